From an optimization exercise on the open Yosys and OpenROAD flow, aimed at small area, a short achievable clock period and few clock cycles; shortcuts taken in it are not production practice.
At most, simulation tests tie the RTL to the original design; equivalence was not proved.
Order is by start time. A run may have started before the one above it ended, and the first run may already hold edits.
Some runs may be left out. An edit can pass the tests and still lose a function that they never use.
Function not checked in runs 3 and 4: the RTL went through the layout flow alone.
No activity file was given, so power comes from the tool's default toggle rates.

<file path="design/flow/config.mk">
export PLATFORM = sky130hd
export DESIGN_NAME = cfd128
export DESIGN_NICKNAME = cfd128
export VERILOG_FILES = /design/flow/design.v
export SDC_FILE = /design/flow/constraint.sdc
export NUM_CORES = 8
export LEC_CHECK = 0
export CAP_MARGIN = 20
export CORE_MARGIN = 2
export CORE_UTILIZATION = 30
export PLACE_DENSITY = 0.45
export SLEW_MARGIN = 20
</file>
<file path="design/flow/constraint.sdc">
create_clock -name core_clock -period 10.0 [get_ports {clk}]
set_input_delay 2.0000 -clock core_clock [delete_from_list [all_inputs] [get_ports {clk}]]
set_output_delay 2.0000 -clock core_clock [all_outputs]
set_load 0.01 [all_outputs]
</file>
<file path="design/flow/design.v">
module cfd128 (
    input  wire        clk,
    input  wire        rst,
    input  wire        host_we,
    input  wire        host_re,
    input  wire [7:0]  host_addr,
    input  wire [63:0] host_wdata,
    output reg  [63:0] host_rdata,
    output wire        busy
);
    localparam [7:0] R_ALO = 8'h00, R_AHI = 8'h01, R_M = 8'h02, R_V = 8'h03,
                     R_Q = 8'h04, R_LEN = 8'h05, R_DP = 8'h06,
                     R_STATUS = 8'h07, R_CMD = 8'h08;
    localparam [7:0] OP_NOP = 8'h00, OP_MUL = 8'h01, OP_SHF = 8'h02,
                     OP_DIVP2 = 8'h03, OP_BITAT = 8'h04, OP_ISZ = 8'h05,
                     OP_DTOA = 8'h10;
    localparam [3:0] C_MUL_OVF = 4'h1, C_SHIFT_RANGE = 4'h2, C_DIV_QOVF = 4'h3,
                     C_DIV_RANGE = 4'h4, C_BIT_RANGE = 4'h5, C_ILLEGAL_CMD = 4'h6,
                     C_BUSY_VIOL = 4'h7, C_BAD_ACCESS = 4'h8, C_DTOA_INPUT = 4'h9;
    localparam [3:0] S_IDLE    = 4'd0,
                     S_EXEC    = 4'd1,    
                     S_MUL     = 4'd2,    
                     S_MULDONE = 4'd3,
                     S_DDEC    = 4'd4,    
                     S_DBCD    = 4'd5,    
                     S_DFRAC   = 4'd6,    
                     S_DROUND  = 4'd7,    
                     S_DNORM   = 4'd8,    
                     S_DDONE   = 4'd9;    
    reg [127:0] a_q;
    reg [63:0]  m_q;
    reg [63:0]  v_q;
    reg [31:0]  q_q;
    reg [5:0]   len_q;
    reg [7:0]   dp_q;           
    reg         busy_q, fault_q, z_q, bit_q, ok_q;
    reg [3:0]   cause_q;
    reg [7:0]   buf_q [0:41];
    assign busy = busy_q;
    wire [31:0] status = {20'd0, cause_q, 3'd0, ok_q, bit_q, z_q, fault_q, busy_q};
    reg [3:0]   state;
    reg [7:0]   op_q;
    reg [7:0]   imm_q;
    reg [6:0]   cnt;            
    reg [127:0] macc;
    reg [63:0]  mq;
    reg [72:0]  ipart;          
    reg [127:0] frac;           
    reg [167:0] digits;         
    reg [5:0]   lz;             
    integer i, j, k, n;
    wire addr_is_buf = (host_addr >= 8'h40) && (host_addr <= 8'h69);
    wire [5:0] buf_idx = host_addr[5:0];    
    reg        rd_mapped;
    reg [63:0] rd_val;
    always @(*) begin
        rd_mapped = 1'b1;
        rd_val    = 64'd0;
        case (host_addr)
            R_ALO:    rd_val = a_q[63:0];
            R_AHI:    rd_val = a_q[127:64];
            R_M:      rd_val = m_q;
            R_V:      rd_val = v_q;
            R_Q:      rd_val = {32'd0, q_q};
            R_LEN:    rd_val = {58'd0, len_q};
            R_DP:     rd_val = {{56{dp_q[7]}}, dp_q};
            R_STATUS: rd_val = {32'd0, status};
            R_CMD:    rd_val = 64'd0;
            default: begin
                if (addr_is_buf) rd_val = {56'd0, buf_q[buf_idx]};
                else             rd_mapped = 1'b0;
            end
        endcase
    end
    wire [7:0] w_opc = host_wdata[7:0];
    wire [7:0] w_imm = host_wdata[15:8];
    reg        w_legal;
    always @(*) begin
        w_legal = 1'b0;
        if (host_wdata[63:16] == 48'd0) begin
            case (w_opc)
                OP_NOP, OP_MUL, OP_ISZ:        w_legal = (w_imm == 8'd0);
                OP_SHF, OP_DIVP2, OP_BITAT,
                OP_DTOA:                       w_legal = 1'b1;
                default:                       w_legal = 1'b0;
            endcase
        end
    end
    wire signed [7:0] shf_k = imm_q;
    wire        shf_bad = (shf_k > 8'sd64) || (shf_k < -8'sd64);
    wire [6:0]  shf_n   = shf_k[7] ? (7'd0 - imm_q[6:0]) : imm_q[6:0];
    wire [127:0] shf_res = shf_k[7] ? (a_q << shf_n) : (a_q >> shf_n);
    wire        div_bad  = imm_q[7];
    wire [127:0] div_qf  = a_q >> imm_q[6:0];
    wire [127:0] div_rem = a_q & ~({128{1'b1}} << imm_q[6:0]);
    wire        div_qovf = |div_qf[127:32];
    wire [128:0] mul_sum = {1'b0, macc} + (mq[0] ? {1'b0, a_q} : 129'd0);
    wire        d_sign = v_q[63];
    wire [10:0] d_bexp = v_q[62:52];
    wire [52:0] d_f    = (d_bexp == 11'd0) ? {1'b0, v_q[51:0]} : {1'b1, v_q[51:0]};
    wire signed [12:0] d_e = (d_bexp == 11'd0) ? -13'sd1074
                                               : ($signed({2'b00, d_bexp}) - 13'sd1075);
    wire        d_reject = (d_e > 13'sd20) || (imm_q > 8'd20);
    wire [7:0]   d_rsh   = 8'd0 - d_e[7:0];                
    wire [180:0] d_split = {d_f, 128'd0} >> d_rsh;
    wire [72:0]  d_ilsh  = {20'd0, d_f} << d_e[4:0];       
    reg [87:0] dd_adj;
    always @(*) begin
        for (j = 0; j < 22; j = j + 1) begin
            if (digits[j*4 +: 4] >= 4'd5) dd_adj[j*4 +: 4] = digits[j*4 +: 4] + 4'd3;
            else                          dd_adj[j*4 +: 4] = digits[j*4 +: 4];
        end
    end
    wire [131:0] frac_x10 = {1'b0, frac, 3'b000} + {3'b000, frac, 1'b0};
    reg [167:0] dig_inc;
    reg         inc_c;
    always @(*) begin
        inc_c = 1'b1;
        for (k = 0; k < 42; k = k + 1) begin
            if (inc_c) begin
                if (digits[k*4 +: 4] == 4'd9) begin
                    dig_inc[k*4 +: 4] = 4'd0;
                    inc_c = 1'b1;
                end else begin
                    dig_inc[k*4 +: 4] = digits[k*4 +: 4] + 4'd1;
                    inc_c = 1'b0;
                end
            end else begin
                dig_inc[k*4 +: 4] = digits[k*4 +: 4];
            end
        end
    end
    reg [5:0] tz;
    always @(*) begin
        tz = 6'd0;
        for (n = 41; n >= 0; n = n - 1)
            if (digits[n*4 +: 4] != 4'd0) tz = n[5:0];
    end
    wire [5:0] d_len = 6'd42 - tz;
    wire [7:0] d_dp  = 8'd42 - {2'b00, lz} - imm_q;
    reg        cmd_fault;
    reg [3:0]  cmd_cause;
    reg        host_fault;
    reg [3:0]  host_cause;
    always @(posedge clk) begin
        cmd_fault  = 1'b0;
        cmd_cause  = 4'd0;
        host_fault = 1'b0;
        host_cause = 4'd0;
        if (rst) begin
            a_q        <= 128'd0;
            m_q        <= 64'd0;
            v_q        <= 64'd0;
            q_q        <= 32'd0;
            len_q      <= 6'd0;
            dp_q       <= 8'd0;
            busy_q     <= 1'b0;
            fault_q    <= 1'b0;
            z_q        <= 1'b0;
            bit_q      <= 1'b0;
            ok_q       <= 1'b0;
            cause_q    <= 4'd0;
            for (i = 0; i < 42; i = i + 1) buf_q[i] <= 8'd0;
            host_rdata <= 64'd0;
            state      <= S_IDLE;
            op_q       <= 8'd0;
            imm_q      <= 8'd0;
            cnt        <= 7'd0;
            macc       <= 128'd0;
            mq         <= 64'd0;
            ipart      <= 73'd0;
            frac       <= 128'd0;
            digits     <= 168'd0;
            lz         <= 6'd0;
        end else begin
            if (host_re) begin
                host_rdata <= rd_val;
                if (!rd_mapped) begin
                    host_fault = 1'b1;
                    host_cause = C_BAD_ACCESS;
                end
            end
            if (host_we) begin
                if (busy_q) begin
                    host_fault = 1'b1;
                    host_cause = C_BUSY_VIOL;
                end else if (!fault_q) begin
                    case (host_addr)
                        R_ALO: a_q[63:0]   <= host_wdata;
                        R_AHI: a_q[127:64] <= host_wdata;
                        R_M:   m_q         <= host_wdata;
                        R_V:   v_q         <= host_wdata;
                        R_CMD: begin
                            if (w_legal) begin
                                busy_q <= 1'b1;
                                op_q   <= w_opc;
                                imm_q  <= w_imm;
                                cnt    <= 7'd0;
                                case (w_opc)
                                    OP_MUL: begin
                                        state <= S_MUL;
                                        macc  <= 128'd0;
                                        mq    <= m_q;
                                    end
                                    OP_DTOA: state <= S_DDEC;
                                    default: state <= S_EXEC;
                                endcase
                            end else begin
                                host_fault = 1'b1;
                                host_cause = C_ILLEGAL_CMD;
                            end
                        end
                        default: begin
                            host_fault = 1'b1;
                            host_cause = C_BAD_ACCESS;
                        end
                    endcase
                end
            end
            case (state)
                S_IDLE: ;
                S_EXEC: begin
                    case (op_q)
                        OP_SHF: begin
                            if (shf_bad) begin
                                cmd_fault = 1'b1;
                                cmd_cause = C_SHIFT_RANGE;
                            end else begin
                                a_q <= shf_res;
                            end
                        end
                        OP_DIVP2: begin
                            if (div_bad) begin
                                cmd_fault = 1'b1;
                                cmd_cause = C_DIV_RANGE;
                            end else begin
                                if (div_qovf) begin
                                    cmd_fault = 1'b1;
                                    cmd_cause = C_DIV_QOVF;
                                end
                                q_q <= div_qf[31:0];
                                a_q <= div_rem;
                            end
                        end
                        OP_BITAT: begin
                            if (imm_q[7]) begin
                                cmd_fault = 1'b1;
                                cmd_cause = C_BIT_RANGE;
                            end else begin
                                bit_q <= a_q[imm_q[6:0]];
                            end
                        end
                        OP_ISZ: z_q <= (a_q == 128'd0);
                        default: ;
                    endcase
                    busy_q <= 1'b0;
                    state  <= S_IDLE;
                end
                S_MUL: begin
                    macc <= mul_sum[128:1];
                    mq   <= {mul_sum[0], mq[63:1]};
                    cnt  <= cnt + 7'd1;
                    if (cnt == 7'd63) state <= S_MULDONE;
                end
                S_MULDONE: begin
                    if (|macc[127:64]) begin
                        cmd_fault = 1'b1;
                        cmd_cause = C_MUL_OVF;
                    end
                    a_q    <= {macc[63:0], mq};
                    busy_q <= 1'b0;
                    state  <= S_IDLE;
                end
                S_DDEC: begin
                    if (d_sign || d_bexp == 11'h7FF) begin
                        cmd_fault = 1'b1;
                        cmd_cause = C_DTOA_INPUT;
                        busy_q <= 1'b0;
                        state  <= S_IDLE;
                    end else if (d_reject) begin
                        ok_q   <= 1'b0;
                        busy_q <= 1'b0;
                        state  <= S_IDLE;
                    end else begin
                        if (d_e >= 13'sd0) begin
                            ipart <= d_ilsh;
                            frac  <= 128'd0;
                        end else if (d_e >= -13'sd128) begin
                            ipart <= {20'd0, d_split[180:128]};
                            frac  <= d_split[127:0];
                        end else begin
                            ipart <= 73'd0;
                            frac  <= 128'd0;
                        end
                        digits <= 168'd0;
                        cnt    <= 7'd0;
                        state  <= S_DBCD;
                    end
                end
                S_DBCD: begin
                    digits <= {80'd0, dd_adj[86:0], ipart[72]};
                    ipart  <= {ipart[71:0], 1'b0};
                    cnt    <= cnt + 7'd1;
                    if (cnt == 7'd72) begin
                        cnt   <= 7'd0;
                        state <= S_DFRAC;
                    end
                end
                S_DFRAC: begin
                    if (cnt[4:0] == imm_q[4:0]) begin
                        state <= S_DROUND;
                    end else begin
                        digits <= {digits[163:0], frac_x10[131:128]};
                        frac   <= frac_x10[127:0];
                        cnt    <= cnt + 7'd1;
                    end
                end
                S_DROUND: begin
                    if (frac[127]) digits <= dig_inc;
                    lz    <= 6'd0;
                    state <= S_DNORM;
                end
                S_DNORM: begin
                    if (digits == 168'd0) begin
                        len_q    <= 6'd0;
                        dp_q     <= 8'd0 - imm_q;
                        buf_q[0] <= 8'd0;
                        ok_q     <= 1'b1;
                        busy_q   <= 1'b0;
                        state    <= S_IDLE;
                    end else if (digits[167:164] == 4'd0) begin
                        digits <= {digits[163:0], 4'd0};
                        lz     <= lz + 6'd1;
                    end else begin
                        state <= S_DDONE;
                    end
                end
                S_DDONE: begin
                    for (i = 0; i < 42; i = i + 1) begin
                        if (i < d_len) buf_q[i] <= {4'h3, digits[(41-i)*4 +: 4]};
                        else           buf_q[i] <= 8'd0;
                    end
                    len_q  <= d_len;
                    dp_q   <= d_dp;
                    ok_q   <= 1'b1;
                    busy_q <= 1'b0;
                    state  <= S_IDLE;
                end
                default: state <= S_IDLE;
            endcase
            if (!fault_q) begin
                if (host_fault) begin
                    fault_q <= 1'b1;
                    cause_q <= host_cause;
                end else if (cmd_fault) begin
                    fault_q <= 1'b1;
                    cause_q <= cmd_cause;
                end
            end
        end
    end
endmodule
</file>
<file path="design/flow/run.sh">
#!/bin/bash
# synth_recipe.tcl (not shown) runs the flow's synth.tcl, then flattens the netlist and writes it again
# the make line also repeats each setting of config.mk as NAME=value (left out here)
make -C /OpenROAD-flow-scripts/flow DESIGN_CONFIG=/design/flow/config.mk WORK_HOME=/design/flow/orfs CLKGATE_MAP_FILE= SYNTH_SCRIPT=/design/flow/synth_recipe.tcl finish
</file>
==> run summary, run 1 <==
Final Hold Fails 0; Startpoint Class flip-flop; Final ANT Viol Nets 0; Seq cells post-synth 1179; fill cell count approximately 41000; first-pass GRT wire length 1130 mm; Clock Skew 122 ps; maximum VDD drop about 0.19 mV; worst min path class reg -> reg; initial DRC count 18300; Top Ports 141; CTS tree done; total gr overflow 0; most frequent cell after synthesis nand2_1; initial core utilization 30.2%; drt via density 6.65; DRC violations left 0; Resized cells post-CTS 0; initial antenna violation count 162; largest cells by area after synthesis dfxtp_1, mux2i_1, nand2_1; num rows 225; maximum clock frequency 0.142 GHz; final worst-path cycle share 70.3%; Post-synth EDFFs 0; Final GP Congestion 1.12; GR Util All Layers between 40% and 50%; Worst Path Max Fanout between 80 and 90; largest net degree at the start of global routing 133; Post-synth ARST share 0%; Synth cell types 100; Post-CTS Hold Fix Bufs 0; count of nets after finishing 15300; Die Area between 300000 and 400000 um2; leakage a little under 0.05 uW; Main synth FF type dfxtp_1; Post-Route Utilization 33.7%; finished layout cell area 127000 um2; wire length per cell 42.4 um; Final Setup Violations 0; clock sinks 1179; syn nets 15800; Tmin final around 7000 ps; maxcap violations 0; cell taking the most area after synthesis dfxtp_1; CTS buffer count between 150 and 200; sequential fraction of the synthesis area 20.8%; Critical Path RT roughly 11000 ps; synth cell count leaders nand2_1, nor2_1, mux2i_1; die width 619 um; hpwl dp 640 mm; Max Buffers Root-to-Sink 4; Cell Area, Placed roughly 120000 um2; area grow syn2layout 11.8%; DR vias roughly 130k; drt first pass iters 9; Fin Setup TNS 0 ps; I/O Buffers 140; Root Driver clkbuf_16; pwr dens 106 nW/um2; Synth Warn # 2; Worst Tran Pin Value 1430 ps; CP Capture Type flip-flop; post-synthesis cell count 15300; Clock Latency Late Sink around 990 ps; status no timing/DRC/antenna violations; ratio of cells with drive above 1 in the final layout approximately a tenth; Die Ht 619 um; CTS H-Tree Depth 4; post-CTS setup buffer count 0; clock-pin transition on the worst setup and hold timing paths 60 ps; Core Region 376000 um2; cell area after synthesis 113000 um2; Yosys top cell area share 20.8%; WL final approximately 850 mm; relative slew slack 4.08%; unrepaired setup endpoints after global routing false; vias in the first global route approximately 120k; syn_area_per_cell 7.39 um2; crit path DAT 7830 ps; Crit Path Category reg -> reg; Final Max Slew Viols 0
[cell families after synthesis]
logic type	synth area share, %
compound gates	28.8
flops	20.8
mux	17.0
simple gates	20.4
fa+ha+maj	4.50
xor+xnor	2.65
buf+inv	5.86
[through the flow]
stage / power [uW] / std cells / setup slack (ps) / hold slack [ps]
after floorplan: 5950 / 15300 / 4460 / 418
after global placement: 6800 / 19600 / 2170 / 435
after detailed placement: 6790 / 19600 / 2230 / 441
after CTS: 13400 / 19900 / 3260 / 453
after global routing: 13700 / 20000 / 3070 / 466
final: 13400 / 20100 / 2970 / 453
[sequential cells by signal, summed over array words and instances (netlist names), 4 cells and up]
signal / flops
m_q: 64
buf_q: 210
imm_q: 8
frac: 128
dp_q: 8
op_q: 8
cnt: 7
len_q: 6
q_q: 32
macc: 128
lz: 6
state: 4
mq: 64
cause_q: 4
digits: 168
v_q: 64
a_q: 128
host_rdata: 64
ipart: 73
[placed cells by master (no fill, tap or decap), drive strengths merged, types with 204 or more instances in the layout]
cell type / instances
nand2: 1914
nor2: 1545
mux2i: 1382
a21oi: 1304
dfxtp: 1179
o21ai: 975
buf: 577
ha: 403
a22oi: 401
nor3: 321
a211oi: 282
nand3: 277
inv: 241
a221oi: 239
clkbuf: 229
and2: 212
xnor2: 204
[per-layer routing]
layer / up-vias / part of all wire (%) / wire length (um) / global-route usage (%)
met2: 8439 / 42 / 355000 / 62.6
met5: - / 0.084 / 713 / 0.480
met3: 2634 / 9.6 / 81700 / 13.5
met4: 64 / 10 / 89100 / 37.9
met1: 66100 / 38 / 323000 / 49.8
li1: 56200 / - / - / -
[final timing paths]
check	start	endpoint	slack, ps	depth (start not counted)
max	imm_q[1]	a_q[77]	2970	14
min	buf_q[33][4]	buf_q[33][4]	450	1
max reg2reg	imm_q[1]	a_q[77]	2970	14
min reg2reg	buf_q[33][4]	buf_q[33][4]	450	1
[worst max-delay path, stage by stage, from the launching register on]
cell	delay, ps
dfxtp_4	730
inv_2	190
ha_1	400
mux2_8	610
buf_4	480
mux2i_1	620
mux2_2	270
mux2i_1	90
nor2_1	690
a31oi_1	130
mux2i_1	870
o211ai_1	150
a21oi_1	960
o21ai_0	290
a21oi_1	190
[report_power, final]
part | switching (uW) | internal, uW | leakage, uW
clock | 2790 | 3820 | 0.00282
sequential | 122 | 4760 | 0.00952
combinational | 1400 | 495 | 0.0358
[final cells by class]
cell class / instances / area (um2) / share of cell area, %
diodes: 132 / 330 / 0.261
well taps: 4994 / 6250 / 4.93
clock buffers: 227 / 4720 / 3.73
multi-input cells: 12500 / 83800 / 66.1
clock inverters: 71 / 1050 / 0.826
inverters: 234 / 888 / 0.701
flip-flops and latches: 1179 / 23600 / 18.7
repair buffers: 716 / 6020 / 4.75
Testbench counts, summed over its fixed seeds: cycles 45,286.
==> run 2, diff against run 1 <==
==> design/flow/design.v (replaced) <==
module cfd128 (
    input  wire        clk,
    input  wire        rst,
    input  wire        host_we,
    input  wire        host_re,
    input  wire [7:0]  host_addr,
    input  wire [63:0] host_wdata,
    output reg  [63:0] host_rdata,
    output wire        busy
);
    localparam [7:0] R_ALO = 8'h00, R_AHI = 8'h01, R_M = 8'h02, R_V = 8'h03,
                     R_Q = 8'h04, R_LEN = 8'h05, R_DP = 8'h06,
                     R_STATUS = 8'h07, R_CMD = 8'h08;
    localparam [7:0] OP_NOP = 8'h00, OP_MUL = 8'h01, OP_SHF = 8'h02,
                     OP_DIVP2 = 8'h03, OP_BITAT = 8'h04, OP_ISZ = 8'h05,
                     OP_DTOA = 8'h10;
    localparam [3:0] C_MUL_OVF = 4'h1, C_SHIFT_RANGE = 4'h2, C_DIV_QOVF = 4'h3,
                     C_DIV_RANGE = 4'h4, C_BIT_RANGE = 4'h5, C_ILLEGAL_CMD = 4'h6,
                     C_BUSY_VIOL = 4'h7, C_BAD_ACCESS = 4'h8, C_DTOA_INPUT = 4'h9;
    localparam [3:0] S_IDLE  = 4'd0,
                     S_START = 4'd1,    
                     S_MUL   = 4'd2,    
                     S_SHR   = 4'd3,    
                     S_SHL   = 4'd4,    
                     S_FIN   = 4'd5,    
                     S_DINT  = 4'd6,    
                     S_DTINY = 4'd7,    
                     S_DFRAC = 4'd8;    
    localparam NSLOT = 36;
    reg [127:0] a_q;
    reg [63:0]  m_q;
    reg [63:0]  v_q;
    reg [31:0]  q_q;
    reg [5:0]   len_q;
    reg [7:0]   dp_q;
    reg         busy_q, fault_q, z_q, bit_q, ok_q;
    reg [3:0]   cause_q;
    reg [NSLOT*4-1:0] dg;       
    reg [5:0]   hq;             
    reg         rinc;           
    assign busy = busy_q;
    reg [3:0]   st;
    reg [7:0]   op_q;
    reg [7:0]   imm_q;
    reg [6:0]   cnt;
    reg         ovf;
    reg [4:0]   fd;             
    reg [127:0] w;
    wire       addr_is_buf = (host_addr[7:6] == 2'b01) && (host_addr[5:0] <= 6'd41);
    wire [5:0] bi     = host_addr[5:0];
    wire [5:0] bslot  = hq - bi;
    wire [3:0] bdig   = dg[bslot*4 +: 4];
    wire       blast  = (bi == len_q - 6'd1);
    wire [3:0] bdig2  = (rinc && blast) ? bdig + 4'd1 : bdig;
    wire [7:0] bval   = (bi < len_q) ? {4'h3, bdig2} : 8'h00;
    wire [31:0] status = {20'd0, cause_q, 3'd0, ok_q, bit_q, z_q, fault_q, busy_q};
    reg        rd_mapped;
    reg [63:0] rd_val;
    always @(*) begin
        rd_mapped = 1'b1;
        rd_val    = 64'd0;
        case (host_addr)
            R_ALO:    rd_val = a_q[63:0];
            R_AHI:    rd_val = a_q[127:64];
            R_M:      rd_val = m_q;
            R_V:      rd_val = v_q;
            R_Q:      rd_val = {32'd0, q_q};
            R_LEN:    rd_val = {58'd0, len_q};
            R_DP:     rd_val = {{56{dp_q[7]}}, dp_q};
            R_STATUS: rd_val = {32'd0, status};
            R_CMD:    rd_val = 64'd0;
            default: begin
                if (addr_is_buf) rd_val = {56'd0, bval};
                else             rd_mapped = 1'b0;
            end
        endcase
    end
    wire [7:0] w_opc = host_wdata[7:0];
    wire [7:0] w_imm = host_wdata[15:8];
    reg        w_legal;
    always @(*) begin
        w_legal = 1'b0;
        if (host_wdata[63:16] == 48'd0) begin
            case (w_opc)
                OP_NOP, OP_MUL, OP_ISZ:        w_legal = (w_imm == 8'd0);
                OP_SHF, OP_DIVP2, OP_BITAT,
                OP_DTOA:                       w_legal = 1'b1;
                default:                       w_legal = 1'b0;
            endcase
        end
    end
    reg  [1:0]   mb;
    wire         dmode = (st == S_DFRAC);
    wire [134:0] op1 = {5'd0, w, 2'd0};
    wire [134:0] op2 = dmode ? {2'd0, w, 5'd0} : {6'd0, (mb[1] ? a_q : 128'd0), 1'b0};
    wire [134:0] op3 = dmode ? {1'd0, w, 6'd0} : {7'd0, (mb[0] ? a_q : 128'd0)};
    wire [134:0] x   = op1 + op2 + op3;
    reg [4:0] m_top;
    integer t;
    always @(*) begin
        m_top = 5'd0;
        for (t = 0; t < 32; t = t + 1)
            if (m_q[2*t +: 2] != 2'b00) m_top = t[4:0];
    end
    wire [4:0] m_pi = cnt[4:0] - 5'd1;
    wire [1:0] m_pair = m_q[m_pi*2 +: 2];
    wire w_zero = (w == 128'd0);
    wire a_zero = (a_q == 128'd0);
    wire        d_sign = v_q[63];
    wire [10:0] d_bexp = v_q[62:52];
    wire        d_sub  = (d_bexp == 11'd0);
    wire [52:0] d_f    = {~d_sub, v_q[51:0]};
    wire signed [12:0] d_ib = d_sub ? -13'sd1021 : ($signed({2'b00, d_bexp}) - 13'sd1022);
    wire        d_rej  = (d_ib > 13'sd73) || (imm_q > 8'd20);
    wire [4:0]  fc     = imm_q[4:0];
    reg  [6:0]  d_cfc;
    always @(*) begin
        case (fc)
            5'd0:  d_cfc = 7'd0;   5'd1:  d_cfc = 7'd4;   5'd2:  d_cfc = 7'd7;
            5'd3:  d_cfc = 7'd10;  5'd4:  d_cfc = 7'd14;  5'd5:  d_cfc = 7'd17;
            5'd6:  d_cfc = 7'd20;  5'd7:  d_cfc = 7'd24;  5'd8:  d_cfc = 7'd27;
            5'd9:  d_cfc = 7'd30;  5'd10: d_cfc = 7'd34;  5'd11: d_cfc = 7'd37;
            5'd12: d_cfc = 7'd40;  5'd13: d_cfc = 7'd44;  5'd14: d_cfc = 7'd47;
            5'd15: d_cfc = 7'd50;  5'd16: d_cfc = 7'd54;  5'd17: d_cfc = 7'd57;
            5'd18: d_cfc = 7'd60;  5'd19: d_cfc = 7'd64;  default: d_cfc = 7'd67;
        endcase
    end
    wire        d_zero = (d_ib <= -$signed({6'd0, d_cfc}) - 13'sd1);
    wire        d_hasint = (d_ib > 13'sd0);
    wire [6:0]  d_ibu  = d_ib[6:0];             
    wire [6:0]  d_s    = 7'd0 - d_ib[6:0];      
    wire [1:0]  d_l0   = d_hasint ? (2'd0 - d_ibu[1:0]) : d_s[1:0];
    wire [127:0] d_wl  = {d_f, 75'd0} >> d_l0;
    function [87:0] dab1;
        input [87:0] d;
        input        b;
        integer j;
        reg [87:0] a;
        begin
            for (j = 0; j < 22; j = j + 1)
                a[j*4 +: 4] = (d[j*4 +: 4] >= 4'd5) ? d[j*4 +: 4] + 4'd3 : d[j*4 +: 4];
            dab1 = {a[86:0], b};
        end
    endfunction
    wire [87:0] dd4 = dab1(dab1(dab1(dab1(dg[87:0], w[127]), w[126]), w[125]), w[124]);
    wire [6:0] xh = x[134:128];
    wire [3:0] xt = xh / 7'd10;
    wire [3:0] xo = xh - xt * 7'd10;
    wire        f_p  = (fd > fc);                    
    wire        f_r  = f_p ? (dg[3:0] >= 4'd5) : w[127];
    reg  [5:0]  f_h;  reg f_any;
    reg  [5:0]  f_lo; reg f_lany;
    integer u;
    always @(*) begin
        f_h = 6'd0; f_any = 1'b0;
        for (u = 0; u < NSLOT; u = u + 1)
            if ((dg[u*4 +: 4] != 4'd0) && (u != 0 || !f_p)) begin
                f_h = u[5:0]; f_any = 1'b1;
            end
        f_lo = 6'd0; f_lany = 1'b0;
        for (u = NSLOT - 1; u >= 0; u = u - 1)
            if ((f_r ? (dg[u*4 +: 4] != 4'd9) : (dg[u*4 +: 4] != 4'd0)) && (u != 0 || !f_p)) begin
                f_lo = u[5:0]; f_lany = 1'b1;
            end
    end
    wire [5:0] f_top = (f_r && (!f_any || f_lo > f_h)) ? f_lo : f_h;
    wire       f_nz  = f_any | f_r;
    wire [5:0] f_len = f_nz ? (f_top - f_lo + 6'd1) : 6'd0;
    wire [7:0] f_dp  = f_nz ? ({2'b00, f_top} - {3'b000, fd} + 8'd1) : (8'd0 - {3'b000, fc});
    wire [127:0] div_mask = ~({128{1'b1}} << imm_q[6:0]);
    reg        cmd_fault;
    reg [3:0]  cmd_cause;
    reg        host_fault;
    reg [3:0]  host_cause;
    wire signed [7:0] shf_k = imm_q;
    always @(*) begin
        mb = 2'b00;
        case (st)
            S_START: begin
                if (op_q == OP_MUL) mb = m_q[m_top*2 +: 2];
                else if (op_q == OP_SHF && shf_k[7] && imm_q[0]) mb = 2'b10;
                else mb = 2'b01;
            end
            S_MUL: mb = m_pair;
            default: mb = 2'b00;
        endcase
    end
    always @(posedge clk) begin
        cmd_fault  = 1'b0;
        cmd_cause  = 4'd0;
        host_fault = 1'b0;
        host_cause = 4'd0;
        if (rst) begin
            a_q        <= 128'd0;
            m_q        <= 64'd0;
            v_q        <= 64'd0;
            q_q        <= 32'd0;
            len_q      <= 6'd0;
            dp_q       <= 8'd0;
            busy_q     <= 1'b0;
            fault_q    <= 1'b0;
            z_q        <= 1'b0;
            bit_q      <= 1'b0;
            ok_q       <= 1'b0;
            cause_q    <= 4'd0;
            hq         <= 6'd0;
            rinc       <= 1'b0;
            host_rdata <= 64'd0;
            st         <= S_IDLE;
            op_q       <= 8'd0;
            imm_q      <= 8'd0;
            cnt        <= 7'd0;
            ovf        <= 1'b0;
            fd         <= 5'd0;
            w          <= 128'd0;
        end else begin
            if (host_re) begin
                host_rdata <= rd_val;
                if (!rd_mapped) begin
                    host_fault = 1'b1;
                    host_cause = C_BAD_ACCESS;
                end
            end
            if (host_we) begin
                if (busy_q) begin
                    host_fault = 1'b1;
                    host_cause = C_BUSY_VIOL;
                end else if (!fault_q) begin
                    case (host_addr)
                        R_ALO: a_q[63:0]   <= host_wdata;
                        R_AHI: a_q[127:64] <= host_wdata;
                        R_M:   m_q         <= host_wdata;
                        R_V:   v_q         <= host_wdata;
                        R_CMD: begin
                            if (w_legal) begin
                                op_q  <= w_opc;
                                imm_q <= w_imm;
                                if (w_opc == OP_ISZ) begin
                                    z_q <= a_zero;
                                end else if (w_opc != OP_NOP) begin
                                    busy_q <= 1'b1;
                                    st     <= S_START;
                                end
                            end else begin
                                host_fault = 1'b1;
                                host_cause = C_ILLEGAL_CMD;
                            end
                        end
                        default: begin
                            host_fault = 1'b1;
                            host_cause = C_BAD_ACCESS;
                        end
                    endcase
                end
            end
            case (st)
                S_IDLE: ;
                S_START: begin
                    case (op_q)
                        OP_MUL: begin
                            if (m_q == 64'd0) begin
                                a_q    <= 128'd0;
                                busy_q <= 1'b0;
                                st     <= S_IDLE;
                            end else begin
                                w   <= x[127:0];
                                ovf <= (x[130:128] != 3'd0);
                                cnt <= {2'b00, m_top};
                                st  <= (m_top == 5'd0) ? S_FIN : S_MUL;
                            end
                        end
                        OP_SHF: begin
                            if ((shf_k > 8'sd64) || (shf_k < -8'sd64)) begin
                                cmd_fault = 1'b1;
                                cmd_cause = C_SHIFT_RANGE;
                                busy_q <= 1'b0;
                                st     <= S_IDLE;
                            end else if (shf_k == 8'sd0) begin
                                busy_q <= 1'b0;
                                st     <= S_IDLE;
                            end else begin
                                w <= x[127:0];           
                                if (shf_k[7]) begin
                                    cnt <= (7'd0 - imm_q[6:0]) & 7'b1111110;
                                    st  <= S_SHL;
                                end else begin
                                    cnt <= imm_q[6:0];
                                    st  <= S_SHR;
                                end
                            end
                        end
                        OP_DIVP2: begin
                            if (imm_q[7]) begin
                                cmd_fault = 1'b1;
                                cmd_cause = C_DIV_RANGE;
                                busy_q <= 1'b0;
                                st     <= S_IDLE;
                            end else begin
                                w   <= x[127:0];
                                cnt <= imm_q[6:0];
                                st  <= S_SHR;
                            end
                        end
                        OP_BITAT: begin
                            if (imm_q[7]) begin
                                cmd_fault = 1'b1;
                                cmd_cause = C_BIT_RANGE;
                                busy_q <= 1'b0;
                                st     <= S_IDLE;
                            end else begin
                                w   <= x[127:0];
                                cnt <= imm_q[6:0];
                                st  <= S_SHR;
                            end
                        end
                        OP_DTOA: begin
                            if (d_sign || d_bexp == 11'h7FF) begin
                                cmd_fault = 1'b1;
                                cmd_cause = C_DTOA_INPUT;
                                busy_q <= 1'b0;
                                st     <= S_IDLE;
                            end else if (d_rej) begin
                                ok_q   <= 1'b0;
                                busy_q <= 1'b0;
                                st     <= S_IDLE;
                            end else if (d_zero) begin
                                len_q  <= 6'd0;
                                dp_q   <= 8'd0 - {3'b000, fc};
                                rinc   <= 1'b0;
                                ok_q   <= 1'b1;
                                busy_q <= 1'b0;
                                st     <= S_IDLE;
                            end else begin
                                dg <= {NSLOT*4{1'b0}};
                                fd <= 5'd0;
                                w  <= d_wl;
                                if (d_hasint) begin
                                    cnt <= (d_ibu + 7'd3) >> 2;
                                    st  <= S_DINT;
                                end else begin
                                    cnt <= d_s >> 2;
                                    st  <= (d_s[6:2] != 5'd0) ? S_DTINY : S_DFRAC;
                                end
                            end
                        end
                        default: begin
                            busy_q <= 1'b0;
                            st     <= S_IDLE;
                        end
                    endcase
                end
                S_MUL: begin
                    w   <= x[127:0];
                    if (x[130:128] != 3'd0) ovf <= 1'b1;
                    cnt <= cnt - 7'd1;
                    if (cnt == 7'd1) st <= S_FIN;
                end
                S_SHR: begin
                    if (op_q == OP_BITAT && cnt < 7'd16) begin
                        bit_q  <= w[cnt[3:0]];
                        w      <= 128'd0;
                        busy_q <= 1'b0;
                        st     <= S_IDLE;
                    end else if (cnt >= 7'd16) begin
                        w   <= w >> 16;
                        cnt <= cnt - 7'd16;
                    end else if (cnt >= 7'd4) begin
                        w   <= w >> 4;
                        cnt <= cnt - 7'd4;
                    end else if (cnt != 7'd0) begin
                        w   <= w >> 1;
                        cnt <= cnt - 7'd1;
                    end else begin
                        st <= S_FIN;
                    end
                end
                S_SHL: begin
                    if (cnt >= 7'd4) begin
                        w   <= w << 4;
                        cnt <= cnt - 7'd4;
                    end else if (cnt != 7'd0) begin
                        w   <= x[127:0];             
                        cnt <= 7'd0;
                    end else begin
                        st <= S_FIN;
                    end
                end
                S_FIN: begin
                    case (op_q)
                        OP_MUL: begin
                            if (ovf) begin
                                cmd_fault = 1'b1;
                                cmd_cause = C_MUL_OVF;
                            end
                            a_q <= w;
                        end
                        OP_DIVP2: begin
                            if (w[127:32] != 96'd0) begin
                                cmd_fault = 1'b1;
                                cmd_cause = C_DIV_QOVF;
                            end
                            q_q <= w[31:0];
                            a_q <= a_q & div_mask;
                        end
                        default: a_q <= w;           
                    endcase
                    w      <= 128'd0;
                    busy_q <= 1'b0;
                    st     <= S_IDLE;
                end
                S_DINT: begin
                    dg[87:0] <= dd4;
                    w        <= w << 4;
                    cnt      <= cnt - 7'd1;
                    if (cnt == 7'd1) st <= S_DFRAC;
                end
                S_DTINY: begin
                    if (cnt >= 7'd4) begin
                        w   <= w >> 16;
                        cnt <= cnt - 7'd4;
                        if (cnt == 7'd4) st <= S_DFRAC;
                    end else begin
                        w   <= w >> 4;
                        cnt <= cnt - 7'd1;
                        if (cnt == 7'd1) st <= S_DFRAC;
                    end
                end
                S_DFRAC: begin
                    if (w_zero || fd >= fc) begin
                        len_q  <= f_len;
                        dp_q   <= f_dp;
                        hq     <= f_top;
                        rinc   <= f_r;
                        ok_q   <= 1'b1;
                        w      <= 128'd0;
                        busy_q <= 1'b0;
                        st     <= S_IDLE;
                    end else begin
                        dg <= {dg[NSLOT*4-9:0], xt, xo};
                        w  <= x[127:0];
                        fd <= fd + 5'd2;
                    end
                end
                default: st <= S_IDLE;
            endcase
            if (!fault_q) begin
                if (host_fault) begin
                    fault_q <= 1'b1;
                    cause_q <= host_cause;
                end else if (cmd_fault) begin
                    fault_q <= 1'b1;
                    cause_q <= cmd_cause;
                end
            end
        end
    end
endmodule
==> run summary, run 2 <==
Critical Path RT ~11000 ps; die width 486 um; initial core utilization 30.2%; wire length per cell about 31 um; Seq cells post-synth slightly below 700; Worst Path Max Fanout 43; Largest Register dg; Worst Tran Pin Value 1320 ps; Post-Route Utilization 35.9%; Root Driver clkbuf_16; maximum clock frequency 0.105 GHz; Crit Path Category reg -> reg; Top Layer Used met5; hold_ws 456 ps; clock sinks 693; syn_area_per_cell around 7.3 um2; Top Ports 141; GR Util All Layers 33.2%; largest registers dg x144, a_q x128, w x128; worst min path class reg -> reg; CTS buffer count 95; pwr dens about 85 nW/um2; Startpoint Class flip-flop; Largest register FFs 144; ratio of cells with drive above 1 in the final layout 14.4%; CP delay by family, top compound AO/OA/AOI/OAI gates; initial DRC count roughly 10000; Metal-1 WL 170 mm; Final Max Slew Viols 0; Final GP Congestion between 1 and 1.5; total gr overflow 0; vias in the first global route roughly 75000; Worst path most repeated cell buf_4; Core Region 231000 um2; WL final 408 mm; crit path DAT a little over 10000 ps; I/O Buffers 140; CTS tree done; Met3 Routed Length 40.8 mm; relative slew slack 11.8%; hpwl dp 312 mm; Final ANT Viol Nets 0; largest net degree at the start of global routing 182; leakage 0.0323 uW; Die Area approximately 240000 um2; cell area after synthesis 69700 um2; Place WS -321 ps; Crit path largest cell delay 500 ps; sequential fraction of the synthesis area 22.0%; DRC violations left 0; fill cell count 24500; DR vias 78900; Tmin final 9560 ps; Max Buffers Root-to-Sink 3; Synth Warn # 1; first-pass GRT wire length 572 mm; Clock Skew 36.5 ps; CTS H-Tree Depth 3; most frequent cell after synthesis nand2_1; maxcap violations 0; final worst-path cycle share 95.6%; drt first pass iters 7; Post-synth ARST share 0%; area grow syn2layout 18.8%; area occupied by registers roughly 15000 um2; largest cells by area after synthesis dfxtp_1, a21oi_1, nand2_1; Clock Latency Late Sink 780 ps; Main synth FF type dfxtp_1; Post-synth EDFFs 144; worst setup margin 441 ps; CP Capture Type flip-flop; Synth cell types about 120; total power around 7000 uW; Final Setup Violations 0; count of nets after finishing 10500; WL met2 166 mm; most frequent cells in the layout nand2_1, a21oi_1, buf_4, nor2_1, inv_1; Final Hold Fails 0; maximum VDD drop approximately 0.13 mV; drt via density 6.05; status no timing/DRC/antenna violations; syn nets 10100; initial antenna violation count 26; synth cell count leaders nand2_1, a21oi_1, nor2_1; Yosys top cell area share approximately 16%; Die Ht 486 um; worst path bufs/invs 12; cell taking the most area after synthesis dfxtp_1; clock-pin transition on the worst setup and hold timing paths 60 ps; area of the multi-input gates 49600 um2; num rows approximately 180; commonest non-fill, non-tap cell in the layout nand2_1; Slowest-stage cell, CP o32a_2; post-synthesis cell count between 9000 and 10000
==> run 2: per-stage QoR <==
step,instance area [um2],std cells,TNS (ps)
finish,82900,13000,0
global route,82800,13000,-0.0524
CTS,82400,13000,0
detailed placement,79000,12800,-514
global placement,79000,12800,-791
floorplan,69700,9542,0
==> run 2: timing repair <==
action                                  CTS  global route
gates cloned                              1             1
gates resized for setup                  13            49
setup buffers                             1            13
hold buffers                              0             0
endpoints found under the setup margin    2             3
pin swaps                                 3            15
==> run 2: tightest hold or removal path, stage by stage (launching register included) <==
cell and delay, ps:
dfxtp_1 310, nand2_1 50, a21oi_1 50
==> run 2: kinds of logic after synthesis <==
group / count (synthesis) / synth area share [%]
AO/OA/AOI/OAI: 3040 / 27.5
flip-flops: 693 / 22.0
AND/OR/NAND/NOR: 3130 / 20.3
multiplexers: 513 / 8.71
adder cells (fa/ha/maj): 512 / 10.6
XOR/XNOR: 258 / 3.25
other: 1 / 0.00538
buffers and inverters: 1395 / 7.69
==> run 2: routing by layer <==
metal	GRT usage [%]	vias to the layer above
met3	8.40	1009
met2	48.2	4265
met1	43.7	38500
met5	0	-
met4	21.1	22
li1	-	35100
==> run 2: layout make-up <==
cell class	instances	share of cell area, %
antenna	9	0.0272
clock buffer	123	3.15
clock inverter	45	0.829
inverter	649	2.94
multi-input combinational	7454	59.8
sequential	693	18.5
tap	3026	4.57
timing repair buffer	1033	10.2
==> run 2: path summary, 6_finish.rpt <==
check	start	end	slack, ps	cells past startpoint
max	cnt[0]	dg[2]	440	41
min	q_q[9]	q_q[9]	460	2
max reg2reg	cnt[0]	dg[2]	440	41
min reg2reg	q_q[9]	q_q[9]	460	2
==> run 2: power breakdown <==
| part | internal (uW) | switching, uW |
|---|---|---|
| Clock | 2190 | 1590 |
| Combinational | 137 | 288 |
| Sequential | 2860 | 16.1 |
| Total | 5180 | 1890 |
Testbench counts for the RTL of run 2, summed over its fixed seeds: cycles 10,238.
==> run 3, diff against run 2 <==
--- a/design/flow/design.v
+++ b/design/flow/design.v
@@ -46,6 +46,8 @@
     reg         ovf;
     reg [4:0]   fd;             
     reg [127:0] w;
+    reg [1:0]   mb;             
+    reg         dmode;          
     wire       addr_is_buf = (host_addr[7:6] == 2'b01) && (host_addr[5:0] <= 6'd41);
     wire [5:0] bi     = host_addr[5:0];
     wire [5:0] bslot  = hq - bi;
@@ -89,12 +91,13 @@
             endcase
         end
     end
-    reg  [1:0]   mb;
-    wire         dmode = (st == S_DFRAC);
     wire [134:0] op1 = {5'd0, w, 2'd0};
-    wire [134:0] op2 = dmode ? {2'd0, w, 5'd0} : {6'd0, (mb[1] ? a_q : 128'd0), 1'b0};
-    wire [134:0] op3 = dmode ? {1'd0, w, 6'd0} : {7'd0, (mb[0] ? a_q : 128'd0)};
-    wire [134:0] x   = op1 + op2 + op3;
+    wire [134:0] op2 = dmode ? {2'd0, w, 5'd0} : {6'd0, (a_q & {128{mb[1]}}), 1'b0};
+    wire [134:0] op3 = dmode ? {1'd0, w, 6'd0} : {7'd0, (a_q & {128{mb[0]}})};
+    wire [134:0] cs_s = op1 ^ op2 ^ op3;
+    wire [134:0] cs_c = (op1 & op2) | (op1 & op3) | (op2 & op3);
+    wire [134:0] x;
+    cfd128_cpa #(.N(135)) u_cpa (.a(cs_s), .b({cs_c[133:0], 1'b0}), .s(x));
     reg [4:0] m_top;
     integer t;
     always @(*) begin
@@ -102,8 +105,8 @@
         for (t = 0; t < 32; t = t + 1)
             if (m_q[2*t +: 2] != 2'b00) m_top = t[4:0];
     end
-    wire [4:0] m_pi = cnt[4:0] - 5'd1;
-    wire [1:0] m_pair = m_q[m_pi*2 +: 2];
+    wire [4:0] m_ni   = cnt[4:0] - 5'd2;
+    wire [1:0] m_next = m_q[m_ni*2 +: 2];
     wire w_zero = (w == 128'd0);
     wire a_zero = (a_q == 128'd0);
     wire        d_sign = v_q[63];
@@ -131,6 +134,15 @@
     wire [6:0]  d_s    = 7'd0 - d_ib[6:0];      
     wire [1:0]  d_l0   = d_hasint ? (2'd0 - d_ibu[1:0]) : d_s[1:0];
     wire [127:0] d_wl  = {d_f, 75'd0} >> d_l0;
+    function [3:0] add3;       
+        input [3:0] d;
+        begin
+            add3[3] = d[3] | (d[2] & (d[1] | d[0]));
+            add3[2] = (d[3] & d[0]) | (~d[3] & d[2] & ~d[1] & ~d[0]);
+            add3[1] = (~d[3] & ~d[2] & d[1]) | (d[2] & d[1] & d[0]) | (d[3] & ~d[0]);
+            add3[0] = (~d[3] & ~d[2] & d[0]) | (d[2] & d[1] & ~d[0]) | (d[3] & ~d[0]);
+        end
+    endfunction
     function [87:0] dab1;
         input [87:0] d;
         input        b;
@@ -138,18 +150,25 @@
         reg [87:0] a;
         begin
             for (j = 0; j < 22; j = j + 1)
-                a[j*4 +: 4] = (d[j*4 +: 4] >= 4'd5) ? d[j*4 +: 4] + 4'd3 : d[j*4 +: 4];
+                a[j*4 +: 4] = add3(d[j*4 +: 4]);
             dab1 = {a[86:0], b};
         end
     endfunction
     wire [87:0] dd4 = dab1(dab1(dab1(dab1(dg[87:0], w[127]), w[126]), w[125]), w[124]);
-    wire [6:0] xh = x[134:128];
-    wire [3:0] xt = xh / 7'd10;
-    wire [3:0] xo = xh - xt * 7'd10;
+    function [7:0] bcd2;
+        input [6:0] v;
+        integer k;
+        begin
+            bcd2 = 8'd0;
+            for (k = 0; k < 100; k = k + 1)
+                if (v == k) begin bcd2[7:4] = k / 10; bcd2[3:0] = k % 10; end
+        end
+    endfunction
+    wire [7:0] xd = bcd2(x[134:128]);
     wire        f_p  = (fd > fc);                    
     wire        f_r  = f_p ? (dg[3:0] >= 4'd5) : w[127];
     reg  [5:0]  f_h;  reg f_any;
-    reg  [5:0]  f_lo; reg f_lany;
+    reg  [5:0]  f_lo;
     integer u;
     always @(*) begin
         f_h = 6'd0; f_any = 1'b0;
@@ -157,11 +176,10 @@
             if ((dg[u*4 +: 4] != 4'd0) && (u != 0 || !f_p)) begin
                 f_h = u[5:0]; f_any = 1'b1;
             end
-        f_lo = 6'd0; f_lany = 1'b0;
+        f_lo = 6'd0;
         for (u = NSLOT - 1; u >= 0; u = u - 1)
-            if ((f_r ? (dg[u*4 +: 4] != 4'd9) : (dg[u*4 +: 4] != 4'd0)) && (u != 0 || !f_p)) begin
-                f_lo = u[5:0]; f_lany = 1'b1;
-            end
+            if ((f_r ? (dg[u*4 +: 4] != 4'd9) : (dg[u*4 +: 4] != 4'd0)) && (u != 0 || !f_p))
+                f_lo = u[5:0];
     end
     wire [5:0] f_top = (f_r && (!f_any || f_lo > f_h)) ? f_lo : f_h;
     wire       f_nz  = f_any | f_r;
@@ -173,18 +191,6 @@
     reg        host_fault;
     reg [3:0]  host_cause;
     wire signed [7:0] shf_k = imm_q;
-    always @(*) begin
-        mb = 2'b00;
-        case (st)
-            S_START: begin
-                if (op_q == OP_MUL) mb = m_q[m_top*2 +: 2];
-                else if (op_q == OP_SHF && shf_k[7] && imm_q[0]) mb = 2'b10;
-                else mb = 2'b01;
-            end
-            S_MUL: mb = m_pair;
-            default: mb = 2'b00;
-        endcase
-    end
     always @(posedge clk) begin
         cmd_fault  = 1'b0;
         cmd_cause  = 4'd0;
@@ -213,6 +219,8 @@
             ovf        <= 1'b0;
             fd         <= 5'd0;
             w          <= 128'd0;
+            mb         <= 2'b00;
+            dmode      <= 1'b0;
         end else begin
             if (host_re) begin
                 host_rdata <= rd_val;
@@ -235,6 +243,7 @@
                             if (w_legal) begin
                                 op_q  <= w_opc;
                                 imm_q <= w_imm;
+                                mb    <= (w_opc == OP_SHF && w_imm[7] && w_imm[0]) ? 2'b10 : 2'b01;
                                 if (w_opc == OP_ISZ) begin
                                     z_q <= a_zero;
                                 end else if (w_opc != OP_NOP) begin
@@ -263,13 +272,14 @@
                                 busy_q <= 1'b0;
                                 st     <= S_IDLE;
                             end else begin
-                                w   <= x[127:0];
-                                ovf <= (x[130:128] != 3'd0);
-                                cnt <= {2'b00, m_top};
-                                st  <= (m_top == 5'd0) ? S_FIN : S_MUL;
+                                mb  <= m_q[m_top*2 +: 2];
+                                ovf <= 1'b0;
+                                cnt <= {2'b00, m_top} + 7'd1;
+                                st  <= S_MUL;
                             end
                         end
                         OP_SHF: begin
+                            mb <= 2'b00;
                             if ((shf_k > 8'sd64) || (shf_k < -8'sd64)) begin
                                 cmd_fault = 1'b1;
                                 cmd_cause = C_SHIFT_RANGE;
@@ -290,6 +300,7 @@
                             end
                         end
                         OP_DIVP2: begin
+                            mb <= 2'b00;
                             if (imm_q[7]) begin
                                 cmd_fault = 1'b1;
                                 cmd_cause = C_DIV_RANGE;
@@ -302,6 +313,7 @@
                             end
                         end
                         OP_BITAT: begin
+                            mb <= 2'b00;
                             if (imm_q[7]) begin
                                 cmd_fault = 1'b1;
                                 cmd_cause = C_BIT_RANGE;
@@ -314,6 +326,7 @@
                             end
                         end
                         OP_DTOA: begin
+                            mb <= 2'b00;
                             if (d_sign || d_bexp == 11'h7FF) begin
                                 cmd_fault = 1'b1;
                                 cmd_cause = C_DTOA_INPUT;
@@ -339,11 +352,16 @@
                                     st  <= S_DINT;
                                 end else begin
                                     cnt <= d_s >> 2;
-                                    st  <= (d_s[6:2] != 5'd0) ? S_DTINY : S_DFRAC;
+                                    if (d_s[6:2] != 5'd0) st <= S_DTINY;
+                                    else begin
+                                        st    <= S_DFRAC;
+                                        dmode <= 1'b1;
+                                    end
                                 end
                             end
                         end
                         default: begin
+                            mb     <= 2'b00;
                             busy_q <= 1'b0;
                             st     <= S_IDLE;
                         end
@@ -352,6 +370,7 @@
                 S_MUL: begin
                     w   <= x[127:0];
                     if (x[130:128] != 3'd0) ovf <= 1'b1;
+                    mb  <= (cnt == 7'd1) ? 2'b00 : m_next;
                     cnt <= cnt - 7'd1;
                     if (cnt == 7'd1) st <= S_FIN;
                 end
@@ -412,17 +431,26 @@
                     dg[87:0] <= dd4;
                     w        <= w << 4;
                     cnt      <= cnt - 7'd1;
-                    if (cnt == 7'd1) st <= S_DFRAC;
+                    if (cnt == 7'd1) begin
+                        st    <= S_DFRAC;
+                        dmode <= 1'b1;
+                    end
                 end
                 S_DTINY: begin
                     if (cnt >= 7'd4) begin
                         w   <= w >> 16;
                         cnt <= cnt - 7'd4;
-                        if (cnt == 7'd4) st <= S_DFRAC;
+                        if (cnt == 7'd4) begin
+                            st    <= S_DFRAC;
+                            dmode <= 1'b1;
+                        end
                     end else begin
                         w   <= w >> 4;
                         cnt <= cnt - 7'd1;
-                        if (cnt == 7'd1) st <= S_DFRAC;
+                        if (cnt == 7'd1) begin
+                            st    <= S_DFRAC;
+                            dmode <= 1'b1;
+                        end
                     end
                 end
                 S_DFRAC: begin
@@ -433,10 +461,11 @@
                         rinc   <= f_r;
                         ok_q   <= 1'b1;
                         w      <= 128'd0;
+                        dmode  <= 1'b0;
                         busy_q <= 1'b0;
                         st     <= S_IDLE;
                     end else begin
-                        dg <= {dg[NSLOT*4-9:0], xt, xo};
+                        dg <= {dg[NSLOT*4-9:0], xd};
                         w  <= x[127:0];
                         fd <= fd + 5'd2;
                     end
@@ -455,3 +484,40 @@
         end
     end
 endmodule
+module cfd128_cpa #(parameter N = 135) (
+    input  wire [N-1:0] a,
+    input  wire [N-1:0] b,
+    output wire [N-1:0] s
+);
+    localparam L = $clog2(N);
+    wire [N-1:0] g [0:2*L-1];
+    wire [N-1:0] p [0:2*L-1];
+    assign g[0] = a & b;
+    assign p[0] = a ^ b;
+    genvar l, i;
+    generate
+        for (l = 0; l < L; l = l + 1) begin : up
+            for (i = 0; i < N; i = i + 1) begin : bt
+                if (((i + 1) % (2 << l)) == 0) begin : c
+                    assign g[l+1][i] = g[l][i] | (p[l][i] & g[l][i - (1 << l)]);
+                    assign p[l+1][i] = p[l][i] & p[l][i - (1 << l)];
+                end else begin : n
+                    assign g[l+1][i] = g[l][i];
+                    assign p[l+1][i] = p[l][i];
+                end
+            end
+        end
+        for (l = 0; l < L - 1; l = l + 1) begin : dn
+            for (i = 0; i < N; i = i + 1) begin : bt
+                if (((i + 1) % (2 << (L - 2 - l))) == (1 << (L - 2 - l)) && i >= (2 << (L - 2 - l))) begin : c
+                    assign g[L+l+1][i] = g[L+l][i] | (p[L+l][i] & g[L+l][i - (1 << (L - 2 - l))]);
+                    assign p[L+l+1][i] = p[L+l][i] & p[L+l][i - (1 << (L - 2 - l))];
+                end else begin : n
+                    assign g[L+l+1][i] = g[L+l][i];
+                    assign p[L+l+1][i] = p[L+l][i];
+                end
+            end
+        end
+    endgenerate
+    assign s = p[0] ^ {g[2*L-1][N-2:0], 1'b0};
+endmodule
==> run summary, run 3 <==
status no timing/DRC/antenna violations; Worst path most repeated cell o21ai_0; Crit Path Category reg -> reg; relative slew slack 12.4%; Die Area 231000 um2; syn_area_per_cell ~7 um2; GR Util All Layers between 30% and 40%; maximum VDD drop 0.111 mV; Max Buffers Root-to-Sink 3; ratio of cells with drive above 1 in the final layout 7.13%; WL final 396 mm; largest family of logic cells by synthesized area compound AO/OA/AOI/OAI gates; Place WS 2030 ps; Resized cells post-CTS 0; Root Driver clkbuf_16; Worst Tran Pin Value 1310 ps; post-synthesis adder-cell area fraction 9.57%; final worst-path cycle share around 83%; Post-CTS Hold Fix Bufs 0; post-synthesis simple-gate area fraction 23.6%; Final Hold Fails 0; worst path bufs/invs 3; post-CTS setup buffer count 0; sequential fraction of the synthesis area 22.6%; CP delay by family, top compound AO/OA/AOI/OAI gates; Final Max Slew Viols 0; pwr dens 94.3 nW/um2; clock sinks 696; Slowest-stage cell, CP a221oi_1; Fin Setup TNS 0 ps; Die Ht 481 um; initial antenna violation count 28; DRC violations left 0; count of nets after finishing 9662; Core Region 225000 um2; clock-pin transition on the worst setup and hold timing paths 60 ps; crit path DAT 8770 ps; Final GP Congestion 1.04; Net Switching about 1900 uW; Switching Share 26.0%; Largest register FFs 144; Final Setup Violations 0; Synth Warn # 2; unrepaired setup endpoints after global routing false; crit-path cells buf_4 > nor2b_4 > buf_12 > nand2_1 > o21ai_0 > fa_1 > ha_1 > a21oi_1 > o21ai_0 > a221oi_1 > o22ai_1 > o211ai_1 > nand2_1 > a21o_1 > inv_1 > o21ai_0 > fa_1 > xnor2_1 > nor2_1 > a21oi_1 > o22a_1 > o21ai_0 > o21ai_0 > nand3_1; Largest Register dg; I/O Buffers 140; maxcap violations 0; commonest non-fill, non-tap cell in the layout nand2_1; post-synthesis xor/xnor area fraction 2.16%; Post-synth ARST share 0%; most frequent cell after synthesis nand2_1; Top Ports 141; Crit path largest cell delay 970 ps; Seq pwr share 40.2%; CTS H-Tree Depth 3; hold_ws roughly 460 ps; largest registers dg x144, a_q x128, w x128; Post-synth EDFFs 144; cell taking the most area after synthesis dfxtp_1; Synth cell types 105; initial core utilization 30.3%; most frequent cells in the layout nand2_1, a21oi_1, nor2_1, o21ai_0, dfxtp_1; CTS buffer count 97; Startpoint Class flip-flop; combinational cell fraction of total power 4.4%; Yosys top cell area share 16.2%; leakage 0.0270 uW; Critical Path RT 10470 ps; total gr overflow 0; maximum clock frequency ~0.12 GHz; Final ANT Viol Nets 0; internal power 5310 uW; initial DRC count 10800; DR vias 78300; multiplexer share of the synthesized area 4.81%; num rows around 170; Seq cells post-synth a little under 700; syn nets 10000; total power 7170 uW; post-synthesis compound-gate area fraction ~30%; clock share of power 55.4%; cell area after synthesis 68200 um2; CP Capture Type flip-flop; first-pass GRT wire length 559 mm; drt via density 6.38; die width around 480 um; Worst Path Max Fanout 93; wire length per cell 32.3 um; worst min path class reg -> reg; post-synthesis cell count 9525; finished layout cell area 76100 um2; largest net degree at the start of global routing roughly 140; Clock Skew 76.0 ps; Tmin final ~8300 ps; CTS tree done; worst setup margin 1700 ps; synth cell count leaders nand2_1, a21oi_1, nor2_1; Cell Area, Placed 72600 um2; Main synth FF type dfxtp_1; largest cells by area after synthesis dfxtp_1, nand2_1, a21oi_1; area grow syn2layout 11.7%; hpwl dp 291 mm; Clock Latency Late Sink 810 ps; drt first pass iters 14; vias in the first global route 72600
-- run 3: final cells by class --
class | instances | area (um2)
inverter | 418 | 1570
tap | 2992 | 3740
fill | 24100 | 149000
clock buffer | 127 | 2720
multi-input combinational | 7568 | 48400
timing repair buffer | 406 | 3480
antenna | 11 | 27.5
sequential | 696 | 15400
clock inverter | 56 | 783
-- run 3: path summary, 6_finish.rpt --
check / startpoint / end / slack, ps / cells past startpoint
setup reg to reg: dmode / dg[4] / 1700 / 24
hold / removal: q_q[16] / q_q[16] / 460 / 2
hold reg to reg: q_q[16] / q_q[16] / 460 / 2
setup / recovery: dmode / dg[4] / 1700 / 24
-- run 3: through the flow --
stage	cells	utilization, %
after floorplan	9525	-
after global routing	12300	33.8
after detailed placement	12100	32.2
final	12300	33.8
after global placement	12100	32.2
after CTS	12300	33.8
-- run 3: logic make-up (layout without fill, tap and decap cells) --
group | Yosys count | count (layout)
AOI/OAI and AO/OA | 3191 | 3191
muxes | 250 | 250
and+or+nand+nor | 3554 | 3554
xor gates and xnor gates | 168 | 168
DFF | 696 | 696
buffers and inverters | 1261 | 1007
other | 1 | 12
adders and majority gates | 404 | 404
-- run 3: power groups by stage --
stage                     Combinational (uW)  Clock (uW)  Sequential (uW)
after floorplan                          124           0             2940
after global placement                   309           0             2940
after detailed placement                 310           0             2940
after CTS                                311        4010             2880
after global routing                     328        4110             2880
final                                    319        3970             2880
-- run 3: tightest hold or removal path, cell delays in order, from the launching register on --
cell	delay, ps
dfxtp_1	310
nand2_1	50
a21oi_1	50
-- run 3: per-layer routing --
layer,up-vias,part of all wire [%],global-route usage (%)
met1,38300,40,42.0
met3,1034,9.8,7.20
met4,18,8.0,21.9
met2,4735,43,49.8
li1,34200,-,-
met5,-,0.037,0
==> run 4, diff against run 3 <==
==> design/flow/config.mk (replaced) <==
export PLATFORM = sky130hd
export DESIGN_NAME = cfd128
export DESIGN_NICKNAME = cfd128
export VERILOG_FILES = /design/flow/design.v
export SDC_FILE = /design/flow/constraint.sdc
export NUM_CORES = 8
export LEC_CHECK = 0
export ABC_CLOCK_PERIOD_IN_PS = 5000
export CAP_MARGIN = 20
export CORE_MARGIN = 2
export CORE_UTILIZATION = 50
export PLACE_DENSITY = 0.65
export SETUP_SLACK_MARGIN = 4
export SLEW_MARGIN = 20
==> run summary, run 4 <==
largest registers dg x144, a_q x128, w x128; initial DRC count 14900; area of the multi-input gates 49900 um2; Final Max Slew Viols 0; pwr dens 89.2 nW/um2; area occupied by registers about 15000 um2; Yosys top cell area share 16.2%; wire length per cell 33.9 um; GR Util All Layers a little over 50%; Final GP Congestion 1.15; hold-critical path depth 2; Startpoint Class flip-flop; grt met3 use 25.6%; maxcap violations 0; cell taking the most area after synthesis dfxtp_1; crit path DAT slightly below 7000 ps; largest cells by area after synthesis dfxtp_1, nand2_1, a21oi_1; CTS H-Tree Depth 3; count of nets after finishing 9799; relative slew slack 10.9%; CP Capture Type flip-flop; gr busiest metal met2; Root Driver clkbuf_16; DRC violations left 0; Reg2Reg Depth 25; clock sinks 696; Post-synth ARST share 0%; hpwl dp approximately 270 mm; vias in the first global route around 74000; Fin Setup TNS 0 ps; total power 6910 uW; I/O Buffers 140; Die Ht 373 um; final worst-path cycle share 62.1%; total gr overflow 0; Critical Path RT 10590 ps; CTS buffer count 90; largest net degree at the start of global routing 143; Synth cell types 105; Die Area 139000 um2; met2 Use GR a little over two thirds; clock-pin transition on the worst setup and hold timing paths 70 ps; post-synthesis cell count approximately 9500; Main synth FF type dfxtp_1; initial antenna violation count 43; status no timing/DRC/antenna violations; Core Region roughly 140000 um2; maximum VDD drop roughly 0.12 mV; most frequent cells in the layout nand2_1, a21oi_1, nor2_1, o21ai_0, dfxtp_1; worst min path class reg -> reg; maximum clock frequency 0.161 GHz; WL final 381 mm; synth cell count leaders nand2_1, a21oi_1, nor2_1; num rows 135; syn_area_per_cell 7.16 um2; Clock Latency Late Sink roughly 760 ps; commonest non-fill, non-tap cell in the layout nand2_1; area grow syn2layout 13.7%; first-pass GRT wire length 533 mm; fill cell count ~13000; leakage between 0.02 and 0.03 uW; Final Hold Fails 0; met1 Use GR around 64%; unrepaired setup endpoints after global routing true; sequential fraction of the synthesis area 22.6%; Largest register FFs 144; drt via density roughly 7.4; Clock Skew about 50 ps; Largest Register dg; Max Buffers Root-to-Sink 3; Final Setup Violations 0; most frequent cell after synthesis nand2_1; Tmin final between 6000 and 7000 ps; ratio of cells with drive above 1 in the final layout 10.7%; Worst Path Max Fanout 25; die width 373 um; drt first pass iters 15; syn nets 10000; Post-CTS Hold Fix Bufs 0; Synth Warn # 2; Post-synth EDFFs approximately 140; Crit Path Category reg -> reg; DR vias between 80000 and 90000; cell area after synthesis 68200 um2; Top Ports 141; CTS tree done; initial core utilization approximately half; Final ANT Viol Nets 0; Worst Tran Pin Value 1340 ps; Seq cells post-synth approximately 700
[run 4: cell counts after synthesis]
Identical to the previous run, type by type.
[run 4: cell families after synthesis]
group	count (synthesis)	synth area share, %
mux	250	4.81
simple gates	3554	23.6
flops	696	22.6
xor+xnor	168	2.16
other cells	1	0.00550
compound gates	3191	30.3
buf+inv	1261	7.01
fa+ha+maj	404	9.57
[run 4: layer usage]
layer | routed length (um) | up-vias
met5 | 765 | -
met4 | 32400 | 42
met3 | 65600 | 1923
met2 | 146000 | 7328
met1 | 136000 | 39600
li1 | - | 34500
[run 4: layout make-up]
cell class                 instances  area share [%]
tap                             1781            2.88
timing repair inverter             1         0.00646
antenna                           40           0.129
sequential                       696            19.9
inverter                         418            2.07
clock inverter                    42           0.790
multi-input combinational       7572            64.4
clock buffer                     125            3.44
timing repair buffer             545            6.41
[run 4: power by group]
group / switching, uW / total [uW] / leakage [uW] / internal (uW)
sequential: 15.3 / 2880 / 0.00614 / 2870
combinational: 212 / 312 / 0.0202 / 99.7
clock: 1560 / 3720 / 0.00157 / 2160
[run 4: final timing paths]
path | slack [ps] | end | from
setup / recovery | 3790 | len_q[5] | dg[7]
hold / removal | 450 | q_q[22] | q_q[22]
setup reg to reg | 3790 | len_q[5] | dg[7]
hold reg to reg | 450 | q_q[22] | q_q[22]
[run 4: what timing repair did]
action | in CTS | in global routing
pin swaps | 58 | 101
resized for setup | 156 | 194
cloned | 5 | 9
setup endpoints to repair | 116 | 145
setup buffers | 87 | 76
[run 4: stage by stage]
stage / hold WS (ps) / instance area (um2) / setup WS (ps) / std cells / util, %
5_1_grt: 475 / 77400 / 3560 / 11200 / 57.1
4_1_cts: 454 / 75600 / 3840 / 11100 / 55.8
2_1_floorplan: 432 / 68300 / 4030 / 9525 / -
6_report: 455 / 77500 / 3790 / 11200 / 57.2
3_3_place_gp: 441 / 70800 / 1980 / 10800 / 52.3
3_5_place_dp: 448 / 70800 / 1750 / 10800 / 52.3
[run 4: worst max-delay path, cell delays in order (launching register included)]
cell	delay [ps]
edfxtp_1	760
nor4_4	700
o21ai_0	210
a2111oi_2	590
o31a_1	280
a211oi_1	90
a211o_1	400
ha_2	210
nor2b_4	100
o21ai_2	50
a21o_1	200
a21oi_4	220
o21ai_4	120
buf_6	150
a21oi_4	130
o2bb2ai_2	120
a21o_2	170
nor2_4	50
ha_4	180
ha_4	150
fa_2	330
a21o_1	170
a21oi_2	140
xor2_1	190
and3_1	230
o32ai_2	80
==> run 5, diff against run 4 <==
==> design/flow/design.v (replaced) <==
module cfd128 (
    input  wire        clk,
    input  wire        rst,
    input  wire        host_we,
    input  wire        host_re,
    input  wire [7:0]  host_addr,
    input  wire [63:0] host_wdata,
    output reg  [63:0] host_rdata,    
    output wire        busy
);
    localparam [7:0] R_ALO = 8'h00, R_AHI = 8'h01, R_M = 8'h02, R_V = 8'h03,
                     R_Q = 8'h04, R_LEN = 8'h05, R_DP = 8'h06,
                     R_STATUS = 8'h07, R_CMD = 8'h08;
    localparam [7:0] OP_NOP = 8'h00, OP_MUL = 8'h01, OP_SHF = 8'h02,
                     OP_DIVP2 = 8'h03, OP_BITAT = 8'h04, OP_ISZ = 8'h05,
                     OP_DTOA = 8'h10;
    localparam [3:0] C_MUL_OVF = 4'h1, C_SHIFT_RANGE = 4'h2, C_DIV_QOVF = 4'h3,
                     C_DIV_RANGE = 4'h4, C_BIT_RANGE = 4'h5, C_ILLEGAL_CMD = 4'h6,
                     C_BUSY_VIOL = 4'h7, C_BAD_ACCESS = 4'h8, C_DTOA_INPUT = 4'h9;
    localparam [3:0] S_IDLE  = 4'd0,
                     S_START = 4'd1,    
                     S_MUL   = 4'd2,    
                     S_SHR   = 4'd3,    
                     S_SHL   = 4'd4,    
                     S_FIN   = 4'd5,    
                     S_DINT  = 4'd6,    
                     S_DTINY = 4'd7,    
                     S_DFRAC = 4'd8,    
                     S_DFIN  = 4'd9;    
    localparam NSLOT = 36;
    reg [127:0] a_q;
    reg [63:0]  m_q;
    reg [63:0]  v_q;
    reg [31:0]  q_q;
    reg [5:0]   len_q;
    reg [7:0]   dp_q;
    reg         busy_q, fault_q, z_q, bit_q, ok_q;
    reg [3:0]   cause_q;
    reg [NSLOT*4-1:0] dg;       
    reg [5:0]   hq;             
    reg         rinc;           
    reg [3:0]   incdig;         
    reg [5:0]   lenm1;          
    assign busy = busy_q;
    reg [3:0]   st;
    reg [7:0]   op_q;
    reg [7:0]   imm_q;
    reg [6:0]   cnt;
    reg         ovf;
    reg [4:0]   fd;             
    reg [127:0] w;
    reg [1:0]   mb;             
    reg         dmode;          
    wire       addr_is_buf = (host_addr[7:6] == 2'b01) && (host_addr[5:0] <= 6'd41);
    wire [5:0] bi     = host_addr[5:0];
    wire       rd_mapped = (host_addr <= R_CMD) || addr_is_buf;
    reg  [8:0] rs;              
    reg  [15:0] rgrp;           
    reg  [1:0]  rsub;           
    reg         rblast;         
    reg        rbval;           
    wire [31:0] status = {20'd0, cause_q, 3'd0, ok_q, bit_q, z_q, fault_q, busy_q};
    wire [7:0] w_opc = host_wdata[7:0];
    wire [7:0] w_imm = host_wdata[15:8];
    reg        w_legal;
    always @(*) begin
        w_legal = 1'b0;
        if (host_wdata[63:16] == 48'd0) begin
            case (w_opc)
                OP_NOP, OP_MUL, OP_ISZ:        w_legal = (w_imm == 8'd0);
                OP_SHF, OP_DIVP2, OP_BITAT,
                OP_DTOA:                       w_legal = 1'b1;
                default:                       w_legal = 1'b0;
            endcase
        end
    end
    wire [134:0] op1 = {5'd0, w, 2'd0};
    wire [134:0] op2 = dmode ? {2'd0, w, 5'd0} : {6'd0, (a_q & {128{mb[1]}}), 1'b0};
    wire [134:0] op3 = dmode ? {1'd0, w, 6'd0} : {7'd0, (a_q & {128{mb[0]}})};
    wire [134:0] cs_s = op1 ^ op2 ^ op3;
    wire [134:0] cs_c = (op1 & op2) | (op1 & op3) | (op2 & op3);
    wire [134:0] x;
    cfd128_cpa #(.N(135)) u_cpa (.a(cs_s), .b({cs_c[133:0], 1'b0}), .s(x));
    function [5:0] hi_idx;
        input [35:0] m;
        integer k;
        begin
            hi_idx = 6'd0;
            for (k = 0; k < 36; k = k + 1)
                if (m[k] && !(|(m >> (k + 1)))) hi_idx = hi_idx | k[5:0];
        end
    endfunction
    function [5:0] lo_idx;
        input [35:0] m;
        integer k;
        begin
            lo_idx = 6'd0;
            for (k = 0; k < 36; k = k + 1)
                if (m[k] && !(|(m << (36 - k)))) lo_idx = lo_idx | k[5:0];
        end
    endfunction
    reg [35:0] m_nzp;
    integer t;
    always @(*) begin
        m_nzp = 36'd0;
        for (t = 0; t < 32; t = t + 1)
            m_nzp[t] = (m_q[2*t +: 2] != 2'b00);
    end
    wire [4:0] m_top = hi_idx(m_nzp);
    wire [4:0] m_ni   = cnt[4:0] - 5'd2;
    wire [1:0] m_next = m_q[m_ni*2 +: 2];
    wire w_zero = (w == 128'd0);
    wire a_zero = (a_q == 128'd0);
    wire        d_sign = v_q[63];
    wire [10:0] d_bexp = v_q[62:52];
    wire        d_sub  = (d_bexp == 11'd0);
    wire [52:0] d_f    = {~d_sub, v_q[51:0]};
    wire signed [12:0] d_ib = d_sub ? -13'sd1021 : ($signed({2'b00, d_bexp}) - 13'sd1022);
    reg  [6:0]  dw_cfc;
    always @(*) begin
        case (w_imm[4:0])
            5'd0:  dw_cfc = 7'd0;   5'd1:  dw_cfc = 7'd4;   5'd2:  dw_cfc = 7'd7;
            5'd3:  dw_cfc = 7'd10;  5'd4:  dw_cfc = 7'd14;  5'd5:  dw_cfc = 7'd17;
            5'd6:  dw_cfc = 7'd20;  5'd7:  dw_cfc = 7'd24;  5'd8:  dw_cfc = 7'd27;
            5'd9:  dw_cfc = 7'd30;  5'd10: dw_cfc = 7'd34;  5'd11: dw_cfc = 7'd37;
            5'd12: dw_cfc = 7'd40;  5'd13: dw_cfc = 7'd44;  5'd14: dw_cfc = 7'd47;
            5'd15: dw_cfc = 7'd50;  5'd16: dw_cfc = 7'd54;  5'd17: dw_cfc = 7'd57;
            5'd18: dw_cfc = 7'd60;  5'd19: dw_cfc = 7'd64;  default: dw_cfc = 7'd67;
        endcase
    end
    wire [4:0]  fc      = imm_q[4:0];
    wire        dw_rej  = (d_ib > 13'sd73) || (w_imm > 8'd20);
    wire        dw_zero = (d_ib <= -$signed({6'd0, dw_cfc}) - 13'sd1);
    wire        d_hasint = (d_ib > 13'sd0);
    wire [6:0]  d_ibu  = d_ib[6:0];             
    wire [6:0]  d_s    = 7'd0 - d_ib[6:0];      
    wire [1:0]  d_l0   = d_hasint ? (2'd0 - d_ibu[1:0]) : d_s[1:0];
    wire [127:0] d_wl  = {d_f, 75'd0} >> d_l0;
    function [3:0] add3;       
        input [3:0] d;
        begin
            add3[3] = d[3] | (d[2] & (d[1] | d[0]));
            add3[2] = (d[3] & d[0]) | (~d[3] & d[2] & ~d[1] & ~d[0]);
            add3[1] = (~d[3] & ~d[2] & d[1]) | (d[2] & d[1] & d[0]) | (d[3] & ~d[0]);
            add3[0] = (~d[3] & ~d[2] & d[0]) | (d[2] & d[1] & ~d[0]) | (d[3] & ~d[0]);
        end
    endfunction
    function [7:0] bcd2;
        input [6:0] v;
        reg [7:0] b;
        integer k;
        begin
            b = 8'd0;
            for (k = 6; k >= 0; k = k - 1)
                b = {add3(b[7:4]), add3(b[3:0])} << 1 | v[k];
            bcd2 = b;
        end
    endfunction
    function [87:0] dab1;
        input [87:0] d;
        input        b;
        integer j;
        reg [87:0] a;
        begin
            for (j = 0; j < 22; j = j + 1)
                a[j*4 +: 4] = add3(d[j*4 +: 4]);
            dab1 = {a[86:0], b};
        end
    endfunction
    wire [87:0] dd4 = dab1(dab1(dab1(dab1(dg[87:0], w[127]), w[126]), w[125]), w[124]);
    reg  [6:0] pend;
    reg        pend_v;
    wire [7:0] xd = bcd2(pend);
    wire [NSLOT*4-1:0] dgf = pend_v ? {dg[NSLOT*4-9:0], xd} : dg;
    wire        f_p  = (fd > fc);                    
    wire        f_r  = f_p ? (dgf[3:0] >= 4'd5) : w[127];
    reg  [35:0] f_mh, f_ml;
    integer u;
    always @(*) begin
        for (u = 0; u < NSLOT; u = u + 1) begin
            f_mh[u] = (dgf[u*4 +: 4] != 4'd0) && (u != 0 || !f_p);
            f_ml[u] = (f_r ? (dgf[u*4 +: 4] != 4'd9) : (dgf[u*4 +: 4] != 4'd0)) && (u != 0 || !f_p);
        end
    end
    wire [5:0] f_h   = hi_idx(f_mh);
    wire       f_any = |f_mh;
    wire [5:0] f_lo  = lo_idx(f_ml);
    reg  [5:0]  g_h, g_lo;
    reg         g_any, g_r;
    wire [5:0] f_top = (g_r && (!g_any || g_lo > g_h)) ? g_lo : g_h;
    wire       f_nz  = g_any | g_r;
    wire [5:0] f_len = f_nz ? (f_top - g_lo + 6'd1) : 6'd0;
    wire [7:0] f_dp  = f_nz ? ({2'b00, f_top} - {3'b000, fd} + 8'd1) : (8'd0 - {3'b000, fc});
    wire [3:0] f_ld  = dg[g_lo*4 +: 4];
    wire [3:0] f_inc = (f_ld == 4'd9) ? 4'd0 : f_ld + 4'd1;
    wire        fin_now = (st == S_DFIN);
    wire [5:0]  rd_hq   = fin_now ? f_top : hq;
    wire [5:0]  rd_len  = fin_now ? f_len : len_q;
    wire [5:0]  rd_lm1  = fin_now ? f_len - 6'd1 : lenm1;
    wire        rd_rinc = fin_now ? g_r : rinc;
    wire [3:0]  rd_inc  = fin_now ? f_inc : incdig;
    wire [5:0]  bslot   = rd_hq - bi;
    wire [159:0] dgx    = {16'd0, dg};
    wire [3:0]  rdig    = rblast ? incdig : rgrp[rsub*4 +: 4];
    always @(*) begin
        host_rdata = ({64{rs[0]}} & a_q[63:0])
                   | ({64{rs[1]}} & a_q[127:64])
                   | ({64{rs[2]}} & m_q)
                   | ({64{rs[3]}} & v_q)
                   | ({64{rs[4]}} & {32'd0, q_q})
                   | ({64{rs[5]}} & {58'd0, len_q})
                   | ({64{rs[6]}} & {{56{dp_q[7]}}, dp_q})
                   | ({64{rs[7]}} & {32'd0, status})
                   | ({64{rs[8] & rbval}} & {56'd0, 4'h3, rdig});
    end
    wire [127:0] div_mask = ~({128{1'b1}} << imm_q[6:0]);
    reg         start_ok;       
    wire        fin_fault = (st == S_FIN) && (((op_q == OP_MUL) && ovf)
                            || ((op_q == OP_DIVP2) && (w[127:32] != 96'd0)));
    wire signed [7:0] w_k = w_imm;
    wire        w_start_ok = (w_opc == OP_SHF) ? ((w_k <= 8'sd64) && (w_k >= -8'sd64) && (w_k != 8'sd0))
                                               : !w_imm[7];
    wire        cmd_dtoa_go = host_we && !busy_q && !fault_q && !fin_fault && host_addr == R_CMD && w_legal
                              && w_opc == OP_DTOA && !(d_sign || d_bexp == 11'h7FF) && !dw_rej && !dw_zero;
    wire stIDLE  = (st == S_IDLE);
    wire stFIN   = (st == S_FIN);
    wire stSTART = (st == S_START);
    wire stMUL   = (st == S_MUL);
    wire stSHR   = (st == S_SHR);
    wire stSHL   = (st == S_SHL);
    wire stDINT  = (st == S_DINT);
    wire stDTINY = (st == S_DTINY);
    wire stDFRAC = (st == S_DFRAC);
    wire stDFIN  = (st == S_DFIN);
    wire tc16 = (cnt >= 7'd16);
    wire tc4  = (cnt >= 7'd4) && (cnt < 7'd16);
    wire tc1  = (cnt != 7'd0) && (cnt < 7'd4);
    wire tc0  = (cnt == 7'd0);
    wire bitsmall = (op_q == OP_BITAT) && (cnt < 7'd16);
    wire fdone = w_zero || (fd >= fc);
    wire [6:0] shr_step = tc16 ? 7'd16 : tc4 ? 7'd4 : tc1 ? 7'd1 : 7'd0;
    wire selX   = (stSTART & start_ok) | stMUL | (stSHL & tc1) | (stDFRAC & ~fdone);
    wire selR16 = (stSHR & ~bitsmall | stDTINY) & tc16;
    wire selR4  = (stSHR & ~bitsmall | stDTINY) & tc4;
    wire selR1  = stSHR & ~bitsmall & tc1;
    wire selL4  = stDINT | (stSHL & (tc16 | tc4));
    wire selH   = ((stIDLE | stDFIN) & ~cmd_dtoa_go) | (stSHR & ~bitsmall & tc0) | (stSHL & tc0)
                | (stSTART & ~start_ok);
    wire [127:0] w_n = ({128{selX}}        & x[127:0])
                     | ({128{cmd_dtoa_go}} & d_wl)
                     | ({128{selR16}}      & (w >> 16))
                     | ({128{selR4}}       & (w >> 4))
                     | ({128{selR1}}       & (w >> 1))
                     | ({128{selL4}}       & (w << 4))
                     | ({128{selH}}        & w);
    always @(posedge clk) begin
        if (rst) w <= 128'd0;
        else     w <= w_n;
    end
    wire dgsh = stDFRAC & pend_v;
    wire [NSLOT*4-1:0] dg_n = cmd_dtoa_go ? {NSLOT*4{1'b0}}
                            : ({NSLOT*4{dgsh}} & {dg[NSLOT*4-9:0], xd})
                            | ({NSLOT*4{stDINT}} & {dg[NSLOT*4-1:88], dd4})
                            | ({NSLOT*4{~dgsh & ~stDINT}} & dg);
    always @(posedge clk) dg <= dg_n;
    always @(posedge clk) begin
        pend   <= x[134:128];
        pend_v <= !rst && stDFRAC && !fdone;
    end
    reg        cmd_fault;
    reg [3:0]  cmd_cause;
    reg        host_fault;
    reg [3:0]  host_cause;
    wire signed [7:0] shf_k = imm_q;
    always @(posedge clk) begin
        cmd_fault  = 1'b0;
        cmd_cause  = 4'd0;
        host_fault = 1'b0;
        host_cause = 4'd0;
        if (rst) begin
            a_q        <= 128'd0;
            m_q        <= 64'd0;
            v_q        <= 64'd0;
            q_q        <= 32'd0;
            len_q      <= 6'd0;
            dp_q       <= 8'd0;
            busy_q     <= 1'b0;
            fault_q    <= 1'b0;
            z_q        <= 1'b0;
            bit_q      <= 1'b0;
            ok_q       <= 1'b0;
            cause_q    <= 4'd0;
            hq         <= 6'd0;
            rinc       <= 1'b0;
            lenm1      <= 6'h3f;
            rs         <= 9'd0;
            rgrp       <= 16'd0;
            rsub       <= 2'd0;
            rblast     <= 1'b0;
            rbval      <= 1'b0;
            st         <= S_IDLE;
            op_q       <= 8'd0;
            imm_q      <= 8'd0;
            cnt        <= 7'd0;
            ovf        <= 1'b0;
            fd         <= 5'd0;
            mb         <= 2'b00;
            dmode      <= 1'b0;
        end else begin
            case (st)
                S_IDLE: ;
                S_START: begin
                    case (op_q)
                        OP_SHF: begin
                            mb <= 2'b00;
                            if ((shf_k > 8'sd64) || (shf_k < -8'sd64)) begin
                                cmd_fault = 1'b1;
                                cmd_cause = C_SHIFT_RANGE;
                                busy_q <= 1'b0;
                                st     <= S_IDLE;
                            end else if (shf_k == 8'sd0) begin
                                busy_q <= 1'b0;
                                st     <= S_IDLE;
                            end else begin
                                if (shf_k[7]) begin
                                    cnt <= (7'd0 - imm_q[6:0]) & 7'b1111110;
                                    st  <= S_SHL;
                                end else begin
                                    cnt <= imm_q[6:0];
                                    st  <= S_SHR;
                                end
                            end
                        end
                        OP_DIVP2: begin
                            mb <= 2'b00;
                            if (imm_q[7]) begin
                                cmd_fault = 1'b1;
                                cmd_cause = C_DIV_RANGE;
                                busy_q <= 1'b0;
                                st     <= S_IDLE;
                            end else begin
                                cnt <= imm_q[6:0];
                                st  <= S_SHR;
                            end
                        end
                        OP_BITAT: begin
                            mb <= 2'b00;
                            if (imm_q[7]) begin
                                cmd_fault = 1'b1;
                                cmd_cause = C_BIT_RANGE;
                                busy_q <= 1'b0;
                                st     <= S_IDLE;
                            end else begin
                                cnt <= imm_q[6:0];
                                st  <= S_SHR;
                            end
                        end
                        default: begin                   
                            if (op_q == OP_ISZ) z_q <= a_zero;
                            mb     <= 2'b00;
                            busy_q <= 1'b0;
                            st     <= S_IDLE;
                        end
                    endcase
                end
                S_MUL: begin
                    if (x[130:128] != 3'd0) ovf <= 1'b1;
                    mb  <= (cnt == 7'd1) ? 2'b00 : m_next;
                    cnt <= cnt - 7'd1;
                    if (cnt == 7'd1) begin
                        st     <= S_FIN;
                        busy_q <= 1'b0;
                    end
                end
                S_SHR: begin
                    if (bitsmall) begin
                        bit_q  <= w[cnt[3:0]];
                        busy_q <= 1'b0;
                        st     <= S_IDLE;
                    end else begin
                        cnt <= cnt - shr_step;
                        if (cnt == shr_step && op_q != OP_BITAT) begin
                            st     <= S_FIN;
                            busy_q <= 1'b0;
                        end
                    end
                end
                S_SHL: begin
                    cnt <= (tc16 | tc4) ? cnt - 7'd4 : 7'd0;
                    if (cnt == 7'd4 || !(tc16 | tc4)) begin
                        st     <= S_FIN;
                        busy_q <= 1'b0;
                    end
                end
                S_FIN: begin
                    case (op_q)
                        OP_MUL: begin
                            if (ovf) begin
                                cmd_fault = 1'b1;
                                cmd_cause = C_MUL_OVF;
                            end
                            a_q <= w;
                        end
                        OP_DIVP2: begin
                            if (w[127:32] != 96'd0) begin
                                cmd_fault = 1'b1;
                                cmd_cause = C_DIV_QOVF;
                            end
                            q_q <= w[31:0];
                            a_q <= a_q & div_mask;
                        end
                        default: a_q <= w;           
                    endcase
                    st     <= S_IDLE;
                end
                S_DINT: begin
                    cnt      <= cnt - 7'd1;
                    if (cnt == 7'd1) begin
                        st    <= S_DFRAC;
                        dmode <= 1'b1;
                    end
                end
                S_DTINY: begin
                    cnt <= cnt - (tc16 ? 7'd16 : 7'd4);
                    if (cnt == 7'd16 || cnt == 7'd4) begin
                        st    <= S_DFRAC;
                        dmode <= 1'b1;
                    end
                end
                S_DFRAC: begin
                    if (fdone) begin
                        busy_q <= 1'b0;
                        g_h    <= f_h;
                        g_any  <= f_any;
                        g_lo   <= f_lo;
                        g_r    <= f_r;
                        dmode  <= 1'b0;
                        st     <= S_DFIN;
                    end else begin
                        fd <= fd + 5'd2;
                    end
                end
                S_DFIN: begin
                    len_q  <= f_len;
                    lenm1  <= f_len - 6'd1;
                    dp_q   <= f_dp;
                    hq     <= f_top;
                    rinc   <= g_r;
                    incdig <= f_inc;
                    ok_q   <= 1'b1;
                    st     <= S_IDLE;
                end
                default: st <= S_IDLE;
            endcase
            if (host_re) begin
                rs[0]  <= (host_addr == R_ALO);
                rs[1]  <= (host_addr == R_AHI);
                rs[2]  <= (host_addr == R_M);
                rs[3]  <= (host_addr == R_V);
                rs[4]  <= (host_addr == R_Q);
                rs[5]  <= (host_addr == R_LEN);
                rs[6]  <= (host_addr == R_DP);
                rs[7]  <= (host_addr == R_STATUS);
                rs[8]  <= addr_is_buf;
                rgrp   <= dgx[bslot[5:2]*16 +: 16];
                rsub   <= bslot[1:0];
                rblast <= rd_rinc && (bi == rd_lm1);
                rbval  <= (bi < rd_len);
                if (!rd_mapped) begin
                    host_fault = 1'b1;
                    host_cause = C_BAD_ACCESS;
                end
            end
            if (host_we) begin
                if (busy_q) begin
                    host_fault = 1'b1;
                    host_cause = C_BUSY_VIOL;
                end else if (!fault_q && !fin_fault) begin
                    case (host_addr)
                        R_ALO: a_q[63:0]   <= host_wdata;
                        R_AHI: a_q[127:64] <= host_wdata;
                        R_M:   m_q         <= host_wdata;
                        R_V:   v_q         <= host_wdata;
                        R_CMD: begin
                            if (w_legal) begin
                                op_q  <= w_opc;
                                imm_q <= w_imm;
                                mb    <= (w_opc == OP_SHF && w_imm[7] && w_imm[0]) ? 2'b10 : 2'b01;
                                if (w_opc == OP_ISZ && stIDLE) begin
                                    z_q <= a_zero;
                                end else if (w_opc == OP_MUL) begin
                                    mb     <= m_q[m_top*2 +: 2];
                                    ovf    <= 1'b0;
                                    cnt    <= {2'b00, m_top} + 7'd1;
                                    busy_q <= 1'b1;
                                    st     <= S_MUL;
                                end else if (w_opc == OP_DTOA) begin
                                    mb <= 2'b00;
                                    if (d_sign || d_bexp == 11'h7FF) begin
                                        cmd_fault = 1'b1;
                                        cmd_cause = C_DTOA_INPUT;
                                    end else if (dw_rej) begin
                                        ok_q <= 1'b0;
                                    end else if (dw_zero) begin
                                        len_q  <= 6'd0;
                                        lenm1  <= 6'h3f;
                                        dp_q   <= 8'd0 - {3'b000, w_imm[4:0]};
                                        rinc   <= 1'b0;
                                        ok_q   <= 1'b1;
                                    end else begin
                                        busy_q <= 1'b1;
                                        fd <= 5'd0;
                                        if (d_hasint) begin
                                            cnt <= (d_ibu + 7'd3) >> 2;
                                            st  <= S_DINT;
                                        end else begin
                                            cnt <= d_s & 7'b1111100;
                                            if (d_s[6:2] != 5'd0) st <= S_DTINY;
                                            else begin
                                                st    <= S_DFRAC;
                                                dmode <= 1'b1;
                                            end
                                        end
                                    end
                                end else if (w_opc != OP_NOP) begin
                                    busy_q   <= 1'b1;
                                    st       <= S_START;
                                    start_ok <= w_start_ok && (w_opc != OP_ISZ);
                                end
                            end else begin
                                host_fault = 1'b1;
                                host_cause = C_ILLEGAL_CMD;
                            end
                        end
                        default: begin
                            host_fault = 1'b1;
                            host_cause = C_BAD_ACCESS;
                        end
                    endcase
                end
            end
            if (!fault_q) begin
                if (host_fault && !(cmd_fault && stFIN)) begin
                    fault_q <= 1'b1;
                    cause_q <= host_cause;
                end else if (cmd_fault) begin
                    fault_q <= 1'b1;
                    cause_q <= cmd_cause;
                end
            end
        end
    end
endmodule
module cfd128_cpa #(parameter N = 135) (
    input  wire [N-1:0] a,
    input  wire [N-1:0] b,
    output wire [N-1:0] s
);
    localparam L = 8;               
    wire [N-1:0] g [0:L];
    wire [N-1:0] p [0:L];
    assign g[0] = a & b;
    assign p[0] = a ^ b;
    genvar l, i;
    generate
        for (l = 0; l < L; l = l + 1) begin : lv
            for (i = 0; i < N; i = i + 1) begin : bt
                if (i >= (1 << l)) begin : c
                    assign g[l+1][i] = g[l][i] | (p[l][i] & g[l][i - (1 << l)]);
                    assign p[l+1][i] = p[l][i] & p[l][i - (1 << l)];
                end else begin : n
                    assign g[l+1][i] = g[l][i];
                    assign p[l+1][i] = p[l][i];
                end
            end
        end
    endgenerate
    assign s = p[0] ^ {g[L][N-2:0], 1'b0};
endmodule
==> design/flow/config.mk (replaced) <==
export PLATFORM = sky130hd
export DESIGN_NAME = cfd128
export DESIGN_NICKNAME = cfd128
export VERILOG_FILES = /design/flow/design.v
export SDC_FILE = /design/flow/constraint.sdc
export NUM_CORES = 8
export LEC_CHECK = 0
export CAP_MARGIN = 20
export CORE_MARGIN = 2
export CORE_UTILIZATION = 40
export PLACE_DENSITY = 0.55
export SETUP_SLACK_MARGIN = 5
export SLEW_MARGIN = 20
==> run summary, run 5 <==
sequential fraction of the synthesis area 20.6%; hold_ws between 400 and 500 ps; CP Capture Type flip-flop; num rows 150; Startpoint Class flip-flop; final worst-path cycle share 51.7%; worst setup margin 4830 ps; Largest Register dg; hpwl dp 265 mm; initial DRC count ~11000; Main synth FF type dfxtp_1; drt first pass iters 12; Die Area 172000 um2; Place WS 2190 ps; Synth Warn # 2; Clock Skew 57.0 ps; largest registers dg x144, a_q x128, w x128; Fin Setup TNS 0 ps; Final ANT Viol Nets 0; Reg2Reg Depth 17; unrepaired setup endpoints after global routing true; first-pass GRT wire length 540 mm; cell area after synthesis around 68000 um2; drt via density 7.09; Root Driver clkbuf_16; Core Region 168000 um2; Max Buffers Root-to-Sink 3; wire length per cell about 34 um; Clock Latency Late Sink 770 ps; Met3 Routed Length 42.9 mm; clock sinks 687; Seq cells post-synth 687; CTS H-Tree Depth 3; worst min path class reg -> reg; largest net degree at the start of global routing ~190; Reg2Reg Capture Point ovf; WL met2 165 mm; initial core utilization roughly 40%; crit path DAT 5770 ps; initial antenna violation count 30; Top Layer Used met5; Worst Path Max Fanout 10; Final Setup Violations 0; commonest non-fill, non-tap cell in the layout nand2_1; maxcap violations 0; Synth cell types 101; GR Util All Layers 42.3%; maximum VDD drop 0.129 mV; Yosys top cell area share 19.8%; CP startpoint w[47]; Die Ht 415 um; Crit Path Category reg -> reg; status no timing/DRC/antenna violations; CP Capture Point ovf; I/O Buffers 140; vias in the first global route about 74000; Final Hold Fails 0; cell taking the most area after synthesis dfxtp_1; WL final 385 mm; Post-synth ARST share 0%; DRC violations left 0; clock-pin transition on the worst setup and hold timing paths about 60 ps; total gr overflow 0; Worst Tran Pin Value 1310 ps; maximum clock frequency 0.194 GHz; R2R Setup Slk a little under 5000 ps; Post-CTS Hold Fix Bufs 0; ratio of cells with drive above 1 in the final layout 14.1%; Top Ports 141; Metal-1 WL ~130 mm; largest cells by area after synthesis dfxtp_1, nand2_1, a21oi_1; post-synthesis cell count 9217; FF-to-FF Start w[47]; area grow syn2layout 17.4%; Final GP Congestion 1.06; Post-synth EDFFs 19; most frequent cell after synthesis nand2_1; CTS tree done; syn nets 9629; most frequent cells in the layout nand2_1, nor2_1, a21oi_1, dfxtp_1, buf_4; pwr dens 83.8 nW/um2; leakage 0.0297 uW; synth cell count leaders nand2_1, nor2_1, a21oi_1; syn_area_per_cell between 7 and 8 um2; DR vias 79900; relative slew slack just over 10%; Final Max Slew Viols 0; Largest register FFs 144; Critical Path RT 10610 ps; CTS buffer count 89; count of nets after finishing 9392; die width a little over 400 um; Tmin final 5170 ps
==> run 5: area by class of cell <==
type                            count  area, um2
Fill cell                       16600      88200
Multi-Input combinational cell   7401      52700
Sequential cell                   687      14000
Timing Repair Buffer              574       6100
Tap cell                         2204       2760
Clock buffer                      125       2510
Inverter                          227        875
Clock inverter                     36        428
Antenna cell                       14       35.0
==> run 5: report_power, final <==
part | switching [uW] | leakage (uW) | internal [uW]
sequential | 21.5 | 0.00554 | 2760
combinational | 283 | 0.0227 | 163
clock | 1490 | 0.00143 | 1940
total | 1790 | 0.0297 | 4860
==> run 5: critical path, stage by stage, from the launching register on <==
cell and delay [ps]:
dfxtp_1 1020, a22o_1 290, fa_1 460, ha_4 310, nand4_1 180, nor3_4 340
nand3_4 170, nor4_4 180, a22oi_2 120, buf_6 140, a2111oi_4 400, buf_4 240
nor4bb_4 60, buf_6 150, nor4b_4 290, buf_6 170, o21ai_2 90, o41a_1 400
==> run 5: timing repair <==
item / CTS / global route
hold endpoints to repair: 0 / 0
gates resized for setup: 427 / 258
setup endpoints to repair: 592 / 356
gates cloned: 33 / 9
setup buffers: 102 / 67
pin swaps: 93 / 95
==> run 5: worst min path at each step <==
stage,startpoint,end,slack [ps],depth (start not counted)
floorplan,z_q,z_q,430,2
global placement,q_q[12],q_q[12],440,2
detailed placement,q_q[15],q_q[15],450,2
CTS,q_q[15],q_q[15],450,2
global route,q_q[11],q_q[11],470,2
finish,q_q[7],q_q[7],460,2
==> run 5: layer usage <==
| metal | up-vias | global-route usage [%] |
|---|---|---|
| met5 | - | 0 |
| met4 | 22 | 36.5 |
| met1 | 38400 | 48.6 |
| met2 | 5500 | 64.9 |
| met3 | 1780 | 11.5 |
| li1 | 34200 | - |
==> run 5: stage by stage <==
| stage | area, um2 | instances | power [uW] | util [%] |
|---|---|---|---|---|
| 6_report | 79400 | 11300 | 6650 | 47.3 |
| 2_1_floorplan | 68300 | 9217 | 3020 | - |
| 4_1_cts | 77300 | 11200 | 6580 | 46.1 |
| 5_1_grt | 79300 | 11300 | 6750 | 47.3 |
| 3_5_place_dp | 70800 | 10900 | 3180 | 42.2 |
| 3_3_place_gp | 70700 | 10900 | 3180 | 42.2 |
==> run 5: cells by family (layout without fill, tap and decap cells) <==
kind of cell	Yosys count	count (layout)	share of synthesized area (%)
XOR/XNOR	229	229	2.97
other	1	15	0.00555
adder cells (fa/ha/maj)	341	341	7.76
AO/OA/AOI/OAI	3080	3080	31.8
buffers and inverters	1136	962	6.41
flip-flops	687	687	20.6
AND/OR/NAND/NOR	3370	3377	22.6
multiplexers	373	373	7.76
Testbench counts for the RTL of run 5, summed over its fixed seeds: cycles 9,757.
==> run 6, diff against run 5 <==
--- a/design/flow/design.v
+++ b/design/flow/design.v
@@ -47,6 +47,7 @@
     reg [7:0]   imm_q;
     reg [6:0]   cnt;
     reg         ovf;
+    reg  [2:0]  ovb;            
     reg [4:0]   fd;             
     reg [127:0] w;
     reg [1:0]   mb;             
@@ -215,7 +216,7 @@
     end
     wire [127:0] div_mask = ~({128{1'b1}} << imm_q[6:0]);
     reg         start_ok;       
-    wire        fin_fault = (st == S_FIN) && (((op_q == OP_MUL) && ovf)
+    wire        fin_fault = (st == S_FIN) && (((op_q == OP_MUL) && (ovf || ovb != 3'd0))
                             || ((op_q == OP_DIVP2) && (w[127:32] != 96'd0)));
     wire signed [7:0] w_k = w_imm;
     wire        w_start_ok = (w_opc == OP_SHF) ? ((w_k <= 8'sd64) && (w_k >= -8'sd64) && (w_k != 8'sd0))
@@ -244,15 +245,12 @@
     wire selR4  = (stSHR & ~bitsmall | stDTINY) & tc4;
     wire selR1  = stSHR & ~bitsmall & tc1;
     wire selL4  = stDINT | (stSHL & (tc16 | tc4));
-    wire selH   = ((stIDLE | stDFIN) & ~cmd_dtoa_go) | (stSHR & ~bitsmall & tc0) | (stSHL & tc0)
-                | (stSTART & ~start_ok);
     wire [127:0] w_n = ({128{selX}}        & x[127:0])
                      | ({128{cmd_dtoa_go}} & d_wl)
                      | ({128{selR16}}      & (w >> 16))
                      | ({128{selR4}}       & (w >> 4))
                      | ({128{selR1}}       & (w >> 1))
-                     | ({128{selL4}}       & (w << 4))
-                     | ({128{selH}}        & w);
+                     | ({128{selL4}}       & (w << 4));
     always @(posedge clk) begin
         if (rst) w <= 128'd0;
         else     w <= w_n;
@@ -303,6 +301,7 @@
             imm_q      <= 8'd0;
             cnt        <= 7'd0;
             ovf        <= 1'b0;
+            ovb        <= 3'd0;
             fd         <= 5'd0;
             mb         <= 2'b00;
             dmode      <= 1'b0;
@@ -324,7 +323,10 @@
                             end else begin
                                 if (shf_k[7]) begin
                                     cnt <= (7'd0 - imm_q[6:0]) & 7'b1111110;
-                                    st  <= S_SHL;
+                                    if (imm_q == 8'hFF) begin       
+                                        st     <= S_FIN;
+                                        busy_q <= 1'b0;
+                                    end else st <= S_SHL;
                                 end else begin
                                     cnt <= imm_q[6:0];
                                     st  <= S_SHR;
@@ -340,7 +342,10 @@
                                 st     <= S_IDLE;
                             end else begin
                                 cnt <= imm_q[6:0];
-                                st  <= S_SHR;
+                                if (imm_q[6:0] == 7'd0) begin       
+                                    st     <= S_FIN;
+                                    busy_q <= 1'b0;
+                                end else st <= S_SHR;
                             end
                         end
                         OP_BITAT: begin
@@ -364,7 +369,8 @@
                     endcase
                 end
                 S_MUL: begin
-                    if (x[130:128] != 3'd0) ovf <= 1'b1;
+                    ovb <= x[130:128];
+                    if (ovb != 3'd0) ovf <= 1'b1;
                     mb  <= (cnt == 7'd1) ? 2'b00 : m_next;
                     cnt <= cnt - 7'd1;
                     if (cnt == 7'd1) begin
@@ -395,7 +401,7 @@
                 S_FIN: begin
                     case (op_q)
                         OP_MUL: begin
-                            if (ovf) begin
+                            if (ovf || ovb != 3'd0) begin
                                 cmd_fault = 1'b1;
                                 cmd_cause = C_MUL_OVF;
                             end
@@ -491,6 +497,7 @@
                                 end else if (w_opc == OP_MUL) begin
                                     mb     <= m_q[m_top*2 +: 2];
                                     ovf    <= 1'b0;
+                                    ovb    <= 3'd0;
                                     cnt    <= {2'b00, m_top} + 7'd1;
                                     busy_q <= 1'b1;
                                     st     <= S_MUL;
--- a/design/flow/config.mk
+++ b/design/flow/config.mk
@@ -8,6 +8,7 @@
 export CAP_MARGIN = 20
 export CORE_MARGIN = 2
 export CORE_UTILIZATION = 40
+export CTS_BUF_LIST = sky130_fd_sc_hd__clkbuf_4 sky130_fd_sc_hd__clkbuf_8
 export PLACE_DENSITY = 0.55
 export SETUP_SLACK_MARGIN = 5
 export SLEW_MARGIN = 20
==> run summary, run 6 <==
Worst path depth 21; crit-path cells nor2b_4 > buf_12 > buf_12 > buf_4 > a22o_1 > fa_1 > ha_4 > nand2_1 > a2111o_1 > nand2_2 > a211oi_4 > a2111o_2 > buf_4 > a2111oi_4 > buf_4 > a211oi_4 > buf_12 > o31ai_4 > a21oi_2 > o2111a_1 > or3_1; FF-to-FF Start dmode; largest cells by area after synthesis dfxtp_1, nand2_1, a21oi_1; Main synth FF type dfxtp_1; Die Area 171000 um2; vias in the first global route 72600; Slowest-stage cell, CP a2111o_2; crit path DAT 6160 ps; drt via density 7.07; most frequent cell after synthesis nand2_1; Worst Tran Pin Value 1260 ps; Clock Latency Late Sink 960 ps; GR Util All Layers 43.2%; DR vias 79100; worst min path class reg -> reg; commonest non-fill, non-tap cell in the layout nand2_1; most frequent cells in the layout nand2_1, nor2_1, a21oi_1, dfxtp_1, o21ai_0; Post-synth ARST share 0%; hpwl dp 276 mm; I/O Buffers 140; CP delay by family, top compound AO/OA/AOI/OAI gates; num rows 150; Post-CTS Hold Fix Bufs 0; initial core utilization 40.2%; CP startpoint dmode; largest registers dg x144, a_q x128, w x128; Clock Skew roughly 59 ps; total gr overflow 0; DRC violations left 0; CP Capture Type flip-flop; pwr dens 92.5 nW/um2; Final Hold Fails 0; Largest register FFs ~140; Synth Warn # 2; Final Setup Violations 0; WL final 387 mm; Synth cell types 108; clock sinks 690; post-synthesis cell count 9143; wire length per cell 34.6 um; Fin Setup TNS 0 ps; Reg2Reg Depth 21; largest net degree at the start of global routing 163; Die Ht 413 um; Final ANT Viol Nets 0; unrepaired setup endpoints after global routing true; Core Region between 150000 and 200000 um2; R2R Setup Slk 4620 ps; initial DRC count 12800; Final GP Congestion 1.10; syn_area_per_cell roughly 7.3 um2; total power 7070 uW; Cell Area, Placed slightly below 70000 um2; Seq cells post-synth 690; Max Buffers Root-to-Sink 3; drt first pass iters 13; worst path bufs/invs 6; syn nets between 9000 and 10000; relative slew slack 16.2%; maximum clock frequency between 0.15 and 0.2 GHz; cell taking the most area after synthesis dfxtp_1; CTS H-Tree Depth 4; initial antenna violation count 23; maximum VDD drop 0.142 mV; maxcap violations 0; Crit path largest cell delay 640 ps; first-pass GRT wire length around 540 mm; status no timing/DRC/antenna violations; count of nets after finishing 9291; Critical Path RT 10790 ps; CTS buffer count 143; Largest Register dg; Yosys top cell area share 20.0%; ratio of cells with drive above 1 in the final layout 13.0%; Top Ports 141; die width 413 um; final worst-path cycle share 53.8%; sequential fraction of the synthesis area around a fifth; CP Capture Point w[125]; Root Driver clkbuf_8; Crit Path Category reg -> reg; Worst Path Max Fanout 8; Startpoint Class flip-flop; synth cell count leaders nand2_1, clkbuf_1, nor2_1; leakage 0.0281 uW; clock-pin transition on the worst setup and hold timing paths approximately 60 ps; Final Max Slew Viols 0; area grow syn2layout 14.1%; CTS tree done; finished layout cell area 76500 um2; Tmin final 5380 ps; Reg2Reg Capture Point w[125]; cell area after synthesis 67000 um2; Post-synth EDFFs 19
[run 6: worst min-delay path by stage]
stage / from / end / cells after the start
2_1_floorplan: op_q[4] / op_q[4] / 2
3_3_place_gp: q_q[7] / q_q[7] / 2
3_5_place_dp: q_q[7] / q_q[7] / 2
4_1_cts: q_q[7] / q_q[7] / 2
5_1_grt: q_q[15] / q_q[15] / 2
6_report: q_q[2] / q_q[2] / 2
[run 6: power breakdown]
part	leakage [uW]	internal, uW	total [uW]	switching (uW)
Combinational	0.0209	326	858	532
Sequential	0.00561	2790	2910	114
Clock	0.00154	1770	3310	1530
Total	0.0281	4890	7070	2180
[run 6: metal layers]
metal / global-route usage (%) / vias up / part of all wire [%]
met5: 0 / - / 0.039
met4: 33.3 / 18 / 9.6
met3: 13.3 / 1422 / 12
met2: 64.3 / 5721 / 42
met1: 51.9 / 38200 / 36
li1: - / 33800 / -
[run 6: cell families after synthesis]
| kind of cell | share of synthesized area (%) |
|---|---|
| flip-flops | 20.9 |
| adder cells (fa/ha/maj) | 7.84 |
| AO/OA/AOI/OAI | 31.7 |
| other | 0.00559 |
| multiplexers | 7.05 |
| buffers and inverters | 6.57 |
| XOR/XNOR | 2.78 |
| AND/OR/NAND/NOR | 23.1 |
[run 6: final cells by class]
cell class	count	area, um2
multi-input combinational	7316	50800
sequential	690	14000
tap	2204	2760
clock inverter	35	323
fill	16900	90400
timing repair buffer	512	5090
antenna	12	30.0
inverter	216	852
clock buffer	208	2610
[run 6: repair_timing]
action	4_1_cts	5_1_grt
setup buffers	66	61
resized for setup	296	232
pin swaps	50	70
gates cloned	14	7
setup endpoints to repair	433	288
[run 6: through the flow]
step / worst slack [ps] / hold slack [ps] / utilization, % / std cells
global placement: 2760 / 442 / 41.7 / 10800
global route: 4600 / 469 / 45.8 / 11200
CTS: 4790 / 455 / 44.8 / 11100
finish: 4620 / 456 / 45.8 / 11200
floorplan: 4890 / 431 / - / 9143
detailed placement: 2670 / 447 / 41.7 / 10800
[run 6: worst reg2reg max path, cell delays in order, from the launching register on]
cell	delay, ps
dfxtp_4	480
nor2b_4	70
buf_12	150
buf_12	150
buf_4	150
a22o_1	190
fa_1	500
ha_4	290
nand2_1	60
a2111o_1	380
nand2_2	140
a211oi_4	100
a2111o_2	640
buf_4	210
a2111oi_4	280
buf_4	220
a211oi_4	60
buf_12	180
o31ai_4	270
a21oi_2	130
o2111a_1	250
or3_1	340
Testbench counts for the RTL of run 6, summed over its fixed seeds: cycles 9,757.
==> run 7, diff against run 6 <==
--- a/design/flow/config.mk
+++ b/design/flow/config.mk
@@ -5,6 +5,7 @@
 export SDC_FILE = /design/flow/constraint.sdc
 export NUM_CORES = 8
 export LEC_CHECK = 0
+export ABC_AREA = 1
 export CAP_MARGIN = 20
 export CORE_MARGIN = 2
 export CORE_UTILIZATION = 40
==> run summary, run 7 <==
Non-Filler Instances around 13000; internal power 4730 uW; Largest Register dg; largest net degree at the start of global routing 155; relative slew slack 5.75%; crit-path cells nor4_1 > nand4_1 > nor2_1 > nand3_4 > buf_12 > nand2_1 > nand2_1 > nor2_1 > nand2_1 > nor2_2 > buf_4 > inv_2 > o21ai_0 > a31oi_1; worst min path class reg -> reg; Post-synth ARST share 0%; count of nets after finishing 11400; Final Hold Fails 0; crit path DAT approximately 6000 ps; Met3 Routed Length 66.9 mm; drt via density 6.74; drt first pass iters 10; status no timing/DRC/antenna violations; Worst Tran Pin Value 1400 ps; synth cell count leaders inv_1, nand2_1, a21oi_1; Switching Share between 20% and 30%; CTS tree done; Worst Path Max Fanout 17; cell taking the most area after synthesis dfxtp_1; clock share of power 51.4%; final worst-path cycle share a little over half; Post-synth EDFFs 19; Seq pwr share between 40% and 50%; Crit Path Category reg -> reg; I/O Buffers 140; largest registers dg x144, a_q x128, w x128; Crit path largest cell delay about 1200 ps; num rows 149; Slowest-stage cell, CP o21ai_0; finished layout cell area 78000 um2; Core Region 164000 um2; vias in the first global route between 80000 and 90000; Post-CTS Hold Fix Bufs 0; most frequent cell after synthesis inv_1; unrepaired setup endpoints after global routing true; cell area after synthesis 66100 um2; pwr dens 86.3 nW/um2; Main synth FF type dfxtp_1; Clock Skew 102 ps; Die Area 168000 um2; syn_area_per_cell 6.09 um2; Metal-1 WL 160 mm; initial core utilization approximately two fifths; total gr overflow 0; WL final between 400 and 500 mm; area grow syn2layout 18.1%; Final Max Slew Viols 0; clock sinks 690; Yosys top cell area share 20.3%; post-synthesis cell count 10900; Final ANT Viol Nets 0; syn nets 11300; Worst path most repeated cell nand2_1; GR Util All Layers 52.1%; Net Switching 2010 uW; ratio of cells with drive above 1 in the final layout between 10% and 20%; die width between 400 and 500 um; commonest non-fill, non-tap cell in the layout nand2_1; CP Capture Type flip-flop; initial DRC count 16000; Max Buffers Root-to-Sink 3; CTS H-Tree Depth 4; Cell Area, Placed 69500 um2; Clock Latency Late Sink 1000 ps; Cells after DPL 12800; Synth cell types 75; Largest register FFs 144; Top Ports 141; hpwl dp around 350 mm; CTS buffer count 147; most frequent cells in the layout nand2_1, inv_1, a21oi_1, nor2_1, o21ai_0; DRC violations left 0; sequential fraction of the synthesis area approximately a fifth; wire length per cell 34.8 um; Die Ht slightly above 400 um; Startpoint Class flip-flop; maxcap violations 0; Seq cells post-synth 690; Root Driver clkbuf_8; initial antenna violation count a little under 50; WL met2 183 mm; Critical Path RT 10760 ps; maximum VDD drop between 0.1 and 0.15 mV; combinational cell fraction of total power 7.3%; Tmin final 5240 ps; Synth Warn # 2; Top Layer Used met5; Final GP Congestion 1.18; leakage 0.0335 uW; first-pass GRT wire length 626 mm; clock-pin transition on the worst setup and hold timing paths 60 ps; DR vias 89800; maximum clock frequency about 0.19 GHz; largest cells by area after synthesis dfxtp_1, inv_1, nand2_1; Fin Setup TNS 0 ps; Final Setup Violations 0
[run 7: changes by cell type after synthesis, sizes merged, moves of 128 or more]
cell / previous run / this run
inv: 205 / 1719
o22ai: 122 / 493
clkbuf: 785 / 434
a21oi: 737 / 1217
nand2: 1318 / 1724
a22oi: 223 / 39
nand3: 213 / 472
a22o: 262 / 0
xnor2: 144 / 16
a222oi: 139 / 0
nor2: 767 / 1181
mux2i: 194 / 21
o21ai: 434 / 1078
[run 7: kinds of logic (layout without fill, tap and decap cells)]
logic type	Yosys count	in the layout	synth area share, %
other	1	37	0.00568
DFF	690	690	21.2
muxes	21	21	0.318
adders and majority gates	336	336	7.86
and+or+nand+nor	3864	3867	24.9
AOI/OAI and AO/OA	3631	3631	32.0
xor gates and xnor gates	52	52	0.689
buffers and inverters	2255	2495	13.0
[run 7: timing repair]
action                     4_1_cts  5_1_grt
setup endpoints to repair      626      230
gates resized for setup        495      383
pin swaps                       35       73
setup buffers                   71       88
cloned                          15       15
[run 7: stage by stage]
step                setup slack, ps  hold WS [ps]  total power, uW  utilization [%]
detailed placement             2640           451             3220             42.3
global placement               2690           445             3220             42.3
floorplan                      5030           436             3020                -
CTS                            4790           461             6640             45.8
finish                         4760           461             6730             47.4
global route                   4890           476             6820             47.4
[run 7: per-layer routing]
layer	track usage (%)	up-vias
met5	0	-
met4	46.0	18
met3	21.5	2347
met2	74.2	7764
met1	59.6	42100
li1	-	37600
[run 7: path summary, 6_finish.rpt]
check | from | to | slack, ps | cells after the start
max reg2reg | w[123] | a_q[99] | 4760 | 14
min | op_q[7] | op_q[7] | 460 | 2
max | w[123] | a_q[99] | 4760 | 14
min reg2reg | op_q[7] | op_q[7] | 460 | 2
[run 7: power groups by stage]
stage,clock [uW],combinational (uW),sequential [uW]
detailed placement,0,379,2840
CTS,3420,434,2780
global placement,0,381,2840
floorplan,0,184,2840
global route,3550,489,2780
finish,3460,491,2780
[run 7: area by class of cell]
cell class | instances | area [um2]
Antenna cell | 36 | 90.1
Multi-Input combinational cell | 7908 | 46100
Clock buffer | 214 | 2710
Sequential cell | 690 | 14100
Inverter | 1736 | 6780
Fill cell | 17400 | 86400
Tap cell | 2189 | 2740
Timing Repair inverter | 5 | 57.6
Clock inverter | 53 | 423
Timing Repair Buffer | 487 | 5010
[run 7: critical path, delay by kind of cell, from the launching register on]
| family | cells | cell delay, ps |
|---|---|---|
| buffers and inverters | 3 | 920 |
| and+or+nand+nor | 9 | 2250 |
| AOI/OAI and AO/OA | 2 | 1350 |
| DFF | 1 | 490 |
==> run 8, diff against run 7 <==
--- a/design/flow/design.v
+++ b/design/flow/design.v
@@ -77,7 +77,7 @@
     end
     wire [134:0] op1 = {5'd0, w, 2'd0};
     wire [134:0] op2 = dmode ? {2'd0, w, 5'd0} : {6'd0, (a_q & {128{mb[1]}}), 1'b0};
-    wire [134:0] op3 = dmode ? {1'd0, w, 6'd0} : {7'd0, (a_q & {128{mb[0]}})};
+    wire [134:0] op3 = (st == S_DFRAC) ? {1'd0, w, 6'd0} : {7'd0, (a_q & {128{mb[0]}})};
     wire [134:0] cs_s = op1 ^ op2 ^ op3;
     wire [134:0] cs_c = (op1 & op2) | (op1 & op3) | (op2 & op3);
     wire [134:0] x;
--- a/design/flow/config.mk
+++ b/design/flow/config.mk
@@ -5,7 +5,6 @@
 export SDC_FILE = /design/flow/constraint.sdc
 export NUM_CORES = 8
 export LEC_CHECK = 0
-export ABC_AREA = 1
 export CAP_MARGIN = 20
 export CORE_MARGIN = 2
 export CORE_UTILIZATION = 40
==> run summary, run 8 <==
maximum VDD drop 0.146 mV; Startpoint Class flip-flop; area grow syn2layout 16.0%; largest cells by area after synthesis dfxtp_1, nand2_1, a21oi_1; syn nets 9965; ratio of cells with drive above 1 in the final layout 13.9%; drt via density 6.92; Max Buffers Root-to-Sink 3; Cells after DPL 11200; unrepaired setup endpoints after global routing true; cell area after synthesis roughly 67000 um2; most frequent cells in the layout nand2_1, nor2_1, a21oi_1, dfxtp_1, o21ai_0; Tmin final approximately 5700 ps; Non-Filler Instances 11600; Final GP Congestion between 1 and 1.5; DR vias ~80000; Core Region 167000 um2; maxcap violations 0; CTS tree done; fill cell count roughly 17000; die width between 400 and 500 um; clock-pin transition on the worst setup and hold timing paths 60 ps; Largest Register dg; internal power between 4000 and 5000 uW; Clock Skew about 79 ps; most frequent cell after synthesis nand2_1; finished layout cell area 77700 um2; leakage 0.0284 uW; Yosys top cell area share 20.0%; total gr overflow 0; drt first pass iters 23; Final Hold Fails 0; syn_area_per_cell ~7.0 um2; sequential fraction of the synthesis area 20.9%; Final Max Slew Viols 0; Post-synth EDFFs 19; clock share of power between 50% and 60%; DRC violations left 0; pwr dens approximately 85 nW/um2; total power about 6600 uW; WL final 387 mm; crit path DAT 6440 ps; CTS buffer count 141; worst min path class reg -> reg; Worst Tran Pin Value 1240 ps; count of nets after finishing 9702; largest net degree at the start of global routing 157; hpwl dp 274 mm; Fin Setup TNS 0 ps; cell taking the most area after synthesis dfxtp_1; Die Area 171000 um2; Final Setup Violations 0; final worst-path cycle share ~57%; Seq pwr share 42.3%; Die Ht 413 um; wire length per cell 33.3 um; Post-synth ARST share 0%; Critical Path RT 10740 ps; first-pass GRT wire length between 500 and 600 mm; commonest non-fill, non-tap cell in the layout nand2_1; Main synth FF type dfxtp_1; Post-Route Utilization a little under half; maximum clock frequency 0.175 GHz; Largest register FFs between 100 and 150; initial antenna violation count 23; Worst Path Max Fanout 6; Final ANT Viol Nets 0; clock sinks roughly 700; post-synthesis cell count ~9600; initial DRC count 12600; I/O Buffers 140; status no timing/DRC/antenna violations; Root Driver clkbuf_8; initial core utilization 40.2%; vias in the first global route approximately 73000; largest registers dg x144, a_q x128, w x128; Cell Area, Placed 69600 um2; Net Switching 1860 uW; synth cell count leaders nand2_1, nor2_1, a21oi_1; Clock Latency Late Sink 950 ps; Synth cell types roughly 120; Switching Share 28.0%; CP Capture Type flip-flop; Top Ports 141; num rows 150; CTS H-Tree Depth 4; Synth Warn # 2; Seq cells post-synth 690; relative slew slack 17.4%; Post-CTS Hold Fix Bufs 0; Crit Path Category reg -> reg; combinational cell fraction of total power 7.2%; GR Util All Layers 43.5%
run 8: cell count changes in the layout (fill, tap and decap cells not counted), sizes merged, moves of 101 or more:
cell | before | now
nor2 | 1181 | 829
o22ai | 493 | 124
a211oi | 23 | 124
a22oi | 39 | 183
a21oi | 1217 | 771
nand2 | 1727 | 1911
o21ai | 1078 | 660
mux4 | 0 | 106
inv | 1702 | 207
a222oi | 0 | 142
mux2i | 21 | 192
nand3 | 472 | 200
xnor2 | 16 | 155
run 8: cell families after synthesis:
logic type,share of synthesized area [%]
muxes,6.80
adders and majority gates,7.94
buffers and inverters,6.74
DFF,20.9
other,0.00559
and+or+nand+nor,25.4
xor gates and xnor gates,3.08
AOI/OAI and AO/OA,29.1
run 8: final timing paths:
check / from / to / slack, ps / depth (start not counted)
max reg2reg: st[2] / w[127] / 4300 / 26
max: st[2] / w[127] / 4300 / 26
min: rgrp[9] / rgrp[9] / 450 / 2
min reg2reg: rgrp[9] / rgrp[9] / 450 / 2
run 8: what timing repair did:
item                                    4_1_cts  5_1_grt
cloned                                       16        3
endpoints found under the setup margin      670      370
resized for setup                           455      303
setup buffers                                88       56
pin swaps                                    87       96
run 8: critical path, stage by stage (launching register included):
cell	delay (ps)
dfxtp_4	340
nand2b_4	140
nor3_4	140
buf_6	160
buf_16	200
buf_16	190
buf_16	150
o21ai_2	70
fa_2	560
ha_4	220
buf_4	160
nand3_2	80
nand2_2	70
a221oi_4	290
a31oi_4	150
a311oi_4	470
buf_6	250
o22ai_4	110
o2111ai_4	340
a2111oi_4	160
o21ai_4	260
buf_4	160
buf_6	100
nand2_8	70
a211oi_4	330
xor2_1	190
o22ai_1	100
run 8: per-layer routing:
metal,global-route usage (%),wire [um],vias up
li1,-,-,34400
met1,52.0,140000,38400
met2,64.2,160000,5782
met3,14.4,47900,1713
met4,34.0,38900,20
met5,0,118,-
run 8: layout make-up:
| cell class | count | area (um2) | share of cell area, % |
|---|---|---|---|
| sequential | 690 | 14100 | 18.1 |
| tap | 2204 | 2760 | 3.55 |
| inverter | 206 | 790 | 1.02 |
| clock inverter | 30 | 273 | 0.351 |
| clock buffer | 216 | 2730 | 3.51 |
| multi-input combinational | 7723 | 51700 | 66.5 |
| timing repair buffer | 527 | 5400 | 6.94 |
| antenna | 20 | 50.0 | 0.0644 |
run 8: power groups by stage:
stage / registers, uW / clock network [uW] / logic (uW)
after floorplan: 2840 / 0 / 271
after global placement: 2860 / 0 / 424
after detailed placement: 2860 / 0 / 424
after CTS: 2800 / 3330 / 437
after global routing: 2800 / 3440 / 500
final: 2800 / 3340 / 479
run 8: stage by stage:
| stage | worst slack (ps) | hold slack [ps] |
|---|---|---|
| floorplan | 4900 | 420 |
| global placement | 2260 | 435 |
| detailed placement | 2190 | 441 |
| CTS | 4440 | 458 |
| global route | 4160 | 469 |
| finish | 4300 | 453 |
Testbench counts for the RTL of run 8, summed over its fixed seeds: cycles 9,757.
==> run 9, diff against run 8 <==
--- a/design/flow/design.v
+++ b/design/flow/design.v
@@ -77,7 +77,7 @@
     end
     wire [134:0] op1 = {5'd0, w, 2'd0};
     wire [134:0] op2 = dmode ? {2'd0, w, 5'd0} : {6'd0, (a_q & {128{mb[1]}}), 1'b0};
-    wire [134:0] op3 = (st == S_DFRAC) ? {1'd0, w, 6'd0} : {7'd0, (a_q & {128{mb[0]}})};
+    wire [134:0] op3 = dmode ? {1'd0, w, 6'd0} : {7'd0, (a_q & {128{mb[0]}})};
     wire [134:0] cs_s = op1 ^ op2 ^ op3;
     wire [134:0] cs_c = (op1 & op2) | (op1 & op3) | (op2 & op3);
     wire [134:0] x;
--- a/design/flow/config.mk
+++ b/design/flow/config.mk
@@ -12,3 +12,4 @@
 export PLACE_DENSITY = 0.55
 export SETUP_SLACK_MARGIN = 5
 export SLEW_MARGIN = 20
+export TNS_END_PERCENT = 10
==> run summary, run 9 <==
Max Buffers Root-to-Sink 3; area grow syn2layout 13.0%; total gr overflow 0; relative slew slack 14.7%; maximum VDD drop around 0.1 mV; Crit path largest cell delay between 600 and 700 ps; R2R Setup Slk 4510 ps; initial antenna violation count 24; Crit Path Category reg -> reg; cell taking the most area after synthesis dfxtp_1; sequential fraction of the synthesis area between 20% and 30%; Final GP Congestion 1.10; most frequent cells in the layout nand2_1, nor2_1, a21oi_1, dfxtp_1, o21ai_0; largest net degree at the start of global routing 128; cell area after synthesis 67000 um2; num rows 150; wire length per cell 33.1 um; Final Hold Fails 0; largest registers dg x144, a_q x128, w x128; worst min path class reg -> reg; clock-pin transition on the worst setup and hold timing paths 60 ps; finished layout cell area 75800 um2; Top Ports 141; Post-synth EDFFs 19; min-delay src q_q[7]; Worst path most repeated cell buf_12; Root Driver clkbuf_8; synth cell count leaders nand2_1, clkbuf_1, nor2_1; count of nets after finishing 9256; syn nets 9555; status no timing/DRC/antenna violations; CP startpoint dmode; Clock Latency Late Sink 950 ps; Die Area 171000 um2; clock sinks 690; Synth Warn # 2; final worst-path cycle share 54.9%; GR Util All Layers just over 40%; Fin Setup TNS 0 ps; Startpoint Class flip-flop; initial core utilization between 40% and 50%; hpwl dp roughly 260 mm; largest cells by area after synthesis dfxtp_1, nand2_1, a21oi_1; Tmin final 5490 ps; ratio of cells with drive above 1 in the final layout between 10% and 20%; crit path DAT 6270 ps; Final Setup Violations 0; CTS buffer count 142; Post-synth ARST share 0%; initial DRC count 11600; FF-to-FF Start dmode; drt first pass iters 11; commonest non-fill, non-tap cell in the layout nand2_1; Main synth FF type dfxtp_1; Cell Area, Placed 69500 um2; first-pass GRT wire length 519 mm; I/O Buffers 140; most frequent cell after synthesis nand2_1; Worst Path Max Fanout 6; Die Ht 413 um; Final ANT Viol Nets 0; CP Capture Type flip-flop; CTS tree done; syn_area_per_cell 7.33 um2; Worst Tran Pin Value 1270 ps; drt via density between 6 and 7; Synth cell types around 110; Final Max Slew Viols 0; maxcap violations 0; crit-path cells buf_12 > nor2b_4 > buf_12 > buf_12 > a22o_1 > fa_1 > ha_4 > o21a_1 > o211ai_1 > a2111o_1 > a2111o_2 > a2111oi_4 > buf_4 > o2111ai_4 > a2111oi_4 > or2_4 > a311oi_2 > buf_4 > a31o_2; WL final 370 mm; Largest register FFs 144; DR vias 78000; die width 413 um; Critical Path RT 10790 ps; vias in the first global route 71400; Seq cells post-synth 690; Yosys top cell area share 20.0%; Clock Skew just over 60 ps; leakage 0.0282 uW; hold_ws ~460 ps; post-synthesis cell count 9143; maximum clock frequency 0.182 GHz; Core Region ~170000 um2; total power 7220 uW; CTS H-Tree Depth 4; Largest Register dg; unrepaired setup endpoints after global routing true; pwr dens 95.3 nW/um2; Slowest-stage cell, CP a2111o_2; DRC violations left 0
## run 9: final cells by class
type | instances | area, um2
inverters | 216 | 836
well taps | 2204 | 2760
repair buffers | 480 | 4800
clock buffers | 222 | 2770
diodes | 14 | 35.0
multi-input cells | 7314 | 50200
flip-flops and latches | 690 | 14000
fillers | 16900 | 91100
clock inverters | 35 | 365
## run 9: final timing paths
path                  to  cells after the start
setup / recovery  ovb[1]                     19
hold / removal    q_q[7]                      2
setup reg to reg  ovb[1]                     19
hold reg to reg   q_q[7]                      2
## run 9: layer usage
metal	up-vias	wire length, um	share of wire [%]	track usage [%]
met3	1307	41600	11	11.4
met5	-	108	0.029	0
met1	37800	135000	37	49.8
met2	5139	157000	42	61.7
li1	33700	-	-	-
met4	16	35700	9.6	31.8
## run 9: per-stage QoR
step	worst slack (ps)	util (%)	instances
floorplan	4890	-	9143
global placement	2970	41.6	10800
detailed placement	2900	41.6	10800
CTS	4780	44.5	11100
global route	4480	45.4	11200
finish	4510	45.4	11200
## run 9: timing repair
| item | 4_1_cts | 5_1_grt |
|---|---|---|
| setup buffers | 52 | 65 |
| setup endpoints to repair | 385 | 444 |
| hold buffers | 0 | 0 |
| resized for setup | 214 | 186 |
| pin swaps | 51 | 53 |
| gates cloned | 9 | 12 |
## run 9: worst max-delay path: cells and delay by family, from the launching register on
family | cells | cell delay, ps
compound gates | 10 | 3050
fa+ha+maj | 2 | 820
buf+inv | 5 | 810
flops | 1 | 380
simple gates | 2 | 250
## run 9: cell families after synthesis
logic type	share of synthesized area [%]
AO/OA/AOI/OAI	31.7
flip-flops	20.9
AND/OR/NAND/NOR	23.1
buffers and inverters	6.57
other	0.00559
multiplexers	7.05
XOR/XNOR	2.78
adder cells (fa/ha/maj)	7.84
## run 9: power breakdown
group	total (uW)	switching (uW)	internal [uW]	leakage [uW]
Clock	3420	1560	1870	0.00167
Sequential	2910	115	2800	0.00561
Combinational	888	550	338	0.0209
Total	7220	2220	5000	0.0282
Testbench counts for the RTL of run 9, summed over its fixed seeds: cycles 9,757.

==> static timing again, ports no longer ideal <==
In the flow no input, the clock included, has a driving cell. The finished layouts below were timed again as built, in two steps. Step 1: set_driving_cell puts a clkbuf_16 on clk and a buf_2 on each other input, an assumption about the parent block. Step 2 times the ports against the registers' clock, not the clock port: input delays grow and output delays shrink by t, the midpoint of the rising clock arrivals with the driver on. Three values: no drivers, after step 1, after step 2; two values: the first two.
run	shift t [ns]	setup slack, ns	worst setup path at the end	pins driven straight from the clock port
run 1	1.034	2.965 / 2.965 / 2.296	input to register	1
run 2	0.864	0.441 / 0.441 / 0.441	register to register	1
run 3	0.884	1.700 / 1.700 / 1.700	register to register	1
run 4	0.831	3.787 / 3.787 / 3.261	input to register	1
run 5	0.827	4.835 / 4.835 / 4.214	input to register	1
run 6	1.026	4.624 / 4.624 / 4.040	input to register	1
run 7	1.047	4.761 / 4.761 / 4.077	input to register	1
run 8	1.003	4.299 / 4.299 / 3.980	input to register	1
run 9	1.020	4.515 / 4.515 / 4.043	input to register	1
After both steps every run listed still meets setup and hold. The setup slack of run 7, which loses most, moves by 0.000 ns with the drivers and by -0.684 ns with both steps.
